Background: an optimization exercise with open tools, aiming at small area. Do not read the settings as production practice. At most, simulation tests tie the RTL to the original design; equivalence was not proved. Order is by start time. A run may have started before the one above it ended, and the first run may already hold edits. The series may have gaps, and a smaller design here may also do less where the tests do not look. Only the layout flow was run in run 1; the RTL was not checked for function there. The clock port is modelled as an ideal driver; clocking choices that lean on that would not hold on a real chip. Power figures rest on the tool's default switching activity, not on a simulated workload.

### config.mk
export PLATFORM = sky130hd
export DESIGN_NAME = vcsk_core
export DESIGN_NICKNAME = vcsk_core
export VERILOG_FILES = /design/flow/design.v
export SDC_FILE = /design/flow/constraint.sdc
export NUM_CORES = 4
export LEC_CHECK = 0
export CAP_MARGIN = 20
export CORE_MARGIN = 2
export CORE_UTILIZATION = 40
export SLEW_MARGIN = 20
### constraint.sdc
create_clock -name core_clock -period 44.0 [get_ports {clk}]
set_input_delay 8.8000 -clock core_clock [delete_from_list [all_inputs] [get_ports {clk}]]
set_output_delay 8.8000 -clock core_clock [all_outputs]
set_load 0.01 [all_outputs]
### design.v
module vcsk_channel #(
    parameter [4:0] RESET_DIVIDE = 5'd0,
    parameter [3:0] RESET_MODE   = 4'd0
) (
    input  wire        clk,
    input  wire        rst,
    input  wire        cfg_we,
    input  wire [4:0]  cfg_div,
    input  wire [3:0]  cfg_mode,
    input  wire [15:0] cfg_vol,
    input  wire        tick,
    output reg  [4:0]  divide,
    output reg  [3:0]  mode,
    output reg  [15:0] volume,
    output wire        audible
);
    reg [5:0] counter;
    reg [3:0] reg4;
    reg [5:0] reg5;
    assign audible = reg4[3];
    wire [6:0] cnt_inc  = {1'b0, counter} + 7'd1;
    wire [6:0] cnt_lim  = {1'b0, divide, 1'b0} + 7'd2;
    wire [5:0] cnt_next = (cnt_inc >= cnt_lim) ? 6'd0 : cnt_inc[5:0];
    wire [5:0] half     = {1'b0, divide} + 6'd1;
    wire       fire     = (cnt_next == 6'd0) || (cnt_next == half);
    wire [3:0] step4 = (reg4 != 4'd0) ? {reg4[2:0], reg4[3] ^ reg4[2]} : 4'd1;
    wire [5:0] step5 = (reg5[4:0] != 5'd0) ? {reg5[4:0], reg5[4] ^ reg5[2]} : 6'd1;
    wire [3:0] fill1 = {reg4[2:0], 1'b1};
    wire [3:0] div2  = {reg4[2:0], ~reg4[0]};
    wire       div6_nb = ~(~reg4[2] & (reg4[2:0] != 3'd0));
    wire [3:0] div6  = {~reg4[2:0], div6_nb};
    wire       nz9   = (reg5[4:0] != 5'd0) || (reg4 != 4'd0);
    wire [5:0] s9_r5 = nz9 ? {reg5[4:0], reg4[3] ^ reg5[4]} : 6'd1;
    wire [3:0] s9_r4 = {reg4[2:0], s9_r5[5]};
    wire       gate31 = (step5[3:0] == 4'h8);
    wire       gateb4 = step5[4];
    reg [3:0] n4;
    reg [5:0] n5;
    always @(*) begin
        n4 = reg4;
        n5 = reg5;
        case (mode)
            4'd0, 4'd11: n4 = fill1;
            4'd1:        n4 = step4;
            4'd4, 4'd5:  n4 = div2;
            4'd12, 4'd13: n4 = div6;
            4'd8: begin
                n4 = s9_r4;
                n5 = s9_r5;
            end
            4'd2: begin
                n5 = step5;
                if (gate31) n4 = step4;
            end
            4'd3: begin
                n5 = step5;
                if (gateb4) n4 = step4;
            end
            4'd6: begin
                n5 = step5;
                if (gate31) n4 = div2;
            end
            4'd7: begin
                n5 = step5;
                if (gateb4) n4 = div2;
            end
            4'd9: begin
                n5 = step5;
                n4 = {reg4[2:0], step5[5]};
            end
            4'd10: begin
                n5 = step5;
                if (gate31) n4 = {reg4[2:0], step5[4]};
            end
            4'd14: begin
                n5 = step5;
                if (gate31) n4 = div6;
            end
            default: begin  
                n5 = step5;
                if (gateb4) n4 = div6;
            end
        endcase
    end
    always @(posedge clk) begin
        if (rst) begin
            divide  <= RESET_DIVIDE;
            mode    <= RESET_MODE;
            volume  <= 16'd0;
            counter <= 6'd0;
            reg4    <= 4'd0;
            reg5    <= 6'd0;
        end else begin
            if (cfg_we) begin
                divide <= cfg_div;
                mode   <= cfg_mode;
                volume <= cfg_vol;
            end
            if (tick) begin
                counter <= cnt_next;
                if (fire) begin
                    reg4 <= n4;
                    reg5 <= n5;
                end
            end
        end
    end
endmodule
module vcsk_core (
    input  wire        clk,
    input  wire        rst,
    input  wire        cmd_valid,
    output wire        cmd_ready,
    input  wire [31:0] cmd_data,
    output reg         rsp_valid,
    output reg  [31:0] rsp_data,
    output reg         rsp_err
);
    localparam NCH = 32;
    localparam [3:0] RESET_MODE = 4'd0;
    localparam [1:0] S_IDLE = 2'd0,
                     S_EXEC = 2'd1,
                     S_RESP = 2'd2;
    localparam [1:0] OP_SAMPLE = 2'b00,
                     OP_CONFIG = 2'b01,
                     OP_RDCFG  = 2'b10,
                     OP_RDAUD  = 2'b11;
    reg  [1:0]  state;
    reg  [31:0] cmd_q;
    assign cmd_ready = (state == S_IDLE);
    wire [1:0]  op      = cmd_q[31:30];
    wire [4:0]  ch      = cmd_q[29:25];
    wire [4:0]  f_div   = cmd_q[24:20];
    wire [3:0]  f_mode  = cmd_q[19:16];
    wire [15:0] f_vol   = cmd_q[15:0];
    wire        refused = ((op == OP_SAMPLE) && (cmd_q[29:0] != 30'd0)) ||
                          (op[1] && (cmd_q[24:0] != 25'd0));
    wire do_tick = (state == S_EXEC) && (op == OP_SAMPLE) && !refused;
    wire do_cfg  = (state == S_EXEC) && (op == OP_CONFIG);
    wire [NCH*5-1:0]  div_bus;
    wire [NCH*4-1:0]  mode_bus;
    wire [NCH*16-1:0] vol_bus;
    wire [NCH-1:0]    aud_bus;
    genvar gi;
    generate
        for (gi = 0; gi < NCH; gi = gi + 1) begin : g_ch
            vcsk_channel #(
                .RESET_DIVIDE(gi),
                .RESET_MODE  (RESET_MODE)
            ) u_ch (
                .clk     (clk),
                .rst     (rst),
                .cfg_we  (do_cfg && (ch == gi)),
                .cfg_div (f_div),
                .cfg_mode(f_mode),
                .cfg_vol (f_vol),
                .tick    (do_tick),
                .divide  (div_bus[gi*5 +: 5]),
                .mode    (mode_bus[gi*4 +: 4]),
                .volume  (vol_bus[gi*16 +: 16]),
                .audible (aud_bus[gi])
            );
        end
    endgenerate
    reg [15:0] mix;
    integer i;
    always @(*) begin
        mix = 16'd0;
        for (i = 0; i < NCH; i = i + 1)
            if (aud_bus[i])
                mix = mix + vol_bus[i*16 +: 16];
    end
    always @(posedge clk) begin
        if (rst) begin
            state     <= S_IDLE;
            cmd_q     <= 32'd0;
            rsp_valid <= 1'b0;
            rsp_data  <= 32'd0;
            rsp_err   <= 1'b0;
        end else begin
            rsp_valid <= 1'b0;
            case (state)
                S_IDLE: begin
                    if (cmd_valid) begin
                        cmd_q <= cmd_data;
                        state <= S_EXEC;
                    end
                end
                S_EXEC: begin
                    state <= S_RESP;
                end
                default: begin  
                    rsp_valid <= 1'b1;
                    rsp_err   <= refused;
                    if (refused)
                        rsp_data <= 32'd0;
                    else begin
                        case (op)
                            OP_SAMPLE: rsp_data <= {{16{mix[15]}}, mix};
                            OP_CONFIG: rsp_data <= 32'd0;
                            OP_RDCFG:  rsp_data <= {2'b01, ch, div_bus[ch*5 +: 5],
                                                    mode_bus[ch*4 +: 4], vol_bus[ch*16 +: 16]};
                            OP_RDAUD:  rsp_data <= {31'd0, aud_bus[ch]};
                        endcase
                    end
                    state <= S_IDLE;
                end
            endcase
        end
    end
endmodule
### run.sh
#!/bin/bash
# synth_recipe.tcl (not shown) runs the flow's synth.tcl, then flattens the netlist and writes it again
# the make line also repeats each setting of config.mk as NAME=value (left out here)
make -C /OpenROAD-flow-scripts/flow DESIGN_CONFIG=/design/flow/config.mk WORK_HOME=/design/flow/orfs CLKGATE_MAP_FILE= SYNTH_SCRIPT=/design/flow/synth_recipe.tcl finish
==> results.yml, run 1 <==
status:
  outcome: "no timing/DRC/antenna violations"
sta:
  rsz0062_at_grt: "false"
  hold_violations: 0
  worst-slew-pin-transition_ns: 1.32
  relSlewSlack_pct: 12.1
  max_freq_mhz: 26.1
  tns_ns: 0
  fin_crit_sh_pct: 87.2
  worst_clock_skew_ns: 0.0779
  finalCriticalPeriod_ns: 38.36
  holdWs_ns: 0.471
  final_max_slew_viol_count: 0
  setup_viol: 0
clocking:
  cts_buffer_depth: 4
  cts_max_level: 4
  holdBufCountCts: 0
  clkLatencyLatePin_ns: 0.88
  clockRootBuffer: "clkbuf_16"
  path_clk_slew_ns: 0.06
  clock-sinks: 1348
  cts_buffers: 173
  cts_resized: 0
  tritoncts: "built"
  cts_setup_buffers: 0
floorplanning:
  core_region_area_um2: 257000
  die_area_um2: 262000
  die_y_um: 512
  rows: 186
  io_pins: 70
  start_util_pct: 40.2
  die_w_um: 512
power_and_ir_drop:
  p_leak_nw: 45.4
  p_sw_uw: 697
  intPower_mw: 2.15
  pwr-share-clk_pct: 52.6
  seqPwrFrac_pct: 43.2
  p_comb_share_pct: 4.2
  swShare_pct: 24.5
  p_per_area_nw_per_um2: 25.3
  ir_drop_v: 0.0000259
finish:
  fin_util_pct: 43.9
  syn_to_final_growth_pct: 9.12
  drive_gt1_share_pct: 7.41
  fin_nets: 14100
logic_synthesis:
  yosys_warnings: 33
  synth_largest_area_cell: "dfxtp_1"
  avgSynthCellArea_um2: 7.60
  postSynthCellCount: 13600
  synth_common_cells: "nand2_1 (2,566), a21oi_1 (1,529), dfxtp_1 (1,348)"
  synth-seq-area-share_pct: 26.2
  yosys.area.top_type_share_pct: 26.2
  ys_types: 96
  synthArstFlopShare_pct: 0
  synth_edf_count: 0
  mappedNetlistArea_um2: 103000
  ys_seq_elements: 1348
  synthTopCellsByArea: "dfxtp_1 (26%), ha_1 (9.6%), nand2_1 (9.3%)"
  ys.flop_type: "dfxtp_1"
  syn_nets: 14400
  yosysMostFrequentCell: "nand2_1"
global_route:
  grt_first_pass_wirelength_mm: 583
  grt_max_degree: 177
  grt.total_usage_pct: 28.7
  grt_pass1_vias: 89700
  grt-ovfl-total: 0
  antenna_found_initial: 28
route:
  ant_nets: 0
  wirelength_mm: 390
  drtIter0Drc: 11300
  dr_total_vias: 99400
  drt-wirelength-per-cell_um: 23.3
  drt-pass1-iter-count: 6
  drc: 0
  viasPerCell: 5.94
worst_setup_path:
  crit_arrival_ns: 39.11
  path_max_fanout: 23
  crit_path_frequent_cell: "ha_1"
  critPathMaxStageDelay_ns: 0.84
  end_kind: "flip-flop"
  path_class: "flip-flop to flip-flop"
  crit_slowest_cell: "dfxtp_1"
  rr_startpoint: "g_ch[0].u_ch.reg4[3]"
  reg2regPathDepth: 167
  r2r_slack_ns: 5.64
  required_ns: 44.76
  timing.rr.end: "rsp_data[25]"
  crit_buf_inv: 8
  crit_family: "compound AO/OA/AOI/OAI gates"
  critPathLaunchType: "flip-flop"
flow_run:
  cap_violations: 0
min_path:
  hold_start: "rsp_data[0]"
  hp-class: "flip-flop to flip-flop"
  hold_path_end: "rsp_data[0]"
  holdPathStages: 2
placed_design:
  place_hpwl_mm: 288
  place.gp.congestion: 1.04
  portBuffers: 69
[how the worst max path moves through the flow]
stage,startpoint,to,cells after the start
after floorplan,g_ch[0].u_ch.reg4[3],rsp_data[28],167
after global placement,g_ch[0].u_ch.reg4[3],rsp_data[27],163
after detailed placement,g_ch[0].u_ch.reg4[3],rsp_data[26],162
after CTS,g_ch[0].u_ch.reg4[3],rsp_data[26],156
after global routing,g_ch[0].u_ch.reg4[3],rsp_data[22],168
final,g_ch[0].u_ch.reg4[3],rsp_data[25],167
[metal layers]
metal | GRT usage (%) | share of wire, % | vias to the layer above
met5 | 0 | 0.026 | -
met2 | 42.8 | 42 | 4073
li1 | - | - | 47400
met3 | 5.12 | 9.6 | 714
met4 | 13.0 | 5.2 | 14
met1 | 40.0 | 43 | 47300
[cells by family after synthesis]
| logic type | after synthesis | synth area share, % |
|---|---|---|
| xor+xnor | 730 | 6.30 |
| buf+inv | 1306 | 4.83 |
| simple gates | 5246 | 22.2 |
| mux | 612 | 9.18 |
| fa+ha+maj | 819 | 10.2 |
| flops | 1348 | 26.2 |
| compound gates | 3523 | 21.2 |
[power groups by stage]
stage / logic [mW] / registers, mW / clock network, mW
after floorplan: 0.0660 / 1.25 / 0
after global placement: 0.116 / 1.26 / 0
after detailed placement: 0.116 / 1.26 / 0
after CTS: 0.116 / 1.23 / 1.51
after global routing: 0.121 / 1.23 / 1.56
final: 0.119 / 1.23 / 1.49
[stage by stage]
stage | total power, mW | setup slack [ns] | std cells | area, um^2
after floorplan | 1.32 | 12.88 | 13600 | 103000
after global placement | 1.37 | 6.60 | 16400 | 107000
after detailed placement | 1.37 | 6.69 | 16400 | 107000
after CTS | 2.86 | 6.50 | 16700 | 113000
after global routing | 2.91 | 3.31 | 16700 | 113000
final | 2.84 | 5.64 | 16700 | 113000
[tightest hold or removal path, cell delays in order, from the launching register on]
cell     delay, ns
dfxtp_1       0.31
nand2_1       0.06
a21oi_1       0.05
[state kept, by name, summed over array words and instances (netlist names)]
name	flops
g_ch.u_ch.reg5	160
g_ch.u_ch.mode	128
rsp_data	32
rsp_err	1
g_ch.u_ch.volume	512
cmd_q	32
rsp_valid	1
state	2
g_ch.u_ch.divide	160
g_ch.u_ch.counter	192
g_ch.u_ch.reg4	128
[layout by cell type, fill, tap and decap left out, types with 67 or more instances in the layout]
cell,instances
nor3_1,325
mux4_2,260
a21oi_1,1529
nor4_1,67
and3_1,105
and2_1,84
nand2_1,2565
o21ai_0,548
dfxtp_1,1317
a31oi_1,87
o211ai_1,104
o21a_1,166
xnor2_1,369
clkdlybuf4s50_1,68
a21o_1,265
mux2i_1,277
or3_1,86
nor2_1,1084
inv_1,491
clkbuf_16,176
ha_1,788
nand2b_1,79
a211oi_1,120
nor2b_1,105
o31ai_1,68
mux2_2,75
buf_4,185
nand3_1,477
xor2_1,353
[layout make-up]
| cell class | count | area (um^2) |
|---|---|---|
| Antenna cell | 7 | 17.5 |
| Inverter | 503 | 1890 |
| Tap cell | 3384 | 4230 |
| Timing Repair Buffer | 261 | 2220 |
| Multi-Input combinational cell | 10900 | 71300 |
| Sequential cell | 1348 | 27000 |
| Clock buffer | 233 | 4940 |
| Fill cell | 25800 | 144000 |
| Clock inverter | 67 | 906 |
==> run 2, diff against run 1 <==
==> design.v (replaced) <==
module vcsk_channel (
    input  wire        tick,        
    input  wire        cfg_we,      
    input  wire [4:0]  cfg_div,
    input  wire [3:0]  cfg_mode,
    input  wire [15:0] cfg_vol,
    input  wire [4:0]  divide,
    input  wire [3:0]  mode,
    input  wire [15:0] volume,
    input  wire [5:0]  counter,
    input  wire [3:0]  reg4,
    input  wire [4:0]  reg5,
    output wire [4:0]  n_divide,
    output wire [3:0]  n_mode,
    output wire [15:0] n_volume,
    output wire [5:0]  n_counter,
    output wire [3:0]  n_reg4,
    output wire [4:0]  n_reg5
);
    wire       wrap = (counter > {divide, 1'b0});
    wire [5:0] cnt_next = wrap ? 6'd0 : counter + 6'd1;
    wire       fire = tick & (wrap | (counter == {1'b0, divide}));
    wire       nz5   = (reg5 != 5'd0);
    wire [3:0] step4 = (reg4 != 4'd0) ? {reg4[2:0], reg4[3] ^ reg4[2]} : 4'd1;
    wire [5:0] step5 = nz5 ? {reg5, reg5[4] ^ reg5[2]} : 6'd1;
    wire [3:0] fill1 = {reg4[2:0], 1'b1};
    wire [3:0] div2  = {reg4[2:0], ~reg4[0]};
    wire       div6_nb = ~(~reg4[2] & (reg4[2:0] != 3'd0));
    wire [3:0] div6  = {~reg4[2:0], div6_nb};
    wire       nz9   = nz5 || (reg4 != 4'd0);
    wire [5:0] s9_r5 = nz9 ? {reg5, reg4[3] ^ reg5[4]} : 6'd1;
    wire [3:0] s9_r4 = {reg4[2:0], s9_r5[5]};
    wire       gate31 = (step5[3:0] == 4'h8);
    wire       gateb4 = step5[4];
    reg [3:0] f4;
    reg [4:0] f5;
    always @(*) begin
        f4 = reg4;
        f5 = reg5;
        case (mode)
            4'd0, 4'd11:  f4 = fill1;
            4'd1:         f4 = step4;
            4'd4, 4'd5:   f4 = div2;
            4'd12, 4'd13: f4 = div6;
            4'd8: begin
                f4 = s9_r4;
                f5 = s9_r5[4:0];
            end
            4'd2: begin
                f5 = step5[4:0];
                if (gate31) f4 = step4;
            end
            4'd3: begin
                f5 = step5[4:0];
                if (gateb4) f4 = step4;
            end
            4'd6: begin
                f5 = step5[4:0];
                if (gate31) f4 = div2;
            end
            4'd7: begin
                f5 = step5[4:0];
                if (gateb4) f4 = div2;
            end
            4'd9: begin
                f5 = step5[4:0];
                f4 = {reg4[2:0], step5[5]};
            end
            4'd10: begin
                f5 = step5[4:0];
                if (gate31) f4 = {reg4[2:0], step5[4]};
            end
            4'd14: begin
                f5 = step5[4:0];
                if (gate31) f4 = div6;
            end
            default: begin  
                f5 = step5[4:0];
                if (gateb4) f4 = div6;
            end
        endcase
    end
    assign n_counter = tick ? cnt_next : counter;
    assign n_reg4    = fire ? f4 : reg4;
    assign n_reg5    = fire ? f5 : reg5;
    assign n_divide  = cfg_we ? cfg_div  : divide;
    assign n_mode    = cfg_we ? cfg_mode : mode;
    assign n_volume  = cfg_we ? cfg_vol  : volume;
endmodule
module vcsk_core (
    input  wire        clk,
    input  wire        rst,
    input  wire        cmd_valid,
    output wire        cmd_ready,
    input  wire [31:0] cmd_data,
    output wire        rsp_valid,
    output wire [31:0] rsp_data,
    output wire        rsp_err
);
    localparam NCH = 32;
    localparam W   = 40;    
    reg [NCH*W-1:0] ring;
    reg [4:0]       pos;
    reg             clr;
    reg             inpass;
    reg [15:0]      acc;
    wire [1:0] op  = cmd_data[31:30];
    wire [4:0] ch  = cmd_data[29:25];
    wire refused = ((op == 2'b00) && (cmd_data[29:0] != 30'd0)) ||
                   (op[1] && (cmd_data[24:0] != 25'd0));
    wire hit     = (pos == ch);
    wire is_smp  = (op == 2'b00) && !refused;
    wire is_cfg  = (op == 2'b01);
    wire is_rdc  = (op == 2'b10) && !refused;
    wire is_rda  = (op == 2'b11) && !refused;
    wire running = is_smp && (inpass || (pos == 5'd0));
    wire tick    = cmd_valid && running;
    assign cmd_ready = refused || (is_smp ? (running && pos == 5'd31) : hit);
    assign rsp_valid = cmd_valid && cmd_ready;
    assign rsp_err   = refused;
    wire [W-1:0] head = ring[W-1:0];
    wire [4:0]  e_div  = clr ? pos : head[4:0];
    wire [3:0]  e_mode = head[8:5]   & {4{~clr}};
    wire [15:0] e_vol  = head[24:9]  & {16{~clr}};
    wire [5:0]  e_cnt  = head[30:25] & {6{~clr}};
    wire [3:0]  e_r4   = head[34:31] & {4{~clr}};
    wire [4:0]  e_r5   = head[39:35] & {5{~clr}};
    wire [4:0]  n_div;
    wire [3:0]  n_mode;
    wire [15:0] n_vol;
    wire [5:0]  n_cnt;
    wire [3:0]  n_r4;
    wire [4:0]  n_r5;
    vcsk_channel u_ch (
        .tick     (tick),
        .cfg_we   (cmd_valid && is_cfg && hit),
        .cfg_div  (cmd_data[24:20]),
        .cfg_mode (cmd_data[19:16]),
        .cfg_vol  (cmd_data[15:0]),
        .divide   (e_div),
        .mode     (e_mode),
        .volume   (e_vol),
        .counter  (e_cnt),
        .reg4     (e_r4),
        .reg5     (e_r5),
        .n_divide (n_div),
        .n_mode   (n_mode),
        .n_volume (n_vol),
        .n_counter(n_cnt),
        .n_reg4   (n_r4),
        .n_reg5   (n_r5)
    );
    wire [15:0] add_a = acc & {16{inpass}};
    wire [15:0] add_b = (e_vol & {16{(tick && n_r4[3]) || is_rdc}}) |
                        {15'd0, is_rda && e_r4[3]};
    wire [15:0] sum   = add_a + add_b;
    assign rsp_data[15:0]  = sum;
    assign rsp_data[31:16] = is_rdc ? {2'b01, ch, e_div, e_mode} : {16{sum[15]}};
    always @(posedge clk) begin
        ring <= {n_r5, n_r4, n_cnt, n_vol, n_mode, n_div, ring[NCH*W-1:W]};
        acc  <= sum;
        if (rst) begin
            pos    <= 5'd0;
            clr    <= 1'b1;
            inpass <= 1'b0;
        end else begin
            pos    <= pos + 5'd1;
            if (pos == 5'd31)
                clr <= 1'b0;
            inpass <= tick && (pos != 5'd31);
        end
    end
endmodule
==> run 2 against run 1 <==
Still clean. Synthesized area fell by 72%. Wire length is 89% lower. Cell count fell by 82%. Critical path depth fell by 150. Sequential share of layout area rose by 51 points. Design area shrank 69%. Non-clock buffer count is 187 lower.
==> results.yml, run 2 <==
status:
  outcome: "no timing/DRC/antenna violations"
placed_design:
  dp_cells: 2788
  dpl_worst_slack_ns: 20.35
  place_hpwl_mm: 25.4
  portBuffers: 69
  place.gp.congestion: 0.819
power_and_ir_drop:
  p_leak_nw: 13.9
  ir_drop_v: 0.0000374
  p_per_area_nw_per_um2: 63.5
finish:
  max_flop_register: "ring"
  syn_to_final_growth_pct: 20.0
  largest_register_ff_count: 1280
  final_common_cell: "dfxtp_1"
  fin_nets: 2014
  drive_gt1_share_pct: 10.9
  layout.cells.non_filler: 2999
  nFillCells: 6040
  antenna_cells: 0
  largestRegisters: "ring: 1280 flops, acc: 16 flops, pos: 5 flops"
  layout_common_cells: "dfxtp_1 (1,303), clkbuf_16 (113), clkdlybuf4s50_1 (69), nand2_1 (67), nor2_1 (60)"
route:
  dr_total_vias: 12400
  drt-pass1-iter-count: 5
  drc: 0
  wirelength_mm: 41.5
  ant_nets: 0
  drt-wirelength-per-cell_um: 13.8
  drtIter0Drc: 888
  viasPerCell: 4.14
min_path:
  hp-class: "flip-flop to flip-flop"
  holdPathStages: 0
logic_synthesis:
  avgSynthCellArea_um2: 16.3
  synth_common_cells: "dfxtp_1 (1,303), nand2_1 (67), nor2_1 (60)"
  synth-seq-area-share_pct: 89.5
  syn_nets: 1850
  synthTopCellsByArea: "dfxtp_1 (90%), ha_1 (1.1%), nand2_1 (0.86%)"
  ys.flop_type: "dfxtp_1"
  ys_seq_elements: 1303
  synth_edf_count: 0
  ys_types: 77
  yosys_warnings: 2
  synthArstFlopShare_pct: 0
  postSynthCellCount: 1789
  yosysMostFrequentCell: "dfxtp_1"
  synth_largest_area_cell: "dfxtp_1"
  yosys.area.top_type_share_pct: 89.5
  mappedNetlistArea_um2: 29100
clocking:
  path_clk_slew_ns: 0.06
  cts_buffers: 113
  cts_max_level: 3
  clockRootBuffer: "clkbuf_16"
  holdBufCountCts: 0
  clkLatencyLatePin_ns: 0.69
  cts_buffer_depth: 3
  tritoncts: "built"
  cts_resized: 0
  clock-sinks: 1303
  cts_setup_buffers: 0
floorplanning:
  die_y_um: 274
  core_region_area_um2: 71900
  rows: 98
  io_pins: 70
  die_w_um: 274
  die_area_um2: 75000
  start_util_pct: 40.6
sta:
  rsz0062_at_grt: "false"
  setup_viol: 0
  holdWs_ns: 0.287
  hold_violations: 0
  setup_ws_ns: 20.11
  finalCriticalPeriod_ns: 23.89
  max_freq_mhz: 41.9
  worst-slew-pin-transition_ns: 0.968
  worst_clock_skew_ns: 0.0540
  final_max_slew_viol_count: 0
  relSlewSlack_pct: 33.8
  fin_crit_sh_pct: 54.3
  tns_ns: 0
global_route:
  grt.total_usage_pct: 11.3
  grt_first_pass_wirelength_mm: 66.1
  grt-ovfl-total: 0
  grt_pass1_vias: 12400
  grt_max_degree: 39
  antenna_found_initial: 1
worst_setup_path:
  end_kind: "output pin"
  crit_arrival_ns: 15.09
  crit_path_frequent_cell: "o21ai_0"
  critPathLaunchType: "input port"
  crit_slowest_cell: "a2111oi_0"
  reg2regPathDepth: 19
  path_max_fanout: 16
  cp_cell_sequence: "clkdlybuf4s50_1 -> nor2_1 -> nand2_1 -> or4_1 -> o21a_1 -> o21ai_0 -> ha_1 -> inv_1 -> fa_1 -> nor2b_1 -> o21ai_0 -> a21boi_0 -> o21ai_0 -> a2111oi_0 -> o211ai_1 -> nand3b_1 -> clkdlybuf4s50_1"
  critPathMaxStageDelay_ns: 0.94
  path_class: "input port to output pin"
  required_ns: 35.20
flow_run:
  cap_violations: 0
[run 2: cell types whose count changed after synthesis, moves of 268 or more]
cell      delta
a21oi_1   -1489
mux2i_1    -268
nor2_1    -1057
ha_1       -763
nor3_1     -315
nand3_1    -469
o21ai_0    -498
xnor2_1    -355
inv_1      -470
nand2_1   -2499
clkbuf_1   -696
xor2_1     -348
[run 2: final timing paths]
kind | startpoint | endpoint | slack (ns)
worst max-delay path | cmd_data[28] | rsp_data[14] | 20.11
worst min register to register | ring[829] | ring[789] | 0.29
worst min-delay path | ring[829] | ring[789] | 0.29
worst max register to register | clr | acc[14] | 37.55
[run 2: per-layer routing]
| layer | routed length, um | up-vias | GRT usage (%) |
|---|---|---|---|
| met5 | 11 | - | 0 |
| met4 | 969 | 2 | 4.52 |
| met3 | 3240 | 92 | 4.08 |
| met2 | 15200 | 323 | 14.5 |
| met1 | 22100 | 5873 | 17.0 |
| li1 | - | 6118 | - |
[run 2: worst max-delay path, delay by kind of cell]
kind / cells / cell delay [ns]
compound gates: 7 / 2.48
fa+ha+maj: 2 / 0.66
buf+inv: 3 / 1.15
simple gates: 5 / 1.99
[run 2: final cells by class]
| cell class | count | area, um^2 | share of cell area, % |
|---|---|---|---|
| clock buffer | 171 | 3430 | 9.80 |
| clock inverter | 40 | 636 | 1.82 |
| inverter | 21 | 78.8 | 0.225 |
| multi-input combinational | 440 | 2830 | 8.10 |
| sequential | 1303 | 26100 | 74.6 |
| tap | 950 | 1190 | 3.40 |
| timing repair buffer | 74 | 728 | 2.08 |
[run 2: metrics by stage]
| step | total power [mW] | instance area, um^2 | utilization (%) |
|---|---|---|---|
| 2_1_floorplan | 1.22 | 29100 | - |
| 3_3_place_gp | 1.23 | 30900 | 43.0 |
| 3_5_place_dp | 1.23 | 30900 | 43.0 |
| 4_1_cts | 2.25 | 35000 | 48.7 |
| 5_1_grt | 2.30 | 35000 | 48.7 |
| 6_report | 2.22 | 35000 | 48.7 |
[run 2: logic make-up after synthesis]
group / after synthesis / share of synthesized area, %
DFF: 1303 / 89.5
and+or+nand+nor: 225 / 3.79
AOI/OAI and AO/OA: 153 / 3.47
buffers and inverters: 46 / 0.764
adders and majority gates: 26 / 1.14
xor gates and xnor gates: 20 / 0.653
muxes: 16 / 0.657
[run 2: where the power goes]
| part | total (mW) | switching [mW] | leakage, nW | internal (mW) |
|---|---|---|---|---|
| Sequential | 1.19 | 0.00308 | 10.5 | 1.19 |
| Clock | 1.02 | 0.415 | 1.99 | 0.601 |
| Combinational | 0.0105 | 0.00522 | 1.37 | 0.00528 |
==> run 3, diff against run 2 <==
==> design.v (replaced) <==
module vcsk_channel (
    input  wire        clr,         
    input  wire [4:0]  rst_div,
    input  wire        tick,        
    input  wire        cfg_we,      
    input  wire [4:0]  cfg_div,
    input  wire [3:0]  cfg_mode,
    input  wire [15:0] cfg_vol,
    input  wire [4:0]  divide,
    input  wire [3:0]  mode,
    input  wire [15:0] volume,
    input  wire [5:0]  counter,
    input  wire [3:0]  reg4,
    input  wire [4:0]  reg5,
    output wire [4:0]  n_divide,
    output wire [3:0]  n_mode,
    output wire [15:0] n_volume,
    output wire [5:0]  n_counter,
    output wire [3:0]  n_reg4,
    output wire [4:0]  n_reg5
);
    wire       wrap = (counter > {divide, 1'b0});
    wire       fire = tick & (wrap | (counter == {1'b0, divide}));
    wire       nz5   = (reg5 != 5'd0);
    wire       m8    = (mode == 4'd8);
    wire       st5   = mode[3] ? (mode[2] ? mode[1] : (mode[1] ^ mode[0]))
                               : mode[1];
    wire       nz9   = nz5 | (m8 & (reg4 != 4'd0));
    wire       in5   = m8 ? (reg4[3] ^ reg5[4]) : (reg5[4] ^ reg5[2]);
    wire [5:0] p5    = nz9 ? {reg5, in5} : 6'd1;       
    wire       g31   = (p5[3:0] == 4'h8);
    wire       gb4   = p5[4];
    wire       z4    = (reg4 == 4'd0);
    wire       b_st4 = z4 | (reg4[3] ^ reg4[2]);
    wire       b_dv6 = ~(~reg4[2] & (reg4[2:0] != 3'd0));
    reg        in4;
    reg        go4;
    always @(*) begin
        go4 = 1'b1;
        in4 = 1'b1;
        case (mode)
            4'd0, 4'd11:  in4 = 1'b1;
            4'd1:         in4 = b_st4;
            4'd2:  begin  in4 = b_st4;     go4 = g31; end
            4'd3:  begin  in4 = b_st4;     go4 = gb4; end
            4'd4, 4'd5:   in4 = ~reg4[0];
            4'd6:  begin  in4 = ~reg4[0];  go4 = g31; end
            4'd7:  begin  in4 = ~reg4[0];  go4 = gb4; end
            4'd8, 4'd9:   in4 = p5[5];
            4'd10: begin  in4 = p5[4];     go4 = g31; end
            4'd12, 4'd13: in4 = b_dv6;
            4'd14: begin  in4 = b_dv6;     go4 = g31; end
            default: begin in4 = b_dv6;    go4 = gb4; end
        endcase
    end
    wire       inv4 = mode[3] & mode[2];
    wire [3:0] f4   = {reg4[2:0] ^ {3{inv4}}, in4};
    wire       k     = ~clr;
    wire       w_cfg = cfg_we & k;
    wire       h_cfg = ~cfg_we & k;
    wire       w_inc = tick & ~wrap & k;
    wire       h_cnt = ~tick & k;
    wire       w4    = fire & go4 & k;
    wire       h4    = ~(fire & go4) & k;
    wire       w5    = fire & (st5 | m8) & k;
    wire       h5    = ~(fire & (st5 | m8)) & k;
    assign n_divide  = ({5{w_cfg}} & cfg_div)  | ({5{h_cfg}} & divide) | ({5{clr}} & rst_div);
    assign n_mode    = ({4{w_cfg}} & cfg_mode) | ({4{h_cfg}} & mode);
    assign n_volume  = ({16{w_cfg}} & cfg_vol) | ({16{h_cfg}} & volume);
    assign n_counter = ({6{w_inc}} & (counter + 6'd1)) | ({6{h_cnt}} & counter);
    assign n_reg4    = ({4{w4}} & f4) | ({4{h4}} & reg4);
    assign n_reg5    = ({5{w5}} & p5[4:0]) | ({5{h5}} & reg5);
endmodule
module vcsk_core (
    input  wire        clk,
    input  wire        rst,
    input  wire        cmd_valid,
    output wire        cmd_ready,
    input  wire [31:0] cmd_data,
    output wire        rsp_valid,
    output wire [31:0] rsp_data,
    output wire        rsp_err
);
    localparam NCH = 32;
    localparam W   = 40;    
    reg [NCH*W-1:0] ring;
    reg [4:0]       pos;
    reg             clr;
    reg             inpass;
    reg [15:0]      acc;
    wire [1:0] op  = cmd_data[31:30];
    wire [4:0] ch  = cmd_data[29:25];
    wire refused = ((op == 2'b00) && (cmd_data[29:0] != 30'd0)) ||
                   (op[1] && (cmd_data[24:0] != 25'd0));
    wire hit     = (pos == ch) && !clr;
    wire is_smp  = (op == 2'b00) && !refused;
    wire is_rdc  = (op == 2'b10) && !refused;
    wire is_rda  = (op == 2'b11) && !refused;
    wire running = is_smp && !clr && (inpass || (pos == 5'd0));
    wire tick    = cmd_valid && running;
    assign cmd_ready = refused || (is_smp ? (running && pos == 5'd31) : hit);
    assign rsp_valid = cmd_valid && cmd_ready;
    assign rsp_err   = refused;
    wire [4:0]  h_div  = ring[4:0];
    wire [3:0]  h_mode = ring[8:5];
    wire [15:0] h_vol  = ring[24:9];
    wire [5:0]  h_cnt  = ring[30:25];
    wire [3:0]  h_r4   = ring[34:31];
    wire [4:0]  h_r5   = ring[39:35];
    wire [4:0]  n_div;
    wire [3:0]  n_mode;
    wire [15:0] n_vol;
    wire [5:0]  n_cnt;
    wire [3:0]  n_r4;
    wire [4:0]  n_r5;
    vcsk_channel u_ch (
        .clr      (clr),
        .rst_div  (pos),
        .tick     (tick),
        .cfg_we   (cmd_valid && (op == 2'b01) && hit),
        .cfg_div  (cmd_data[24:20]),
        .cfg_mode (cmd_data[19:16]),
        .cfg_vol  (cmd_data[15:0]),
        .divide   (h_div),
        .mode     (h_mode),
        .volume   (h_vol),
        .counter  (h_cnt),
        .reg4     (h_r4),
        .reg5     (h_r5),
        .n_divide (n_div),
        .n_mode   (n_mode),
        .n_volume (n_vol),
        .n_counter(n_cnt),
        .n_reg4   (n_r4),
        .n_reg5   (n_r5)
    );
    wire [15:0] add_a = acc & {16{inpass}};
    wire [15:0] add_b = (h_vol & {16{(tick && n_r4[3]) || is_rdc}}) |
                        {15'd0, is_rda && h_r4[3]};
    wire [15:0] sum   = add_a + add_b;
    assign rsp_data[15:0]  = sum;
    assign rsp_data[31:16] = is_rdc ? {2'b01, ch, h_div, h_mode} : {16{sum[15]}};
    always @(posedge clk) begin
        ring <= {n_r5, n_r4, n_cnt, n_vol, n_mode, n_div, ring[NCH*W-1:W]};
        acc  <= sum;
        if (rst) begin
            pos    <= 5'd0;
            clr    <= 1'b1;
            inpass <= 1'b0;
        end else begin
            pos    <= pos + 5'd1;
            if (pos == 5'd31)
                clr <= 1'b0;
            inpass <= tick && (pos != 5'd31);
        end
    end
endmodule
==> flow/run.sh (new file) <==
#!/bin/bash
# The standard layout (standard.sh: ORFS with the standard synthesis),
# with two changes to how it is made:
#  - the port buffers are the smallest buffer, buf_1;
#  - clock tree synthesis uses clkbuf_16 for the root and the tree, clusters
#    the flip-flops under clkbuf_8 leaf buffers, and inserts no dummy loads.
# The full output of the ORFS run goes to flow_make.log in this folder.
set -euo pipefail
B8=sky130_fd_sc_hd__clkbuf_8
B16=sky130_fd_sc_hd__clkbuf_16
bash standard.sh \
  "BUFFER_PORTS_ARGS=-buffer_cell sky130_fd_sc_hd__buf_1" \
  "CTS_ARGS=-sink_clustering_enable -repair_clock_nets -buf_list $B8 -root_buf $B16 -tree_buf $B16 -sink_clustering_buffer $B8 -sink_clustering_size 18 -sink_clustering_max_diameter 35 -dont_use_dummy_load" \
  finish > flow_make.log 2>&1
==> standard.sh (new file) <==
#!/bin/bash
# synth_recipe.tcl (not shown) runs the flow's synth.tcl, then flattens the netlist and writes it again
# the make line also repeats each setting of config.mk as NAME=value (left out here)
make -C /OpenROAD-flow-scripts/flow DESIGN_CONFIG=/design/flow/config.mk WORK_HOME=/design/flow/orfs CLKGATE_MAP_FILE= SYNTH_SCRIPT=/design/flow/synth_recipe.tcl "${@:-finish}"
--- a/config.mk
+++ b/config.mk
@@ -8,4 +8,5 @@
 export CAP_MARGIN = 20
 export CORE_MARGIN = 2
-export CORE_UTILIZATION = 40
+export CORE_UTILIZATION = 70
+export PLACE_DENSITY = 0.85
 export SLEW_MARGIN = 20
removed: run.sh
==> run 3 against run 2 <==
First-iteration DRC count decreased by 20%. Design area decreased by 10%. Sequential share of layout area up 8.5 points. Synthesized cell count is 2.5% lower. Core utilization up 28 points. Power fell by 20%. Worst setup slack better by 1.0 ns. Synthesized area down 0.83%. Hold slack better by 0.0018 ns. Non-clock buffer count decreased by 2. Via count decreased by 3.6%. Largest cell class unchanged.
==> results.yml, run 3 <==
sta:
  setup_viol: 0
  final_max_slew_viol_count: 0
  worst_clock_skew_ns: 0.0641
  relSlewSlack_pct: 27.3
  rsz0062_at_grt: "false"
  fin_crit_sh_pct: 52.0
  finalCriticalPeriod_ns: 22.87
  hold_violations: 0
  max_freq_mhz: 43.7
  tns_ns: 0
  worst-slew-pin-transition_ns: 1.09
route:
  wl_met1_mm: 18.8
  dr_total_vias: 12000
  ant_nets: 0
  drt-pass1-iter-count: 5
  viasPerCell: 4.90
  wl_met2_mm: 21.0
  drt-wirelength-per-cell_um: 17.9
  wirelength_mm: 43.8
  drtIter0Drc: 714
  drc: 0
  routed.top_layer: "met4"
  wl_met3_mm: 2.18
worst_setup_path:
  crit_buf_inv: 2
  critPathLaunchType: "input port"
  path_max_fanout: 16
  end_kind: "output pin"
  path_class: "input port to output pin"
  crit_slowest_cell: "mux2i_4"
  critPathLaunch: "cmd_data[21]"
  crit_arrival_ns: 14.07
  crit_path_frequent_cell: "buf_1"
  path_depth: 15
  rr_startpoint: "ring[5]"
  crit_family: "simple AND/OR/NAND/NOR gates"
  required_ns: 35.20
  cp_cell_sequence: "buf_1 -> nor4_1 -> and3_1 -> and2_0 -> and4b_1 -> a21oi_2 -> nor2b_1 -> ha_1 -> nand3_1 -> or4b_4 -> and4_4 -> nor4_4 -> mux2i_4 -> nand2_1 -> buf_1"
  reg2regPathDepth: 19
  critPathMaxStageDelay_ns: 0.78
finish:
  fin_nets: 1978
  layout_common_cells: "dfxtp_1 (1,303), clkbuf_8 (101), nand2_1 (72), buf_1 (69), o21ai_0 (46)"
  nFillCells: 2050
  largestRegisters: "ring: 1280 flops, acc: 16 flops, pos: 5 flops"
  drive_gt1_share_pct: 7.54
  final_common_cell: "dfxtp_1"
  max_flop_register: "ring"
  largest_register_ff_count: 1280
  antenna_cells: 0
  syn_to_final_growth_pct: 8.62
global_route:
  antenna_found_initial: 1
  grt_max_degree: 47
  grt-ovfl-total: 0
  grt_first_pass_wirelength_mm: 68.9
  grt_pass1_vias: 12900
  grt.total_usage_pct: 20.9
logic_synthesis:
  synth_largest_area_cell: "dfxtp_1"
  ys.flop_type: "dfxtp_1"
  synth_edf_count: 0
  yosys_warnings: 2
  syn_nets: 1810
  ys_types: 62
  synth_common_cells: "dfxtp_1 (1,303), nand2_1 (72), o21ai_0 (46)"
  yosysMostFrequentCell: "dfxtp_1"
  synthArstFlopShare_pct: 0
  synth-seq-area-share_pct: 90.3
  synthTopCellsByArea: "dfxtp_1 (90%), ha_1 (1.3%), nand2_1 (0.94%)"
  postSynthCellCount: 1745
  avgSynthCellArea_um2: 16.6
  yosys.area.top_type_share_pct: 90.3
  ys_seq_elements: 1303
  mappedNetlistArea_um2: 28900
placed_design:
  place_hpwl_mm: 25.5
  portBuffers: 69
  place.gp.congestion: 0.872
min_path:
  hp-class: "flip-flop to flip-flop"
  hold_start: "ring[683]"
  holdPathStages: 0
power_and_ir_drop:
  p_leak_nw: 12.6
  ir_drop_v: 0.0000357
  p_per_area_nw_per_um2: 56.5
  power.total_mw: 1.77
clocking:
  holdBufCountCts: 0
  tritoncts: "built"
  cts_resized: 0
  clock-sinks: 1303
  cts_buffer_depth: 3
  cts_setup_buffers: 0
  path_clk_slew_ns: 0.10
  clockRootBuffer: "clkbuf_16"
  clkLatencyLatePin_ns: 0.60
  cts_max_level: 3
  cts_buffers: 110
floorplanning:
  die_w_um: 207
  rows: 74
  die_area_um2: 42900
  core_region_area_um2: 40800
  die_y_um: 207
  start_util_pct: 70.8
  io_pins: 70
flow_run:
  cap_violations: 0
status:
  outcome: "no timing/DRC/antenna violations"
[run 3: cell types whose count changed after synthesis, sizes merged, moves of 7 or more]
| cell | change |
|---|---|
| nand2b | +16 |
| mux2i | -9 |
| nand2 | +14 |
| nor2 | -29 |
| a21oi | -23 |
| nor3 | -7 |
[run 3: logic make-up (layout without fill, tap and decap cells)]
kind of cell               Yosys count  count (layout)  synth area share [%]
DFF                               1303            1303                  90.3
AOI/OAI and AO/OA                  107             107                  2.35
adders and majority gates           30              30                  1.33
and+or+nand+nor                    236             236                  4.48
xor gates and xnor gates            27              27                 0.818
buffers and inverters               38             204                 0.559
muxes                                4               4                 0.195
[run 3: power by group]
part / switching, mW / leakage, nW / internal, mW
Sequential: 0.00273 / 10.5 / 1.19
Combinational: 0.00431 / 1.23 / 0.00300
Clock: 0.334 / 0.837 / 0.243
[run 3: worst register-to-register path: cells and delay by family, from the launching register on]
kind / cells / cell delay, ns
AO/OA/AOI/OAI: 8 / 2.49
AND/OR/NAND/NOR: 4 / 0.97
adder cells (fa/ha/maj): 3 / 0.80
multiplexers: 2 / 0.75
flip-flops: 1 / 0.48
buffers and inverters: 2 / 0.28
[run 3: metrics by stage]
step / utilization, % / hold WS, ns / instances / area (um^2) / worst slack (ns)
2_1_floorplan: - / 0.310 / 1745 / 28900 / 22.72
3_3_place_gp: 72.9 / 0.310 / 2333 / 29800 / 21.63
3_5_place_dp: 72.9 / 0.312 / 2333 / 29800 / 21.33
4_1_cts: 76.9 / 0.291 / 2443 / 31400 / 21.14
5_1_grt: 76.9 / 0.289 / 2443 / 31400 / 20.92
6_report: 76.9 / 0.288 / 2443 / 31400 / 21.13
[run 3: final timing paths]
path                                     end  slack (ns)
worst min register to register     ring[643]        0.29
worst max-delay path            rsp_data[17]       21.13
worst max register to register       acc[14]       38.08
worst min-delay path               ring[643]        0.29
[run 3: per-layer routing]
layer / vias up / GRT usage, %
met1: 5739 / 25.8
met2: 292 / 34.5
li1: 5812 / -
met5: - / 0
met4: 0 / 10.7
met3: 120 / 5.14
[run 3: layout make-up]
type	instances	area, um^2	share of cell area [%]
Clock buffer	110	1620	5.15
Inverter	22	82.6	0.263
Multi-Input combinational cell	404	2660	8.46
Sequential cell	1303	26100	83.1
Tap cell	532	666	2.12
Timing Repair Buffer	72	282	0.897
==> run 4, diff against run 3 <==
--- a/design.v
+++ b/design.v
@@ -135,5 +135,5 @@
         .n_reg5   (n_r5)
     );
-    wire [15:0] add_a = acc & {16{inpass}};
+    wire [15:0] add_a = acc;
     wire [15:0] add_b = (h_vol & {16{(tick && n_r4[3]) || is_rdc}}) |
                         {15'd0, is_rda && h_r4[3]};
@@ -143,5 +143,5 @@
     always @(posedge clk) begin
         ring <= {n_r5, n_r4, n_cnt, n_vol, n_mode, n_div, ring[NCH*W-1:W]};
-        acc  <= sum;
+        acc  <= sum & {16{tick && (pos != 5'd31)}};
         if (rst) begin
             pos    <= 5'd0;
--- a/config.mk
+++ b/config.mk
@@ -6,4 +6,5 @@
 export NUM_CORES = 4
 export LEC_CHECK = 0
+export ABC_AREA = 1
 export CAP_MARGIN = 20
 export CORE_MARGIN = 2
==> run 4 against run 3 <==
Worst setup slack improved by 0.60 ns. Non-clock buffer count decreased by 2. Core utilization decreased by 0.069 points. First-iteration DRC count increased by 14%. Sequential power about the same. Design area decreased by 0.54%. Sequential cell count unchanged. Clock skew increased by 0.0021 ns. Largest power group unchanged.
==> results.yml, run 4 <==
finish:
  syn_to_final_growth_pct: 8.76
  layout.cells.non_filler: 2492
  fin_util_pct: 76.8
  finalInstanceArea_um2: 31200
  layout_common_cells: "dfxtp_1 (1,303), nand2_1 (104), clkbuf_8 (103), inv_1 (86), nor2_1 (72)"
  max_flop_register: "ring"
  nFillCells: 2070
  antenna_cells: 0
  largest_register_ff_count: 1280
  fin_nets: 2027
  final_common_cell: "dfxtp_1"
  largestRegisters: "ring: 1280 flops, acc: 16 flops, pos: 5 flops"
  drive_gt1_share_pct: 7.60
logic_synthesis:
  synth_edf_count: 0
  mappedNetlistArea_um2: 28700
  syn_nets: 1854
  yosys_warnings: 2
  ys.flop_type: "dfxtp_1"
  postSynthCellCount: 1789
  synth_common_cells: "dfxtp_1 (1,303), nand2_1 (104), inv_1 (86)"
  synthArstFlopShare_pct: 0
  synthTopCellsByArea: "dfxtp_1 (91%), nand2_1 (1.4%), ha_1 (1.3%)"
  yosysMostFrequentCell: "dfxtp_1"
  ys_types: 46
  avgSynthCellArea_um2: 16.0
  synth-seq-area-share_pct: 90.9
  synth_largest_area_cell: "dfxtp_1"
  yosys.area.top_type_share_pct: 90.9
  ys_seq_elements: 1303
route:
  drt-pass1-iter-count: 5
  viasPerCell: 4.85
  drt-wirelength-per-cell_um: 18.1
  ant_nets: 0
  drc: 0
  drtIter0Drc: 817
  dr_total_vias: 12100
  wirelength_mm: 45.1
clocking:
  clockRootBuffer: "clkbuf_16"
  clkLatencyLatePin_ns: 0.60
  cts_max_level: 3
  cts_setup_buffers: 0
  clock-sinks: 1303
  cts_buffer_depth: 3
  holdBufCountCts: 0
  path_clk_slew_ns: 0.08
  cts_resized: 0
  cts_buffers: 112
  tritoncts: "built"
sta:
  holdWs_ns: 0.284
  setup_viol: 0
  rsz0062_at_grt: "false"
  max_freq_mhz: 44.9
  tns_ns: 0
  final_max_slew_viol_count: 0
  finalCriticalPeriod_ns: 22.27
  setup_ws_ns: 21.73
  relSlewSlack_pct: 30.2
  worst_clock_skew_ns: 0.0662
  fin_crit_sh_pct: 50.6
  worst-slew-pin-transition_ns: 1.02
  hold_violations: 0
min_path:
  hp-class: "flip-flop to flip-flop"
worst_setup_path:
  path_class: "input port to output pin"
  critPathLaunchType: "input port"
  crit_arrival_ns: 13.47
  end_kind: "output pin"
  required_ns: 35.20
  path_max_fanout: 15
floorplanning:
  die_w_um: 206
  core_region_area_um2: 40600
  die_area_um2: 42600
  io_pins: 70
  rows: 74
  die_y_um: 206
  start_util_pct: 70.6
placed_design:
  portBuffers: 69
  place.gp.congestion: 0.894
  placed_cell_area_um2: 29600
  place_hpwl_mm: 26.0
  dp_cells: 2380
  dpl_worst_slack_ns: 21.89
flow_run:
  cap_violations: 0
power_and_ir_drop:
  p_leak_nw: 12.7
  ir_drop_v: 0.0000362
  p_per_area_nw_per_um2: 57.1
  power.total_mw: 1.78
global_route:
  grt_pass1_vias: 12900
  grt_first_pass_wirelength_mm: 69.2
  grt_max_degree: 27
  grt-ovfl-total: 0
  antenna_found_initial: 4
  grt.total_usage_pct: 22.0
status:
  outcome: "no timing/DRC/antenna violations"
run 4: cell count changes after synthesis, sizes merged, moves of 17 or more:
cell,previous run,this run
nand2b,26,0
inv,22,88
nor2,31,77
nand3,10,27
and2,17,0
nand2,81,118
nor2b,22,0
run 4: cells by family (layout without fill, tap and decap cells):
family	after synthesis	count (layout)	share of synthesized area, %
flops	1303	1303	90.9
buf+inv	100	271	1.37
compound gates	92	92	1.91
fa+ha+maj	30	30	1.33
simple gates	242	242	3.83
xor+xnor	22	22	0.671
run 4: layout make-up:
cell class | instances | area (um^2) | area share (%)
flip-flops and latches | 1303 | 26100 | 83.6
clock buffers | 112 | 1640 | 5.26
well taps | 532 | 666 | 2.13
repair buffers | 70 | 267 | 0.854
inverters | 89 | 334 | 1.07
multi-input cells | 386 | 2220 | 7.12
run 4: routing by layer:
layer / routed length [um] / global-route usage (%) / share of wire (%) / vias up
li1: - / - / - / 5832
met1: 19300 / 27.5 / 43 / 5766
met2: 21500 / 36.4 / 48 / 333
met3: 2350 / 5.16 / 5.2 / 147
met4: 1870 / 10.3 / 4.1 / 6
met5: 34 / 0 / 0.075 / -
run 4: critical path, stage by stage:
cell,delay (ns)
buf_1,0.10
nor2_1,0.34
nand2_1,0.12
nor2_1,0.10
nand2_1,0.09
nor2_4,0.16
a21oi_2,0.12
nor3_4,0.61
inv_2,0.15
nand2_2,0.16
inv_1,0.25
nor2_1,0.30
ha_1,0.29
nand3_1,0.08
nand2_1,0.11
nand2_1,0.11
o211ai_2,0.10
a31oi_1,0.27
o21ai_1,0.14
nand2_1,0.14
o21ai_4,0.08
inv_1,0.10
nand3_2,0.10
nand2_4,0.09
nand2_4,0.21
nand2_1,0.17
buf_1,0.17
run 4: worst paths after layout:
path                startpoint  cells after the start  slack, ns           end
setup / recovery  cmd_data[16]                     27      21.73  rsp_data[17]
hold reg to reg      ring[112]                      0       0.28      ring[72]
setup reg to reg       ring[5]                     30      39.19       acc[14]
hold / removal       ring[112]                      0       0.28      ring[72]
run 4: power by group:
group          leakage [nW]  switching, mW  total (mW)  internal, mW
registers              10.5        0.00277        1.19          1.19
clock network         0.851          0.338       0.584         0.246
logic                  1.33        0.00567     0.00820       0.00254
total                  12.7          0.346        1.78          1.43
==> run 5, diff against run 4 <==
==> flow/run.sh (replaced) <==
#!/bin/bash
# The standard layout (standard.sh: ORFS), with these changes to
# how it is made:
#  - synthesis runs flow/synth.tcl: the standard synthesis script with an
#    area-oriented abc script (flow/abc_area.script) and without the
#    adder-cell mapping step, so abc maps the adders with the other logic;
#  - the port buffers are the smallest buffer, buf_1;
#  - clock tree synthesis uses clkbuf_16 for the root and the tree, clusters
#    the flip-flops under clkbuf_8 leaf buffers, and inserts no dummy loads.
# The full output of the ORFS run goes to flow_make.log in this folder.
set -euo pipefail
HERE=$(pwd)
export MY_ABC_SCRIPT=$HERE/flow/abc_area.script
B8=sky130_fd_sc_hd__clkbuf_8
B16=sky130_fd_sc_hd__clkbuf_16
bash standard.sh \
  "SYNTH_SCRIPT=$HERE/flow/synth.tcl" \
  "ADDER_MAP_FILE=" \
  "BUFFER_PORTS_ARGS=-buffer_cell sky130_fd_sc_hd__buf_1" \
  "CTS_ARGS=-sink_clustering_enable -repair_clock_nets -buf_list $B8 -root_buf $B16 -tree_buf $B16 -sink_clustering_buffer $B8 -sink_clustering_size 18 -sink_clustering_max_diameter 35 -dont_use_dummy_load" \
  finish > flow_make.log 2>&1
==> flow/abc_area.script (new file) <==
strash
dc2
dch -f
amap -F 4 -A 8
topo
==> flow/synth.tcl (new file) <==
# The standard synthesis script (synth_recipe.tcl), with one change:
# every abc call runs abc_area.script (beside this file, named by
# MY_ABC_SCRIPT) in place of ORFS's own abc script. The registers, their
# names and cell types are those of the standard synthesis.
proc synth {args} { yosys synth -nofsm -noshare {*}$args }
proc abc {args} {
  set i [lsearch -exact $args -script]
  if {$i >= 0} { set args [lreplace $args [expr {$i + 1}] [expr {$i + 1}] $::env(MY_ABC_SCRIPT)] }
  yosys abc {*}$args
}
source $::env(SCRIPTS_DIR)/synth.tcl
# left out here: clear keep_hierarchy, flatten, clean up, hide names made inside functions, write 1_2_yosys.v
==> run 5 against run 4 <==
Still clean on timing, DRC and antenna. Via count fell by 0.55%. Hold slack got worse by 0.018 ns. Cell count fell by 4.8%. Largest power group unchanged.
==> results.yml, run 5 <==
worst_setup_path:
  crit_arrival_ns: 18.36
  critPathLaunchType: "input port"
  crit_buf_inv: 6
  timing.rr.end: "acc[15]"
  path_class: "input port to output pin"
  end_kind: "output pin"
  required_ns: 35.20
  crit_path_frequent_cell: "nor2_1"
  rr_startpoint: "ring[5]"
  path_max_fanout: 16
  critPathMaxStageDelay_ns: 0.54
  crit_slowest_cell: "nor4_1"
  r2r_slack_ns: 36.01
  crit_family: "simple AND/OR/NAND/NOR gates"
  reg2regPathDepth: 41
sta:
  holdWs_ns: 0.266
  fin_crit_sh_pct: 61.7
  rsz0062_at_grt: "false"
  relSlewSlack_pct: 45.2
  worst_clock_skew_ns: 0.0750
  finalCriticalPeriod_ns: 27.16
  setup_viol: 0
  hold_violations: 0
  max_freq_mhz: 36.8
  worst-slew-pin-transition_ns: 0.813
  final_max_slew_viol_count: 0
  tns_ns: 0
power_and_ir_drop:
  p_leak_nw: 11.9
  pwr-share-clk_pct: 33.4
  p_per_area_nw_per_um2: 58.7
  p_comb_share_pct: 0.4
  swShare_pct: 19.6
  ir_drop_v: 0.0000604
  p_sw_uw: 351
  intPower_mw: 1.44
  seqPwrFrac_pct: 66.3
status:
  outcome: "no timing/DRC/antenna violations"
logic_synthesis:
  synth-seq-area-share_pct: 93.6
  synthArstFlopShare_pct: 0
  yosys_warnings: 2
  ys_types: 29
  synth_edf_count: 0
  synth_common_cells: "dfxtp_1 (1,303), clkinv_1 (81), nor2_1 (60)"
  syn_nets: 1697
  yosysMostFrequentCell: "dfxtp_1"
  yosys.area.top_type_share_pct: 93.6
  ys.flop_type: "dfxtp_1"
  mappedNetlistArea_um2: 27900
  synthTopCellsByArea: "dfxtp_1 (94%), clkinv_1 (1.1%), o21ai_0 (0.86%)"
  avgSynthCellArea_um2: 16.8
  synth_largest_area_cell: "dfxtp_1"
  postSynthCellCount: 1662
  ys_seq_elements: 1303
finish:
  max_flop_register: "ring"
  fin_nets: 1885
  largest_register_ff_count: 1280
  final_common_cell: "dfxtp_1"
  largestRegisters: "ring: 1280 flops, acc: 16 flops, pos: 5 flops"
  layout_common_cells: "dfxtp_1 (1,303), clkbuf_8 (107), clkinv_1 (81), buf_1 (69), nor2_1 (60)"
  drive_gt1_share_pct: 6.39
  antenna_cells: 0
  syn_to_final_growth_pct: 9.46
floorplanning:
  die_w_um: 204
  die_y_um: 204
  rows: 73
  start_util_pct: 70.5
  io_pins: 70
  die_area_um2: 41400
  core_region_area_um2: 39500
clocking:
  cts_buffer_depth: 3
  cts_resized: 0
  tritoncts: "built"
  clock-sinks: 1303
  path_clk_slew_ns: 0.08
  cts_buffers: 116
  clkLatencyLatePin_ns: 0.62
  cts_setup_buffers: 0
  cts_max_level: 3
  clockRootBuffer: "clkbuf_16"
  holdBufCountCts: 0
placed_design:
  portBuffers: 69
  place.gp.congestion: 0.847
  place_hpwl_mm: 27.2
min_path:
  hp-class: "flip-flop to flip-flop"
  hold_start: "ring[593]"
  hold_path_end: "ring[553]"
  holdPathStages: 0
flow_run:
  cap_violations: 0
route:
  ant_nets: 0
  drt-wirelength-per-cell_um: 20.3
  drt-pass1-iter-count: 5
  wirelength_mm: 48.1
  drtIter0Drc: 729
  dr_total_vias: 12000
  drc: 0
  viasPerCell: 5.06
global_route:
  grt_first_pass_wirelength_mm: 74.3
  grt.total_usage_pct: 24.2
  antenna_found_initial: 2
  grt_pass1_vias: 13300
  grt-ovfl-total: 0
  grt_max_degree: 21
-- run 5: cell families (layout without fill, tap and decap cells) --
kind of cell    after synthesis  after routing  synth area share [%]
flops                      1303           1303                  93.6
compound gates              148            148                  3.26
simple gates                128            128                  2.03
buf+inv                      81            267                  1.09
xor+xnor                      2              2                0.0628
-- run 5: cell type report --
type / count / area, um^2
Clock buffer: 116 / 1700
Timing Repair Buffer: 70 / 267
Inverter: 81 / 304
Fill cell: 1877 / 9030
Tap cell: 525 / 657
Multi-Input combinational cell: 278 / 1510
Sequential cell: 1303 / 26100
-- run 5: worst reg2reg max path, delay by kind of cell, from the launching register on --
family	cells	cell delay, ns
compound gates	19	3.85
buf+inv	4	0.90
flops	1	0.39
simple gates	18	2.78
-- run 5: worst max-delay path by stage --
stage | end | startpoint | slack [ns] | cells after the start
2_1_floorplan | rsp_data[16] | cmd_data[18] | 19.62 | 40
3_3_place_gp | rsp_data[23] | cmd_data[4] | 18.78 | 44
3_5_place_dp | rsp_data[22] | cmd_data[4] | 17.80 | 44
4_1_cts | rsp_data[28] | cmd_data[4] | 17.17 | 44
5_1_grt | rsp_data[28] | cmd_data[4] | 16.12 | 44
6_report | rsp_data[28] | cmd_data[4] | 16.84 | 44
-- run 5: per-stage QoR --
step | cell area (um^2) | setup WS (ns) | utilization, % | power [mW] | cells
final | 30500 | 16.84 | 77.2 | 1.79 | 2373
after global routing | 30500 | 16.12 | 77.2 | 1.84 | 2373
after CTS | 30500 | 17.17 | 77.2 | 1.80 | 2373
after detailed placement | 28800 | 17.80 | 72.9 | 1.22 | 2257
after global placement | 28800 | 18.78 | 72.8 | 1.22 | 2257
after floorplan | 27900 | 19.62 | - | 1.22 | 1662
-- run 5: power by group through the flow --
stage          Sequential [mW]  Combinational [mW]  Clock, mW
2_1_floorplan             1.21             0.00222          0
3_3_place_gp              1.21             0.00526          0
3_5_place_dp              1.21             0.00586          0
4_1_cts                   1.19             0.00633      0.610
5_1_grt                   1.19             0.00671      0.649
6_report                  1.19             0.00645      0.598
-- run 5: routing by layer --
metal  track usage [%]  up-vias  part of all wire (%)
li1                  -     5584                     -
met1              29.3     5763                    40
met2              40.4      484                    49
met3              6.12      185                   5.7
met4              12.4        2                   4.7
met5                 0        -                 0.021
==> run 6, diff against run 5 <==
==> flow/run.sh (replaced) <==
#!/bin/bash
# The standard layout (standard.sh: ORFS), with these changes to
# how it is made:
#  - synthesis runs flow/synth.tcl: the standard synthesis script with an
#    area-oriented abc script (flow/abc_area.script) and without the
#    adder-cell mapping step, so abc maps the adders with the other logic;
#  - the port buffers are the smallest buffer, buf_1;
#  - clock tree synthesis uses clkbuf_16 for the root and the tree, clusters
#    the flip-flops under clkbuf_8 leaf buffers, and inserts no dummy loads;
#    then flow/post_cts.tcl upsizes the leaf buffers whose flip-flops see a
#    clock slew above 112 ps (placement estimate) to clkbuf_16.
# The full output of the ORFS run goes to flow_make.log in this folder.
set -euo pipefail
HERE=$(pwd)
export MY_ABC_SCRIPT=$HERE/flow/abc_area.script
export LEAF_SLEW_TARGET=0.112
B8=sky130_fd_sc_hd__clkbuf_8
B16=sky130_fd_sc_hd__clkbuf_16
bash standard.sh \
  "SYNTH_SCRIPT=$HERE/flow/synth.tcl" \
  "ADDER_MAP_FILE=" \
  "BUFFER_PORTS_ARGS=-buffer_cell sky130_fd_sc_hd__buf_1" \
  "CTS_ARGS=-sink_clustering_enable -repair_clock_nets -buf_list $B8 -root_buf $B16 -tree_buf $B16 -sink_clustering_buffer $B8 -sink_clustering_size 22 -sink_clustering_max_diameter 40 -dont_use_dummy_load" \
  "POST_CTS_TCL=$HERE/flow/post_cts.tcl" \
  finish > flow_make.log 2>&1
==> flow/post_cts.tcl (new file) <==
# Sourced by ORFS at the end of its CTS step (POST_CTS_TCL).
# Upsize clock leaf buffers whose sinks see a slow clock edge.
proc my_leaf_max_slew {inst} {
  set out [get_pins -of_objects $inst -filter "direction==output"]
  set mx 0.0
  foreach p [get_pins -of_objects [get_nets -of_objects $out] -filter "direction==input"] {
    set s [get_property $p slew_max]
    if {$s > $mx} { set mx $s }
  }
  return $mx
}
set my_target [expr {[info exists ::env(LEAF_SLEW_TARGET)] ? $::env(LEAF_SLEW_TARGET) : 0.100}]
for {set it 0} {$it < 3} {incr it} {
  estimate_parasitics -placement
  set n 0
  foreach inst [get_cells clkbuf_*] {
    set ref [get_property $inst ref_name]
    if {$ref eq "sky130_fd_sc_hd__clkbuf_16"} continue
    if {[my_leaf_max_slew $inst] > $my_target} {
      if {$ref eq "sky130_fd_sc_hd__clkbuf_8"} { set to sky130_fd_sc_hd__clkbuf_16 } else { set to sky130_fd_sc_hd__clkbuf_8 }
      replace_cell $inst $to
      incr n
    }
  }
  puts "post_cts: pass $it upsized $n clock buffers"
  if {$n == 0} break
  detailed_placement
}
estimate_parasitics -placement
--- a/flow/synth.tcl
+++ b/flow/synth.tcl
@@ -1,5 +1,6 @@
 # The standard synthesis script (synth_recipe.tcl), with one change:
 # every abc call runs abc_area.script (beside this file, named by
-# MY_ABC_SCRIPT) in place of ORFS's own abc script. The registers, their
+# MY_ABC_SCRIPT) in place of ORFS's own abc script, and does not map to
+# o22ai_1 (abc's mapper tends to use it with an inverter on each input). The registers, their
 # names and cell types are those of the standard synthesis.
 proc synth {args} { yosys synth -nofsm -noshare {*}$args }
@@ -7,4 +8,5 @@
   set i [lsearch -exact $args -script]
   if {$i >= 0} { set args [lreplace $args [expr {$i + 1}] [expr {$i + 1}] $::env(MY_ABC_SCRIPT)] }
+  lappend args -dont_use sky130_fd_sc_hd__o22ai_1
   yosys abc {*}$args
 }
==> run 6 against run 5 <==
Still clean on timing, DRC and antenna. Critical path type unchanged. Largest cell class unchanged. Synthesized area shrank 0.12%. Global-route usage is 0.12 points higher. Largest power group unchanged. Sequential share of layout area up 0.44 points. First-iteration DRC count rose by 47%. Hold slack improved by 0.015 ns. Worst setup slack worse by 1.0 ns.
==> results.yml, run 6 <==
sta:
  setup_ws_ns: 15.83
  fin_crit_sh_pct: 64.0
  tns_ns: 0
  relSlewSlack_pct: 35.7
  hold_violations: 0
  max_freq_mhz: 35.5
  setup_viol: 0
  final_max_slew_viol_count: 0
  rsz0062_at_grt: "false"
  worst_clock_skew_ns: 0.0573
  worst-slew-pin-transition_ns: 0.956
  finalCriticalPeriod_ns: 28.17
global_route:
  gr-max-usage-layer: "met2"
  grt.total_usage_pct: 24.3
  met3_usage_pct: 6.15
  grt_first_pass_wirelength_mm: 74.1
  grt_util_met1_pct: 30.2
  use_met2_pct: 38.8
  antenna_found_initial: 2
  grt-ovfl-total: 0
  grt_pass1_vias: 12800
  grt_max_degree: 26
logic_synthesis:
  synthArstFlopShare_pct: 0
  avgSynthCellArea_um2: 17.0
  yosys.area.top_type_share_pct: 93.7
  ys_seq_elements: 1303
  postSynthCellCount: 1635
  synth-seq-area-share_pct: 93.7
  synth_common_cells: "dfxtp_1 (1,303), clkinv_1 (57), nor2_1 (54)"
  yosys_warnings: 2
  synth_edf_count: 0
  ys_types: 31
  mappedNetlistArea_um2: 27800
  yosysMostFrequentCell: "dfxtp_1"
  synthTopCellsByArea: "dfxtp_1 (94%), o21ai_0 (0.90%), a22o_1 (0.79%)"
  synth_largest_area_cell: "dfxtp_1"
  ys.flop_type: "dfxtp_1"
  syn_nets: 1670
placed_design:
  place.gp.congestion: 0.906
  dpl_worst_slack_ns: 17.63
  portBuffers: 69
  placed_cell_area_um2: 28800
  place_hpwl_mm: 25.7
worst_setup_path:
  crit_path_frequent_cell: "nor2_1"
  reg2regPathDepth: 40
  critPathMaxStageDelay_ns: 0.76
  required_ns: 35.20
  crit_slowest_cell: "nor4_1"
  end_kind: "output pin"
  critPathLaunchType: "input port"
  path_class: "input port to output pin"
  crit_arrival_ns: 19.37
  path_max_fanout: 22
power_and_ir_drop:
  p_per_area_nw_per_um2: 58.4
  p_leak_nw: 11.9
  power.total_mw: 1.77
  ir_drop_v: 0.0000424
finish:
  final_common_cell: "dfxtp_1"
  largestRegisters: "ring: 1280 flops, acc: 16 flops, pos: 5 flops"
  fin_nets: 1836
  layout_common_cells: "dfxtp_1 (1,303), buf_1 (69), clkbuf_8 (66), clkinv_1 (57), nor2_1 (53)"
  finalInstanceArea_um2: 30400
  nFillCells: 1919
  largest_register_ff_count: 1280
  drive_gt1_share_pct: 5.45
  syn_to_final_growth_pct: 9.03
  max_flop_register: "ring"
floorplanning:
  die_w_um: 203
  die_y_um: 203
  die_area_um2: 41400
  rows: 73
  start_util_pct: 70.6
  io_pins: 70
  core_region_area_um2: 39500
route:
  viasPerCell: 5.15
  wirelength_mm: 49.0
  drc: 0
  drtIter0Drc: 1068
  drt-pass1-iter-count: 8
  drt-wirelength-per-cell_um: 21.1
  dr_total_vias: 12000
  ant_nets: 0
status:
  outcome: "no timing/DRC/antenna violations"
min_path:
  hp-class: "flip-flop to flip-flop"
  holdPathStages: 0
flow_run:
  cap_violations: 0
clocking:
  path_clk_slew_ns: 0.11
  clock-sinks: 1303
  tritoncts: "built"
  clkLatencyLatePin_ns: 0.60
[run 6: worst paths after layout]
check / startpoint / end / slack [ns]
max reg2reg: ring[8] / acc[15] / 34.17
min: ring[712] / ring[672] / 0.28
min reg2reg: ring[712] / ring[672] / 0.28
max: cmd_data[14] / rsp_data[21] / 15.83
[run 6: cell type report]
class	count	area [um^2]	area share, %
tap	525	657	2.16
timing repair buffer	72	282	0.927
antenna	1	2.50	0.00824
inverter	57	214	0.705
sequential	1303	26100	85.9
multi-input combinational	275	1560	5.15
clock buffer	92	1560	5.13
[run 6: per-layer routing]
metal  wire length (um)  part of all wire, %  up-vias
met2              22800                   47      585
met1              20100                   41     5662
met3               3290                  6.7      236
met4               2790                  5.7        4
li1                   -                    -     5495
met5                 23                0.047        -
[run 6: stage by stage]
| step | util [%] | std cells | hold WS, ns |
|---|---|---|---|
| 6_report | 76.9 | 2325 | 0.281 |
| 5_1_grt | 76.9 | 2324 | 0.286 |
| 3_5_place_dp | 73.0 | 2232 | 0.312 |
| 3_3_place_gp | 73.0 | 2232 | 0.310 |
| 2_1_floorplan | - | 1635 | 0.310 |
[run 6: critical path, delay by kind of cell]
kind                   cells  cell delay (ns)
buffers and inverters      6             1.63
AOI/OAI and AO/OA         16             3.52
and+or+nand+nor           20             5.43
[run 6: cell families after synthesis]
| group | count (synthesis) | synth area share (%) |
|---|---|---|
| flops | 1303 | 93.7 |
| compound gates | 148 | 3.48 |
| buf+inv | 57 | 0.768 |
| xor+xnor | 1 | 0.0315 |
| simple gates | 126 | 2.04 |
[run 6: power by group]
part	switching (mW)	internal (mW)	leakage (nW)	total, mW
Combinational	0.00447	0.00179	0.570	0.00626
Clock	0.339	0.241	0.795	0.580
Sequential	0.00221	1.18	10.5	1.19
Total	0.346	1.43	11.9	1.77
==> run 7, diff against run 6 <==
--- a/flow/run.sh
+++ b/flow/run.sh
@@ -21,5 +21,5 @@
   "ADDER_MAP_FILE=" \
   "BUFFER_PORTS_ARGS=-buffer_cell sky130_fd_sc_hd__buf_1" \
-  "CTS_ARGS=-sink_clustering_enable -repair_clock_nets -buf_list $B8 -root_buf $B16 -tree_buf $B16 -sink_clustering_buffer $B8 -sink_clustering_size 22 -sink_clustering_max_diameter 40 -dont_use_dummy_load" \
+  "CTS_ARGS=-sink_clustering_enable -repair_clock_nets -buf_list $B8 -root_buf $B16 -tree_buf $B16 -sink_clustering_buffer $B8 -sink_clustering_size 30 -sink_clustering_max_diameter 55 -dont_use_dummy_load" \
   "POST_CTS_TCL=$HERE/flow/post_cts.tcl" \
   finish > flow_make.log 2>&1
==> run 7 against run 6 <==
Synthesized area did not move. Core utilization shrank 0.77 points. Hold slack better by 0.014 ns. Clock-buffer cell count down 39. Non-clock buffer count unchanged. Critical path type unchanged. Still clean.
==> results.yml, run 7 <==
worst_setup_path:
  crit_path_frequent_cell: "nor2_1"
  crit_slowest_cell: "nor4_1"
  path_class: "input port to output pin"
  reg2regPathDepth: 40
  crit_arrival_ns: 18.80
  critPathLaunchType: "input port"
  timing.rr.end: "acc[15]"
  r2r_slack_ns: 34.66
  path_max_fanout: 22
  crit_family: "simple AND/OR/NAND/NOR gates"
  end_kind: "output pin"
  required_ns: 35.20
  crit_buf_inv: 6
  critPathMaxStageDelay_ns: 0.86
  rr_startpoint: "ring[8]"
sta:
  tns_ns: 0
  setup_viol: 0
  final_max_slew_viol_count: 0
  hold_violations: 0
  worst-slew-pin-transition_ns: 1.00
  fin_crit_sh_pct: 62.7
  rsz0062_at_grt: "false"
  max_freq_mhz: 36.2
  relSlewSlack_pct: 32.4
  setup_ws_ns: 16.40
  finalCriticalPeriod_ns: 27.60
  worst_clock_skew_ns: 0.0431
min_path:
  hp-class: "flip-flop to flip-flop"
  hold_path_end: "ring[231]"
  holdPathStages: 0
  hold_start: "ring[271]"
global_route:
  grt.total_usage_pct: 23.1
  antenna_found_initial: 4
  grt-ovfl-total: 0
  grt_max_degree: 31
  grt_first_pass_wirelength_mm: 70.8
  grt_pass1_vias: 12200
floorplanning:
  die_w_um: 203
  core_region_area_um2: 39500
  start_util_pct: 70.6
  rows: 73
  io_pins: 70
  die_area_um2: 41400
  die_y_um: 203
logic_synthesis:
  yosys_warnings: 2
  synth_common_cells: "dfxtp_1 (1,303), clkinv_1 (57), nor2_1 (54)"
  mappedNetlistArea_um2: 27800
  yosysMostFrequentCell: "dfxtp_1"
  ys_seq_elements: 1303
  synth-seq-area-share_pct: 93.7
  synthArstFlopShare_pct: 0
  ys_types: 31
  synth_largest_area_cell: "dfxtp_1"
  syn_nets: 1670
  yosys.area.top_type_share_pct: 93.7
  postSynthCellCount: 1635
  avgSynthCellArea_um2: 17.0
  synthTopCellsByArea: "dfxtp_1 (94%), o21ai_0 (0.90%), a22o_1 (0.79%)"
  synth_edf_count: 0
  ys.flop_type: "dfxtp_1"
power_and_ir_drop:
  ir_drop_v: 0.0000444
  p_per_area_nw_per_um2: 57.2
  p_leak_nw: 11.7
route:
  drc: 0
  routed.top_layer: "met5"
  wl_met3_mm: 3.18
  drt-pass1-iter-count: 7
  drt-wirelength-per-cell_um: 20.5
  wl_met1_mm: 19.4
  viasPerCell: 5.16
  wirelength_mm: 46.8
  dr_total_vias: 11800
  wl_met2_mm: 21.5
  ant_nets: 0
  drtIter0Drc: 931
finish:
  final_common_cell: "dfxtp_1"
  drive_gt1_share_pct: 3.30
  fin_nets: 1797
  largestRegisters: "ring: 1280 flops, acc: 16 flops, pos: 5 flops"
  layout_common_cells: "dfxtp_1 (1,303), buf_1 (69), clkinv_1 (57), nor2_1 (53), o21ai_0 (49)"
  max_flop_register: "ring"
  nFillCells: 1977
  largest_register_ff_count: 1280
  syn_to_final_growth_pct: 7.94
placed_design:
  dpl_worst_slack_ns: 17.63
  place_hpwl_mm: 25.7
  portBuffers: 69
  place.gp.congestion: 0.906
clocking:
  clkLatencyLatePin_ns: 0.62
  path_clk_slew_ns: 0.11
  tritoncts: "built"
  clock-sinks: 1303
status:
  outcome: "no timing/DRC/antenna violations"
flow_run:
  cap_violations: 0
-- run 7: cell types whose count changed in the layout (fill, tap and decap cells not counted), sizes merged --
| cell | delta |
|---|---|
| diode | +1 |
| clkbuf | -39 |
-- run 7: cells by family after synthesis --
logic type / Yosys count / share of synthesized area (%)
AO/OA/AOI/OAI: 148 / 3.48
XOR/XNOR: 1 / 0.0315
buffers and inverters: 57 / 0.768
flip-flops: 1303 / 93.7
AND/OR/NAND/NOR: 126 / 2.04
-- run 7: where the power goes --
group | switching [mW] | internal, mW
logic | 0.00429 | 0.00178
registers | 0.00233 | 1.19
clock network | 0.321 | 0.205
-- run 7: worst max path at each step --
stage | from | endpoint | slack [ns] | cells past startpoint
after global routing | cmd_data[0] | rsp_data[16] | 15.86 | 42
after detailed placement | cmd_data[0] | rsp_data[18] | 17.63 | 42
after global placement | cmd_data[14] | rsp_data[21] | 19.04 | 42
final | cmd_data[18] | rsp_data[27] | 16.40 | 42
after floorplan | cmd_data[7] | rsp_data[16] | 19.56 | 37
-- run 7: final cells by class --
| cell class | count | area (um^2) | area share (%) |
|---|---|---|---|
| clock buffer | 53 | 1260 | 4.19 |
| inverter | 57 | 214 | 0.712 |
| antenna | 2 | 5.00 | 0.0167 |
| sequential | 1303 | 26100 | 86.8 |
| multi-input combinational | 275 | 1560 | 5.18 |
| timing repair buffer | 72 | 282 | 0.937 |
| tap | 525 | 657 | 2.19 |
-- run 7: per-layer routing --
layer	vias up	track usage (%)
li1	5411	-
met2	555	36.3
met1	5605	29.6
met3	231	5.74
met4	8	12.8
met5	-	0.238
-- run 7: through the flow --
stage	total power, mW	util, %	area, um^2	std cells	hold slack (ns)
after floorplan	1.22	-	27800	1635	0.310
after global placement	1.22	73.0	28800	2232	0.310
after detailed placement	1.22	73.0	28800	2232	0.312
after global routing	1.76	76.2	30100	2285	0.300
final	1.72	76.2	30100	2287	0.295
==> run 8, diff against run 7 <==
--- a/flow/run.sh
+++ b/flow/run.sh
@@ -21,5 +21,5 @@
   "ADDER_MAP_FILE=" \
   "BUFFER_PORTS_ARGS=-buffer_cell sky130_fd_sc_hd__buf_1" \
-  "CTS_ARGS=-sink_clustering_enable -repair_clock_nets -buf_list $B8 -root_buf $B16 -tree_buf $B16 -sink_clustering_buffer $B8 -sink_clustering_size 30 -sink_clustering_max_diameter 55 -dont_use_dummy_load" \
+  "CTS_ARGS=-sink_clustering_enable -repair_clock_nets -buf_list $B8 -root_buf $B16 -tree_buf $B16 -sink_clustering_buffer $B8 -sink_clustering_size 32 -sink_clustering_max_diameter 55 -dont_use_dummy_load" \
   "POST_CTS_TCL=$HERE/flow/post_cts.tcl" \
   finish > flow_make.log 2>&1
==> run 8 against run 7 <==
Still clean. Sequential power hardly changed. First-iteration DRC count decreased by 19%. Hold slack improved by 0.011 ns. Power down 0.69%. Synthesized area stayed put. Clock-buffer cell count fell by 2. Via count fell by 1.7%. Non-clock buffer count did not move. Critical endpoint unchanged. Largest power group unchanged.
==> results.yml, run 8 <==
finish:
  seq_area_um2: 26100
  layout.cells.non_filler: 2290
  fin_nets: 1795
  largest_register_ff_count: 1280
  nFillCells: 1997
  fin_util_pct: 76.1
  drive_gt1_share_pct: 3.19
  finalInstanceArea_um2: 30000
  layout_common_cells: "dfxtp_1 (1,303), buf_1 (69), clkinv_1 (57), nor2_1 (53), o21ai_0 (49)"
  largestRegisters: "ring: 1280 flops, acc: 16 flops, pos: 5 flops"
  multiInputGateArea_um2: 1560
  syn_to_final_growth_pct: 7.80
  max_flop_register: "ring"
  final_common_cell: "dfxtp_1"
global_route:
  grt_pass1_vias: 12000
  antenna_found_initial: 5
  grt-ovfl-total: 0
  grt_max_degree: 33
  grt.total_usage_pct: 22.2
  grt_first_pass_wirelength_mm: 68.6
sta:
  finalCriticalPeriod_ns: 27.66
  rsz0062_at_grt: "false"
  worst_clock_skew_ns: 0.0400
  setup_ws_ns: 16.34
  hold_violations: 0
  tns_ns: 0
  max_freq_mhz: 36.2
  worst-slew-pin-transition_ns: 1.16
  final_max_slew_viol_count: 0
  relSlewSlack_pct: 22.3
  fin_crit_sh_pct: 62.9
  setup_viol: 0
placed_design:
  placed_cell_area_um2: 28800
  dpl_worst_slack_ns: 17.63
  place.gp.congestion: 0.906
  portBuffers: 69
  place_hpwl_mm: 25.7
  dp_cells: 2232
route:
  dr_total_vias: 11600
  drt-pass1-iter-count: 7
  drt-wirelength-per-cell_um: 19.8
  wirelength_mm: 45.3
  ant_nets: 0
  drtIter0Drc: 758
  viasPerCell: 5.07
  drc: 0
clocking:
  tritoncts: "built"
  clkLatencyLatePin_ns: 0.62
  path_clk_slew_ns: 0.11
  clock-sinks: 1303
logic_synthesis:
  synth_largest_area_cell: "dfxtp_1"
  yosys_warnings: 2
  yosys.area.top_type_share_pct: 93.7
  postSynthCellCount: 1635
  synth_common_cells: "dfxtp_1 (1,303), clkinv_1 (57), nor2_1 (54)"
  mappedNetlistArea_um2: 27800
  ys_types: 31
  synth_edf_count: 0
  synth-seq-area-share_pct: 93.7
  ys_seq_elements: 1303
  synthArstFlopShare_pct: 0
  syn_nets: 1670
  ys.flop_type: "dfxtp_1"
  synthTopCellsByArea: "dfxtp_1 (94%), o21ai_0 (0.90%), a22o_1 (0.79%)"
  yosysMostFrequentCell: "dfxtp_1"
  avgSynthCellArea_um2: 17.0
worst_setup_path:
  end_kind: "output pin"
  path_max_fanout: 22
  crit_path_frequent_cell: "nor2_1"
  required_ns: 35.20
  crit_slowest_cell: "nor4_1"
  critPathMaxStageDelay_ns: 0.98
  critPathLaunchType: "input port"
  crit_arrival_ns: 18.86
  path_class: "input port to output pin"
floorplanning:
  die_y_um: 203
  io_pins: 70
  die_w_um: 203
  die_area_um2: 41400
  core_region_area_um2: 39500
  rows: 73
  start_util_pct: 70.6
power_and_ir_drop:
  ir_drop_v: 0.0000431
  p_per_area_nw_per_um2: 56.9
  p_leak_nw: 11.7
flow_run:
  cap_violations: 0
status:
  outcome: "no timing/DRC/antenna violations"
min_path:
  hp-class: "flip-flop to flip-flop"
[run 8: cell counts after synthesis]
Identical to the previous run, type by type.
[run 8: cells by family after synthesis]
logic type,Yosys count,share of synthesized area [%]
simple gates,126,2.04
flops,1303,93.7
xor+xnor,1,0.0315
compound gates,148,3.48
buf+inv,57,0.768
[run 8: final cells by class]
class                      count  share of cell area [%]
tap                          525                    2.19
clock buffer                  51                    4.03
sequential                  1303                    86.9
multi-input combinational    275                    5.18
inverter                      57                   0.713
timing repair buffer          72                   0.938
antenna                        7                  0.0584
[run 8: worst max-delay path, delay by kind of cell]
kind	cells	cell delay, ns
AND/OR/NAND/NOR	20	5.24
AO/OA/AOI/OAI	16	3.33
buffers and inverters	6	1.46
[run 8: power by group]
part	leakage (nW)	internal [mW]	switching, mW
Combinational	0.570	0.00178	0.00443
Clock	0.598	0.197	0.317
Sequential	10.5	1.19	0.00229
[run 8: metal layers]
layer  wire length [um]  vias to the layer above  GRT usage [%]  part of all wire [%]
li1                   -                     5419              -                     -
met1              19600                     5479           29.0                    43
met2              20400                      495           34.4                    45
met3               2700                      216           5.21                   6.0
met4               2600                        2           13.2                   5.7
met5                  7                        -              0                 0.015
[run 8: worst paths after layout]
check,to,depth (start not counted),from,slack (ns)
worst max-delay path,rsp_data[27],42,cmd_data[18],16.34
worst min-delay path,ring[882],0,ring[922],0.31
worst max register to register,acc[15],40,ring[8],34.75
worst min register to register,ring[882],0,ring[922],0.31
[run 8: per-stage QoR]
stage,hold WS [ns],total power [mW]
after floorplan,0.310,1.22
after global placement,0.310,1.22
after detailed placement,0.312,1.22
after global routing,0.313,1.75
final,0.306,1.71
==> run 9, diff against run 8 <==
--- a/flow/run.sh
+++ b/flow/run.sh
@@ -8,6 +8,8 @@
 #  - clock tree synthesis uses clkbuf_16 for the root and the tree, clusters
 #    the flip-flops under clkbuf_8 leaf buffers, and inserts no dummy loads;
-#    then flow/post_cts.tcl upsizes the leaf buffers whose flip-flops see a
-#    clock slew above 112 ps (placement estimate) to clkbuf_16.
+#    then flow/post_cts.tcl resizes the clock buffers against a 112 ps slew
+#    target at the flip-flop clock pins (placement estimate): it upsizes the
+#    leaf buffers whose flip-flops see more, then downsizes each buffer whose
+#    smaller size keeps every flip-flop within the target.
 # The full output of the ORFS run goes to flow_make.log in this folder.
 set -euo pipefail
==> flow/post_cts.tcl (replaced) <==
# Sourced by ORFS at the end of its CTS step (POST_CTS_TCL).
# Resizes the clock buffers against a slew target at the flip-flop clock
# pins (placement estimate, LEAF_SLEW_TARGET in ns): first upsizes leaf
# buffers whose flip-flops see a slower edge, then downsizes each clock
# buffer whose smaller size keeps every flip-flop clock pin within it.
set my_target [expr {[info exists ::env(LEAF_SLEW_TARGET)] ? $::env(LEAF_SLEW_TARGET) : 0.112}]
proc my_sink_slew {inst} {
  set out [get_pins -of_objects $inst -filter "direction==output"]
  set mx 0.0
  foreach p [get_pins -of_objects [get_nets -of_objects $out] -filter "direction==input"] {
    set s [get_property $p slew_max]
    if {$s > $mx} { set mx $s }
  }
  return $mx
}
proc my_max_clk_slew {} {
  set mx 0.0
  foreach p [get_pins -of_objects [all_registers] -filter "direction==input"] {
    if {[get_property $p is_clock]} {
      set s [get_property $p slew_max]
      if {$s > $mx} { set mx $s }
    }
  }
  return $mx
}
set my_up [dict create sky130_fd_sc_hd__clkbuf_4 sky130_fd_sc_hd__clkbuf_8 sky130_fd_sc_hd__clkbuf_8 sky130_fd_sc_hd__clkbuf_16]
set my_down [dict create sky130_fd_sc_hd__clkbuf_16 sky130_fd_sc_hd__clkbuf_8 sky130_fd_sc_hd__clkbuf_8 sky130_fd_sc_hd__clkbuf_4]
for {set it 0} {$it < 3} {incr it} {
  estimate_parasitics -placement
  set n 0
  foreach inst [get_cells clkbuf_*] {
    set ref [get_property $inst ref_name]
    if {![dict exists $my_up $ref]} continue
    if {[my_sink_slew $inst] > $my_target} {
      replace_cell $inst [dict get $my_up $ref]
      incr n
    }
  }
  puts "post_cts: pass $it upsized $n clock buffers"
  if {$n == 0} break
  detailed_placement
}
estimate_parasitics -placement
set base [my_max_clk_slew]
puts "post_cts: max clock pin slew $base"
if {$base <= $my_target} {
  set n 0
  foreach inst [get_cells clkbuf_*] {
    set ref [get_property $inst ref_name]
    if {![dict exists $my_down $ref]} continue
    replace_cell $inst [dict get $my_down $ref]
    estimate_parasitics -placement
    if {[my_max_clk_slew] > $my_target} {
      replace_cell $inst $ref
      estimate_parasitics -placement
    } else {
      incr n
    }
  }
  puts "post_cts: downsized $n clock buffers"
  detailed_placement
}
estimate_parasitics -placement
puts "post_cts: max clock pin slew [my_max_clk_slew]"
==> run 9 against run 8 <==
Power fell by 0.59%. Critical path type unchanged. Sequential power about the same. Worst setup slack gained 0.069 ns. Design area fell by 0.15%. Still clean on timing, DRC and antenna. Critical endpoint is now rsp_data[21]. Wire length hardly changed.
==> results.yml, run 9 <==
logic_synthesis:
  yosysMostFrequentCell: "dfxtp_1"
  mappedNetlistArea_um2: 27800
  synth_common_cells: "dfxtp_1 (1,303), clkinv_1 (57), nor2_1 (54)"
  ys_types: 31
  synthTopCellsByArea: "dfxtp_1 (94%), o21ai_0 (0.90%), a22o_1 (0.79%)"
  postSynthCellCount: 1635
  yosys_warnings: 2
  synthArstFlopShare_pct: 0
  ys_seq_elements: 1303
  ys.flop_type: "dfxtp_1"
  syn_nets: 1670
  yosys.area.top_type_share_pct: 93.7
  synth_largest_area_cell: "dfxtp_1"
  synth_edf_count: 0
  avgSynthCellArea_um2: 17.0
  synth-seq-area-share_pct: 93.7
worst_setup_path:
  timing.rr.end: "acc[15]"
  reg2regPathDepth: 40
  crit_path_frequent_cell: "nor2_1"
  end_kind: "output pin"
  path_max_fanout: 22
  rr_startpoint: "ring[8]"
  r2r_slack_ns: 34.83
  crit_slowest_cell: "nor4_1"
  required_ns: 35.20
  critPathMaxStageDelay_ns: 0.95
  critPathLaunchType: "input port"
  path_class: "input port to output pin"
  crit_arrival_ns: 18.79
floorplanning:
  rows: 73
  die_area_um2: 41400
  core_region_area_um2: 39500
  die_y_um: 203
  io_pins: 70
  die_w_um: 203
  start_util_pct: 70.6
sta:
  finalCriticalPeriod_ns: 27.59
  fin_crit_sh_pct: 62.7
  relSlewSlack_pct: 23.4
  worst-slew-pin-transition_ns: 1.14
  max_freq_mhz: 36.2
  tns_ns: 0
  rsz0062_at_grt: "false"
  hold_violations: 0
  final_max_slew_viol_count: 0
  worst_clock_skew_ns: 0.132
  setup_viol: 0
route:
  drc: 0
  drt-pass1-iter-count: 5
  drtIter0Drc: 766
  drt-wirelength-per-cell_um: 19.8
  viasPerCell: 5.06
  dr_total_vias: 11600
  wirelength_mm: 45.3
  ant_nets: 0
placed_design:
  place_hpwl_mm: 25.7
  dp_cells: 2232
  portBuffers: 69
  place.gp.congestion: 0.906
global_route:
  grt.total_usage_pct: 22.2
  antenna_found_initial: 5
  grt_pass1_vias: 12000
  grt_first_pass_wirelength_mm: 68.6
  grt_max_degree: 33
  grt-ovfl-total: 0
finish:
  largest_register_ff_count: 1280
  fin_nets: 1795
  largestRegisters: "ring: 1280 flops, acc: 16 flops, pos: 5 flops"
  drive_gt1_share_pct: 3.19
  layout.cells.non_filler: 2290
  final_common_cell: "dfxtp_1"
  max_flop_register: "ring"
  syn_to_final_growth_pct: 7.64
  layout_common_cells: "dfxtp_1 (1,303), buf_1 (69), clkinv_1 (57), nor2_1 (53), o21ai_0 (49)"
min_path:
  hp-class: "flip-flop to flip-flop"
  holdPathStages: 0
  hold_start: "ring[435]"
  hold_path_end: "ring[395]"
flow_run:
  cap_violations: 0
power_and_ir_drop:
  p_leak_nw: 11.7
  swShare_pct: 19.0
  p_comb_share_pct: 0.4
  p_sw_uw: 323
  intPower_mw: 1.37
  p_per_area_nw_per_um2: 56.6
  ir_drop_v: 0.0000430
  seqPwrFrac_pct: 69.9
  pwr-share-clk_pct: 29.7
clocking:
  tritoncts: "built"
  path_clk_slew_ns: 0.08
  clkLatencyLatePin_ns: 0.74
  clock-sinks: 1303
status:
  outcome: "no timing/DRC/antenna violations"
==> run 9: changes by cell type in the layout (fill, tap and decap cells not counted) <==
| cell | delta |
|---|---|
| clkbuf_16 | -4 |
| clkbuf_8 | +4 |
==> run 9: power by group through the flow <==
stage / Clock (mW) / Sequential (mW) / Combinational [mW]
after floorplan: 0 / 1.21 / 0.00205
after detailed placement: 0 / 1.21 / 0.00557
after global routing: 0.546 / 1.19 / 0.00637
final: 0.504 / 1.19 / 0.00620
after global placement: 0 / 1.21 / 0.00503
==> run 9: area by class of cell <==
type | count | area, um^2
Antenna cell | 7 | 17.5
Timing Repair Buffer | 72 | 282
Tap cell | 525 | 657
Inverter | 57 | 214
Sequential cell | 1303 | 26100
Multi-Input combinational cell | 275 | 1560
Clock buffer | 51 | 1160
Fill cell | 2003 | 9480
==> run 9: per-stage QoR <==
stage / setup slack, ns / power (mW) / instance area (um^2) / util [%] / hold slack [ns]
global placement: 19.04 / 1.22 / 28800 / 73.0 / 0.310
detailed placement: 17.63 / 1.22 / 28800 / 73.0 / 0.312
finish: 16.41 / 1.70 / 30000 / 76.0 / 0.251
global route: 15.99 / 1.74 / 30000 / 75.9 / 0.259
floorplan: 19.56 / 1.22 / 27800 / - / 0.310
==> run 9: how the worst max path moves through the flow <==
stage,startpoint,endpoint,slack (ns),cells past startpoint
finish,cmd_data[20],rsp_data[21],16.41,42
global route,cmd_data[18],rsp_data[16],15.99,42
detailed placement,cmd_data[0],rsp_data[18],17.63,42
global placement,cmd_data[14],rsp_data[21],19.04,42
floorplan,cmd_data[7],rsp_data[16],19.56,37
==> run 9: metal layers <==
metal / track usage (%) / wire length, um
met1: 29.0 / 19500
met2: 34.4 / 20300
met3: 5.21 / 2890
met4: 13.2 / 2640
met5: 0 / 7
==> run 9: critical path: cells and delay by family <==
| family | cells | cell delay [ns] |
|---|---|---|
| buffers and inverters | 6 | 1.49 |
| AO/OA/AOI/OAI | 16 | 3.32 |
| AND/OR/NAND/NOR | 20 | 5.16 |
==> run 9: cell families (layout without fill, tap and decap cells) <==
group                  Yosys count  in the layout  share of synthesized area, %
flip-flops                    1303           1303                          93.7
buffers and inverters           57            180                         0.768
XOR/XNOR                         1              1                        0.0315
AO/OA/AOI/OAI                  148            148                          3.48
AND/OR/NAND/NOR                126            126                          2.04
other                            0              7                             0

==> separate check: timing with driven ports <==
The results above use ideal ports. As a check the final layouts listed here were re-extracted and re-timed, cells and wires unchanged. Step 1, drivers: a clkbuf_16 drives clk and a buf_2 each remaining input, both assumed. Step 2, shift: input delay + t, output delay - t, t = (earliest + latest rising clock arrival at the registers) / 2. This alone moves slack from input paths to output paths. Slacks: ideal / step 1 / step 2; pairs: ideal / step 1.
| run | shift t [ns] | setup slack, ns | pins driven straight from the clock port |
|---|---|---|---|
| run 1 | 0.936 | 5.644 / 5.644 / 5.644 | 1 |
| run 2 | 0.716 | 20.105 / 20.082 / 20.082 | 1 |
| run 3 | 0.625 | 21.129 / 21.104 / 21.104 | 1 |
| run 4 | 0.623 | 21.729 / 21.701 / 21.701 | 1 |
| run 5 | 0.627 | 16.840 / 16.817 / 16.817 | 1 |
| run 6 | 0.629 | 15.827 / 15.799 / 15.799 | 1 |
| run 7 | 0.643 | 16.400 / 16.369 / 16.369 | 1 |
| run 8 | 0.651 | 16.341 / 16.303 / 16.303 | 1 |
| run 9 | 0.721 | 16.410 / 16.369 / 16.369 | 1 |
After both steps every run listed still meets setup and hold. For run 9, which loses most, drivers alone change the setup slack by -0.041 ns; drivers and shift together by -0.041 ns.
